From an optimization exercise on the open Yosys and OpenROAD flow, aimed at small area; shortcuts taken in it are not production practice.
In this exercise RTL edits were held to simulation tests only and were not proved equivalent to the original.
The runs stand in the order in which they began. Some may have run side by side, so a run need not build on the results above it, and the first need not be the original design.
Not every run is shown, and edits may drop behaviour that the tests do not exercise.

$ cat design/flow/design.v
module dcpu16_core (
    input  wire        clk,
    input  wire        rst,
    output wire        mem_req,
    output wire        mem_we,
    output wire [15:0] mem_addr,
    output wire [15:0] mem_wdata,
    input  wire        mem_ready,
    input  wire [15:0] mem_rdata,
    output wire        halted,
    output wire        fault,
    input  wire [3:0]  dbg_sel,
    output wire [15:0] dbg_data
);
    localparam [5:0]
        S_CLR   = 6'd0,  S_FETCH = 6'd1,  S_DEC   = 6'd2,  S_CYC   = 6'd3,
        S_PCINC = 6'd4,  S_A_NW  = 6'd5,  S_A_INC = 6'd6,  S_A_MEM = 6'd7,
        S_B_NW  = 6'd8,  S_B_INC = 6'd9,  S_B_ADR = 6'd10, S_SKIPX = 6'd11,
        S_SPADJ = 6'd12, S_A_REG = 6'd13, S_B_VAL = 6'd14,
        S_E_ALU = 6'd16, S_E_AL2 = 6'd17, S_E_IFD = 6'd18,
        S_M_IT  = 6'd20, S_M_FIN = 6'd21,
        S_SHROT = 6'd22, S_SHOUT = 6'd23,
        S_D_AT  = 6'd24, S_D_AW  = 6'd25, S_D_ZC  = 6'd26, S_D_IT  = 6'd27,
        S_D_NGH = 6'd28, S_D_COR = 6'd29, S_D_REM = 6'd30, S_D_ZER = 6'd31,
        S_J_SP  = 6'd32, S_J_W   = 6'd33, S_J_WR  = 6'd34, S_J_PC  = 6'd35,
        S_WB    = 6'd36, S_EXW   = 6'd37, S_IJ1   = 6'd38, S_IJ2   = 6'd39,
        S_HALT  = 6'd62, S_FAULT = 6'd63;
    localparam [4:0] OP_SET = 5'h01, OP_ADD = 5'h02, OP_SUB = 5'h03, OP_MUL = 5'h04,
               OP_MLI = 5'h05, OP_DIV = 5'h06, OP_DVI = 5'h07, OP_MOD = 5'h08,
               OP_MDI = 5'h09, OP_AND = 5'h0A, OP_BOR = 5'h0B, OP_XOR = 5'h0C,
               OP_SHR = 5'h0D, OP_ASR = 5'h0E, OP_SHL = 5'h0F,
               OP_ADX = 5'h1A, OP_SBX = 5'h1B, OP_STI = 5'h1E, OP_STD = 5'h1F;
    reg [175:0] rf;           
    reg [31:0]  cyc;
    reg [15:0]  ir, T, U, W, V;
    reg [5:0]   st;
    reg [4:0]   bc;           
    reg [4:0]   it;           
    reg         skip;
    reg         c;            
    reg         f, f2;        
    reg         c1, c2;       
    reg         na, nb;       
    reg         rs, rp;       
    reg         rv;           
    wire [10:0] hd;
    genvar g;
    generate
        for (g = 0; g < 11; g = g + 1) begin : g_hd
            assign hd[g] = rf[16*g];
        end
    endgenerate
    wire       basic   = ir[4:0] != 5'd0;
    wire [4:0] op      = ir[4:0];
    wire [4:0] sop     = ir[9:5];
    wire [5:0] ac      = ir[15:10];
    wire [4:0] bcd     = ir[9:5];
    wire       is_halt = !basic && sop == 5'd0;
    wire       is_jsr  = !basic && sop == 5'd1;
    wire       legal   = basic ? !(op == 5'h18 || op == 5'h19 || op == 5'h1C || op == 5'h1D) : is_jsr;
    wire       is_cond = basic && op[4:3] == 2'b10;
    wire       is_div  = basic && (op == OP_DIV || op == OP_DVI || op == OP_MOD || op == OP_MDI);
    wire       is_dv   = basic && (op == OP_DIV || op == OP_DVI);
    wire       is_mul  = basic && (op == OP_MUL || op == OP_MLI);
    wire       is_sh   = basic && (op == OP_SHR || op == OP_ASR || op == OP_SHL);
    wire       is_stx  = basic && (op == OP_STI || op == OP_STD);
    wire       is_xbx  = basic && (op == OP_ADX || op == OP_SBX);
    wire       sgn_op  = op[0];    
    wire a_nw   = ac[5:3] == 3'b010 || ac == 6'h1A || ac == 6'h1E || ac == 6'h1F;
    wire a_mem  = ac[5:4] == 2'b01 && !(ac == 6'h1B || ac == 6'h1C || ac == 6'h1D || ac == 6'h1F)
                  || ac[5:3] == 3'b001;
    wire a_reg  = !a_nw && !a_mem;            
    wire a_pop  = ac == 6'h18;
    wire [3:0] aidx = ac[4] ? (ac[1:0] == 2'b11 ? 4'd9 : ac[1:0] == 2'b00 ? 4'd8 : 4'd10)
                            : {1'b0, ac[2:0]};
    wire b_nw   = basic && (bcd[4:3] == 2'b10 || bcd == 5'h1A || bcd == 5'h1E || bcd == 5'h1F);
    wire b_reg  = bcd[4:3] == 2'b00 || bcd == 5'h1B || bcd == 5'h1C || bcd == 5'h1D;
    wire b_push = basic && bcd == 5'h18;
    wire b_adr  = basic && (bcd[4:3] == 2'b01 || bcd == 5'h18 || bcd == 5'h19);
    wire [3:0] bidx = bcd[4] ? (bcd[1:0] == 2'b11 ? 4'd9 : bcd[1:0] == 2'b00 ? 4'd8 : 4'd10)
                             : {1'b0, bcd[2:0]};
    wire [4:0] lit5 = ac[4:0] - 5'd1;
    reg [2:0] cost;
    always @(*) begin
        if (!basic) cost = 3'd3;
        else case (op)
            OP_SET, OP_AND, OP_BOR, OP_XOR, OP_SHR, OP_ASR, OP_SHL: cost = 3'd1;
            OP_DIV, OP_DVI, OP_MOD, OP_MDI, OP_ADX, OP_SBX: cost = 3'd3;
            default: cost = 3'd2;
        endcase
    end
    wire [2:0] inc = skip ? 3'd1 : cost + {2'b0, a_nw} + {2'b0, b_nw};
    wire stopped = st == S_HALT || st == S_FAULT;
    reg  [3:0]  asel;
    wire [3:0]  msel = stopped ? dbg_sel : asel;
    reg  [15:0] mout;
    always @(*) begin
        case (msel)
            4'd0:  mout = rf[0*16 +: 16];
            4'd1:  mout = rf[1*16 +: 16];
            4'd2:  mout = rf[2*16 +: 16];
            4'd3:  mout = rf[3*16 +: 16];
            4'd4:  mout = rf[4*16 +: 16];
            4'd5:  mout = rf[5*16 +: 16];
            4'd6:  mout = rf[6*16 +: 16];
            4'd7:  mout = rf[7*16 +: 16];
            4'd8:  mout = rf[8*16 +: 16];
            4'd9:  mout = rf[9*16 +: 16];
            4'd10: mout = rf[10*16 +: 16];
            4'd11: mout = cyc[15:0];
            4'd12: mout = cyc[31:16];
            4'd13: mout = stopped ? 16'd0 : U;
            default: mout = 16'd0;
        endcase
    end
    assign mem_addr  = mout;
    assign dbg_data  = mout;
    assign mem_wdata = W;
    assign halted    = st == S_HALT;
    assign fault     = st == S_FAULT;
    wire mrd = mem_rdata[bc[3:0]];
    reg        act;        
    reg        stream;     
    reg        wr_mem;     
    reg        en;         
    reg        aren;       
    reg        wen;        
    reg [3:0]  wsel;
    reg        x, y, cinit;
    reg        wdat;
    reg        t_en, u_en, w_en, v_en, cy_en;
    reg        t_din, u_din, w_din, v_din, cy_din;
    reg        w0_ld;      
    wire step = act && en && (!stream || rv);
    wire last = (st == S_CLR || st == S_CYC) ? bc == 5'd31
              : (st == S_M_IT) ? bc == 5'd16 : bc == 5'd15;
    wire pend = step && last;
    wire cin  = bc == 5'd0 ? cinit : c;
    wire s    = x ^ y ^ cin;
    wire cout = (x & y) | (x & cin) | (y & cin);
    wire [3:0] shk   = op == OP_SHL ? 4'd0 - T[3:0] : T[3:0];
    wire [4:0] shsum = {1'b0, bc[3:0]} + {1'b0, shk};
    wire       shlp  = op == OP_SHL ? (shsum[4] || shk == 4'd0) : !shsum[4];
    wire       shbig = T[15:5] != 11'd0;
    wire       shfil = op == OP_ASR && nb;
    reg        sh_res, sh_ex;
    always @(*) begin
        if (shbig) begin
            sh_res = shfil; sh_ex = 1'b0;
        end else if (T[4]) begin
            sh_res = shfil; sh_ex = shlp & W[0];
        end else begin
            sh_res = shlp ? W[0] : shfil; sh_ex = !shlp & W[0];
        end
    end
    wire msub = op == OP_MLI && it[3:0] == 4'd15 && T[0];
    wire dsub  = !rs;
    wire nbit  = !it[4] && W[15];
    wire rsn   = V[0] ^ dsub ^ cout;
    wire dng   = sgn_op && (na ^ nb);
    reg  p0, phi;
    always @(*) begin
        case (op)
            OP_ADD:  begin p0 = c1;        phi = 1'b0; end
            OP_SUB:  begin p0 = !c1;       phi = !c1; end
            OP_ADX:  begin p0 = c1 | c2;   phi = 1'b0; end
            default: begin p0 = c1 == c2;  phi = !c1 & !c2; end    
        endcase
    end
    reg ifc;
    always @(*) begin
        case (op[2:0])
            3'd0: ifc = f;             
            3'd1: ifc = !f;            
            3'd2: ifc = !f;            
            3'd3: ifc = f;             
            3'd4: ifc = c1 & f;        
            3'd5: ifc = !f2 & f;       
            3'd6: ifc = !c1;           
            default: ifc = f2;         
        endcase
    end
    always @(*) begin
        act = 1'b1; stream = 1'b0; wr_mem = 1'b0; en = 1'b1;
        aren = 1'b0; wen = 1'b0; wsel = 4'd0; asel = 4'd8;
        x = 1'b0; y = 1'b0; cinit = 1'b0; wdat = s;
        t_en = 1'b0; u_en = 1'b0; w_en = 1'b0; v_en = 1'b0; cy_en = 1'b0;
        t_din = T[0]; u_din = U[0]; w_din = W[0]; v_din = V[0]; cy_din = s;
        w0_ld = 1'b0;
        case (st)
            S_CLR: begin
                aren = 1'b1; wen = 1'b1; wdat = 1'b0;
                cy_en = 1'b1; cy_din = 1'b0;
            end
            S_FETCH: begin
                stream = 1'b1; asel = 4'd8;
            end
            S_DEC: act = 1'b0;
            S_CYC: begin
                cy_en = 1'b1; x = cyc[0];
                y = bc[4:2] == 3'd0 && bc[1:0] != 2'd3 && inc[bc[1:0]];
            end
            S_PCINC, S_A_INC, S_B_INC: begin
                en = st == S_PCINC || (st == S_A_INC ? a_nw : b_nw);
                aren = 1'b1; wen = 1'b1; wsel = 4'd8; x = hd[8]; cinit = 1'b1;
            end
            S_A_NW: begin
                en = a_nw; stream = 1'b1; asel = 4'd8; aren = 1'b1;
                x = ac == 6'h1A ? hd[9] : ac[5:3] == 3'b010 ? hd[ac[2:0]] : 1'b0;
                y = mrd;
                if (ac == 6'h1F) begin t_en = 1'b1; t_din = mrd; end
                else begin u_en = 1'b1; u_din = s; end
            end
            S_A_MEM: begin
                en = a_mem; stream = 1'b1;
                asel = ac[5:3] == 3'b001 ? {1'b0, ac[2:0]} : (ac == 6'h18 || ac == 6'h19) ? 4'd9 : 4'd13;
                t_en = 1'b1; t_din = mrd;
            end
            S_B_NW: begin
                en = b_nw; aren = 1'b1; u_en = 1'b1; u_din = s;
                if (bcd == 5'h1F) begin
                    x = hd[8];
                end else begin
                    stream = 1'b1; asel = 4'd8;
                    x = bcd == 5'h1A ? hd[9] : bcd[4:3] == 2'b10 ? hd[bcd[2:0]] : 1'b0;
                    y = mrd;
                end
            end
            S_B_ADR: begin
                en = b_adr; aren = 1'b1; u_en = 1'b1; u_din = s;
                x = bcd[4] ? hd[9] : hd[bcd[2:0]];
                y = bcd == 5'h18;
            end
            S_SKIPX: act = 1'b0;
            S_SPADJ: begin
                en = a_pop ^ b_push; aren = 1'b1; wen = 1'b1; wsel = 4'd9;
                x = hd[9]; y = !a_pop; cinit = a_pop;
            end
            S_A_REG: begin
                en = a_reg; aren = 1'b1; t_en = 1'b1;
                if (ac[5]) t_din = (bc[3:0] <= 4'd4) ? lit5[bc[2:0]] : ac[4:0] == 5'd0;
                else t_din = hd[aidx];
            end
            S_B_VAL: begin
                en = basic; w_en = 1'b1; v_en = 1'b1; v_din = 1'b0;
                if (b_reg) begin aren = 1'b1; w_din = hd[bidx]; end
                else begin stream = 1'b1; asel = 4'd13; w_din = mrd; end
            end
            S_E_ALU: begin
                t_en = 1'b1; w_en = 1'b1;
                x = W[0]; y = T[0] ^ (op == OP_SUB || op == OP_SBX || is_cond);
                cinit = op == OP_SUB || op == OP_SBX || is_cond;
                if (!is_cond) case (op)
                    OP_AND: w_din = W[0] & T[0];
                    OP_BOR: w_din = W[0] | T[0];
                    OP_XOR: w_din = W[0] ^ T[0];
                    OP_SET, OP_STI, OP_STD: w_din = T[0];
                    default: w_din = s;
                endcase
            end
            S_E_AL2: begin
                aren = 1'b1; w_en = 1'b1; w_din = s; x = W[0]; y = hd[10];
            end
            S_E_IFD: act = 1'b0;
            S_M_IT: begin
                if (bc == 5'd16) begin
                    v_en = 1'b1; v_din = c; t_en = 1'b1; t_din = V[0];
                end else begin
                    v_en = 1'b1; v_din = s; w_en = 1'b1;
                    x = V[0]; y = T[0] & (W[0] ^ msub); cinit = msub;
                end
            end
            S_M_FIN: begin
                t_en = 1'b1; w_en = 1'b1; w_din = T[0];
            end
            S_SHROT: act = 1'b0;
            S_SHOUT: begin
                w_en = 1'b1; w_din = sh_res; v_en = 1'b1; v_din = sh_ex;
            end
            S_D_AT: begin
                t_en = 1'b1; t_din = s; y = T[0] ^ (sgn_op & na); cinit = sgn_op & na;
            end
            S_D_AW: begin
                w_en = 1'b1; w_din = s; y = W[0] ^ (sgn_op & nb); cinit = sgn_op & nb;
            end
            S_D_ZC: act = 1'b0;
            S_D_IT: begin
                t_en = 1'b1; v_en = 1'b1; v_din = s;
                x = bc == 5'd0 ? nbit : rp; y = T[0] ^ dsub; cinit = dsub;
                if (bc == 5'd15) w0_ld = 1'b1; else w_en = 1'b1;
            end
            S_D_NGH: begin
                w_en = 1'b1; w_din = s; y = W[0] ^ dng; cinit = dng;
            end
            S_D_COR: begin
                t_en = 1'b1; v_en = 1'b1; v_din = s; x = V[0]; y = rs & T[0];
            end
            S_D_REM: begin
                v_en = 1'b1; w_en = 1'b1; w_din = s;
                y = V[0] ^ (sgn_op & nb); cinit = sgn_op & nb;
            end
            S_D_ZER: begin
                w_en = 1'b1; w_din = 1'b0;
            end
            S_J_SP: begin
                aren = 1'b1; wen = 1'b1; wsel = 4'd9; x = hd[9]; y = 1'b1;
            end
            S_J_W: begin
                aren = 1'b1; w_en = 1'b1; w_din = hd[8];
            end
            S_J_WR: begin
                act = 1'b0; wr_mem = 1'b1; asel = 4'd9;
            end
            S_J_PC: begin
                aren = 1'b1; wen = 1'b1; wsel = 4'd8; t_en = 1'b1; wdat = T[0];
            end
            S_WB: begin
                en = bcd != 5'h1F;
                if (b_reg) begin
                    aren = 1'b1; wen = 1'b1; wsel = bidx; w_en = 1'b1; wdat = W[0];
                end else begin
                    act = 1'b0; wr_mem = 1'b1; asel = 4'd13;
                end
            end
            S_EXW: begin
                en = !is_cond && !(op == OP_SET || op == OP_AND || op == OP_BOR || op == OP_XOR ||
                                   op == OP_MOD || op == OP_MDI || is_stx);
                aren = 1'b1; wen = 1'b1; wsel = 4'd10;
                if (is_mul || is_sh) begin v_en = 1'b1; wdat = V[0]; end
                else if (is_dv) begin w_en = 1'b1; y = W[0] ^ dng; cinit = dng; end
                else wdat = bc == 5'd0 ? p0 : phi;
            end
            S_IJ1, S_IJ2: begin
                en = is_stx; aren = 1'b1; wen = 1'b1; wsel = st == S_IJ1 ? 4'd6 : 4'd7;
                x = st == S_IJ1 ? hd[6] : hd[7]; y = op == OP_STD; cinit = op == OP_STI;
            end
            default: act = 1'b0;
        endcase
    end
    wire hold_addr = stream;    
    integer k;
    always @(posedge clk) begin
        for (k = 0; k < 11; k = k + 1)
            if (step && aren && !(hold_addr && asel == k[3:0]))
                rf[16*k +: 16] <= {(wen && (st == S_CLR || wsel == k[3:0])) ? wdat : hd[k],
                                   rf[16*k+1 +: 15]};
        if (step && cy_en) cyc <= {cy_din, cyc[31:1]};
        if (step && t_en)  T <= {t_din, T[15:1]};
        if (step && u_en)  U <= {u_din, U[15:1]};
        if (step && w_en)  W <= {w_din, W[15:1]};
        if (step && w0_ld) W[0] <= !rsn;
        if (step && v_en)  V <= {v_din, V[15:1]};
        if (st == S_FETCH && step) ir <= {mrd, ir[15:1]};
        if (st == S_SHROT && bc[3:0] != shk) W <= {W[0], W[15:1]};
        if (step) c <= cout;
        if (step && st == S_M_IT && bc == 5'd15) c <= (op == OP_MLI) ? (x ^ y ^ cout) : cout;
        if (step && st == S_D_IT) rp <= V[0];
        if (step && st == S_D_IT && bc == 5'd15) rs <= rsn;
        if (st == S_D_ZC) rs <= 1'b0;
        if (step && st == S_E_ALU) begin
            f <= (bc == 5'd0 ? 1'b0 : f) | (op[2:1] == 2'b00 ? (W[0] & T[0]) : (W[0] ^ T[0]));
            if (bc == 5'd15) begin f2 <= W[0] ^ !T[0] ^ cout; c1 <= cout; end
        end
        if (step && st == S_E_AL2 && bc == 5'd15) c2 <= cout;
        if (st == S_B_VAL) begin
            na <= T[15];
            if (step && bc == 5'd15) nb <= w_din;
        end
        rv <= mem_req && mem_ready && !mem_we && !pend;
        if (rst) begin
            st <= S_CLR;
            bc <= 5'd0;
            rv <= 1'b0;
        end else begin
            if (st == S_SHROT) bc <= bc[3:0] == shk ? 5'd0 : bc + 5'd1;
            else if (pend) bc <= 5'd0;
            else if (step) bc <= bc + 5'd1;
            if (act && !en && st != S_WB)       
                st <= st == S_B_VAL ? S_J_SP : st == S_IJ2 ? S_FETCH : st + 6'd1;
            else case (st)
                S_CLR:   if (pend) begin st <= S_FETCH; skip <= 1'b0; end
                S_FETCH: if (pend) st <= S_DEC;
                S_DEC: begin
                    it <= 5'd0;
                    st <= is_halt ? S_HALT : !legal ? S_FAULT : S_CYC;
                end
                S_SKIPX: begin
                    if (skip) begin skip <= is_cond; st <= S_FETCH; end
                    else st <= S_SPADJ;
                end
                S_B_VAL: if (pend) st <= is_mul ? S_M_IT : is_sh ? S_SHROT : is_div ? S_D_AT : S_E_ALU;
                S_E_ALU: if (pend) st <= is_cond ? S_E_IFD : is_xbx ? S_E_AL2 : S_WB;
                S_E_AL2: if (pend) st <= S_WB;
                S_E_IFD: begin if (!ifc) skip <= 1'b1; st <= S_FETCH; end
                S_M_IT:  if (pend) begin it <= it + 5'd1; if (it[3:0] == 4'd15) st <= S_M_FIN; end
                S_M_FIN: if (pend) st <= S_WB;
                S_SHROT: if (bc[3:0] == shk) st <= S_SHOUT;
                S_SHOUT: if (pend) st <= S_WB;
                S_D_AT:  if (pend) st <= S_D_AW;
                S_D_AW:  if (pend) st <= S_D_ZC;
                S_D_ZC:  st <= T == 16'd0 ? S_D_ZER : S_D_IT;
                S_D_IT:  if (pend) begin
                    it <= it + 5'd1;
                    if (it[3:0] == 4'd15)
                        st <= it[4] ? S_EXW : is_dv ? S_D_NGH : S_D_COR;
                end
                S_D_NGH: if (pend) st <= S_WB;
                S_D_COR: if (pend) st <= S_D_REM;
                S_D_REM: if (pend) st <= S_WB;
                S_D_ZER: if (pend) st <= S_WB;
                S_J_SP:  if (pend) st <= S_J_W;
                S_J_W:   if (pend) st <= S_J_WR;
                S_J_WR:  if (mem_ready) st <= S_J_PC;
                S_J_PC:  if (pend) st <= S_FETCH;
                S_WB: begin
                    if (!en || (b_reg ? pend : mem_ready))
                        st <= (is_dv && it == 5'd16) ? S_D_IT : S_EXW;
                end
                S_IJ2:   if (pend) st <= S_FETCH;
                S_HALT:  st <= S_HALT;
                S_FAULT: st <= S_FAULT;
                default: if (pend) st <= st + 6'd1;
            endcase
        end
    end
    assign mem_req = en && (stream || wr_mem) && !stopped;
    assign mem_we  = en && wr_mem;
endmodule
$ cat design/flow/run.sh
#!/bin/bash
# synth_recipe.tcl (not shown) runs the flow's synth.tcl, then flattens the netlist and writes it again
# the make line also repeats each setting of config.mk as NAME=value (left out here)
make -C /OpenROAD-flow-scripts/flow DESIGN_CONFIG=/design/flow/config.mk WORK_HOME=/design/flow/orfs CLKGATE_MAP_FILE= SYNTH_SCRIPT=/design/flow/synth_recipe.tcl finish
$ cat design/flow/config.mk
export PLATFORM = sky130hd
export DESIGN_NAME = dcpu16_core
export DESIGN_NICKNAME = dcpu16_core
export VERILOG_FILES = /design/flow/design.v
export SDC_FILE = /design/flow/constraint.sdc
export NUM_CORES = 4
export LEC_CHECK = 0
export CAP_MARGIN = 20
export CORE_MARGIN = 2
export CORE_UTILIZATION = 40
export SLEW_MARGIN = 20
$ cat design/flow/constraint.sdc
create_clock -name core_clock -period 10.0 [get_ports {clk}]
set_input_delay 2.0000 -clock core_clock [delete_from_list [all_inputs] [get_ports {clk}]]
set_output_delay 2.0000 -clock core_clock [all_outputs]
set_load 0.01 [all_outputs]
==> metrics.md, run 1 <==
| Metric | Value |
|---|---|
| Status | `timing/DRC/antenna clean` |
| Reg2reg path depth | `19` |
| Synth Instances | `between 1k and 1.5k` |
| Vias per cell | `between 6 and 7` |
| Synth-to-Final Area Change | `12.97%` |
| PortBufs | `74` |
| Critical path's slowest cell | `nor3b_4` |
| Global-route wire length before repair | `79380 µm` |
| Clock Skews | `between 0.02 and 0.03 ns` |
| Worst path top cell family by delay | `simple AND/OR/NAND/NOR gates` |
| Mapped Nets | `1392` |
| CTS sink cnt | `about 320` |
| Syn avg cell area | `between 10 and 15 µm²` |
| Tmin final | `between 7 and 8 ns` |
| Grt ovf | `0` |
| Final routed DRC violation total | `0` |
| Nets | `1427` |
| Worst Tran Pin Value | `roughly 1.0 ns` |
| Die Span Y | `~210 µm` |
| Drt initial violations | `about 1.8k` |
| GPL Wtd Cong | `between 0.9 and 1` |
| CTS Buffer Depth | `3` |
| Worst endpoint required time | `around 8 ns` |
| Most used cell, CP | `nand4_1` |
| CP peak stage delay | `~0.87 ns` |
| Warnings, synthesis | `1` |
| RR Endpoint | `W[15]` |
| # fillers | `3718` |
| Skew-Pair Late Insertion Delay | `approximately 0.56 ns` |
| Worst-path clk slew | `approximately 0.060 ns` |
| Dpl cell area | `approximately 0.018 mm²` |
| Max-cap viol count | `0` |
| Core area | `0.04111 mm²` |
| Setup WS pre-CTS | `2.906 ns` |
| Worst r2r src | `ir[11]` |
| Die width | `208.6 µm` |
| CTS tree | `done` |
| Clock buffer count from CTS | `35` |
| Crit Path Category | `reg -> out` |
| Drt first pass iters | `6` |
| Share of layout cells above drive strength 1 | `between 10 and 15%` |
| Vias in the first global route | `12.19k` |
| Clock H-tree levels | `2` |
| Netlist cell types | `between 100 and 150` |
| Buf/Inv on CP | `2` |
| GRT Total Usage | `between 20 and 25%` |
| Initial antenna violation count | `1` |
| Vias | `12.51k` |
| DP HPWL | `between 30000 and 40000 µm` |
| Synthesized area | `0.01674 mm²` |
| CTS root buf | `clkbuf_16` |
| Crit end category | `output pin` |
| CP max FO | `between 40 and 50` |
| HP Class | `reg -> reg` |
| Final Max Tran Viols | `0` |
| Number of synthesized register bits | `317` |
| Row Count | `74` |
| CP Launch Type | `register` |
| Max frequency | `0.1359 GHz` |
| # setup viols final | `0` |
| Reg-to-reg slack, setup | `4.12 ns` |
| Pin count of the biggest net entering global routing | `47` |
| Initial core utilization | `roughly 41%` |
| Worst EP arrival | `around 5.4 ns` |
| DRT Wirelength | `roughly 53000 µm` |
| Design area | `0.01891 mm²` |
| Final worst setup slack | `between 2 and 3 ns` |
| Main flop type after synthesis | `edfxtp_1` |
| # resized after CTS | `0` |
| Most common cell after layout, fill and taps aside | `edfxtp_1` |
| EDFF count, synth | `approximately 300` |
| Hold path start | `V[1]` |
| Cells along the critical path | `buf_4 > nor4b_2 > nand4_1 > nor2_1 > o21ai_2 > nor3b_4 > a22oi_1 > and3_1 > nand4_1 > clkdlybuf4s50_1` |
| Die Area | `0.04351 mm²` |
| I/O pin count | `75` |
| Final worst path period share | `73.58%` |
| Hold buffers post-CTS | `0` |
| DRT antenna net count | `0` |
| Avg WL per Cell | `27.51 µm` |
| Final Hold Violating Endpoints | `0` |
| Leading cell types in the layout, fill and taps excluded | `302 x edfxtp_1, 75 x nor2_1, 74 x nand2_1, 74 x clkdlybuf4s50_1, 58 x a22oi_1` |
| Worst Hold End | `V[0]` |
| Setup Fix Bufs, Post-CTS | `0` |
| Sequential area share after synthesis | `between 50% and 60%` |
| RSZ-0062 raised after global routing | `no` |
| Hold path depth | `0` |
| Relative slew slack | `approximately 30%` |
| Async S/R FF share, synth | `0%` |
| Setup TNS Final | `0 ns` |
Yosys cell counts (9+ instances only):
cell,number,area (µm²)
inv_1,40,150.1
mux4_2,12,270.3
nor2b_1,16,100.1
buf_4,25,187.7
buf_2,31,155.2
and2_1,12,75.07
nor4_1,10,62.56
a211oi_1,10,75.07
nand4_1,28,175.2
xnor2_1,12,105.1
o21ai_1,10,50.05
buf_6,19,214.0
o211ai_1,12,90.09
mux2_2,15,168.9
nand2_1,74,277.8
ha_1,28,350.3
a22oi_1,58,435.4
a31oi_1,17,106.4
dfxtp_1,15,300.3
nor2_1,78,292.8
mux2i_1,10,100.1
o22ai_1,12,75.07
a222oi_1,32,320.3
o21ai_0,48,240.2
nand3_1,37,185.2
nor3_1,19,95.09
and3_1,20,125.1
a221oi_1,9,78.83
clkbuf_1,23,86.33
a21oi_1,59,295.3
edfxtp_1,302,9069
xor2_1,9,78.83
nand2b_1,15,93.84
worst max path at each step:
stage               start            to  cells after the start
3_3_place_gp   dbg_sel[0]   dbg_data[6]                      8
3_5_place_dp   dbg_sel[0]   mem_addr[6]                      8
2_1_floorplan  dbg_sel[3]  mem_addr[10]                      8
5_1_grt             st[2]  dbg_data[15]                     10
4_1_cts             st[2]   mem_addr[6]                     10
6_report            st[2]  dbg_data[15]                     10
worst register-to-register path, delay by kind of cell, from the launching register on:
kind / cells / cell delay, ns
compound gates: 10 / 2.51
simple gates: 5 / 0.66
fa+ha+maj: 4 / 1.76
flops: 1 / 0.69
state kept, by name, indices dropped and copies added, names as in the netlist, 6 cells and up, named ones only:
register	count
cyc	32
T	16
rf	176
st	6
W	16
U	16
V	16
ir	16
logic make-up after synthesis:
family,share of synthesized area (%)
flops,55.96
fa+ha+maj,2.451
mux,3.378
xor+xnor,1.099
simple gates,14.64
buf+inv,5.022
compound gates,17.46
layer usage:
metal	routed length (µm)	global-route usage (%)	share of wire [%]
met2	24100	37.95	45
met3	4772	4.358	9.0
met4	1965	9.729	3.7
met5	0	0	0
met1	22130	33.22	42
metrics by stage:
stage	hold slack, ns	util, %	cells
after floorplan	0.4003	-	1338
after global routing	0.4221	46.00	1925
final	0.4151	46.01	1926
after CTS	0.4182	45.97	1925
after detailed placement	0.4054	43.19	1868
after global placement	0.4068	43.17	1868
area by class of cell:
class,count,area (µm²),area share (%)
multi-input cells,874,6625,35.03
repair buffers,100,935.9,4.948
clock buffers,43,905.9,4.789
flip-flops and latches,317,9369,49.53
well taps,532,665.6,3.519
inverters,45,171.4,0.9063
clock inverters,14,239.0,1.263
diodes,1,2.502,0.01323
Power of run 1 is not shown: the default activity estimate is doubtful for this run.
==> inputs of run 2 (changes only) <==
--- a/design/flow/design.v
+++ b/design/flow/design.v
@@ -15,13 +15,14 @@
     localparam [5:0]
-        S_CLR   = 6'd0,  S_FETCH = 6'd1,  S_DEC   = 6'd2,  S_CYC   = 6'd3,
-        S_PCINC = 6'd4,  S_A_NW  = 6'd5,  S_A_INC = 6'd6,  S_A_MEM = 6'd7,
-        S_B_NW  = 6'd8,  S_B_INC = 6'd9,  S_B_ADR = 6'd10, S_SKIPX = 6'd11,
-        S_SPADJ = 6'd12, S_A_REG = 6'd13, S_B_VAL = 6'd14,
-        S_E_ALU = 6'd16, S_E_AL2 = 6'd17, S_E_IFD = 6'd18,
-        S_M_IT  = 6'd20, S_M_FIN = 6'd21,
-        S_SHROT = 6'd22, S_SHOUT = 6'd23,
-        S_D_AT  = 6'd24, S_D_AW  = 6'd25, S_D_ZC  = 6'd26, S_D_IT  = 6'd27,
-        S_D_NGH = 6'd28, S_D_COR = 6'd29, S_D_REM = 6'd30, S_D_ZER = 6'd31,
-        S_J_SP  = 6'd32, S_J_W   = 6'd33, S_J_WR  = 6'd34, S_J_PC  = 6'd35,
-        S_WB    = 6'd36, S_EXW   = 6'd37, S_IJ1   = 6'd38, S_IJ2   = 6'd39,
+        S_CLR   = 6'd0,  S_F_U   = 6'd1,  S_FETCH = 6'd2,  S_DEC   = 6'd3,
+        S_PCINC = 6'd4,  S_A_P   = 6'd5,  S_A_NW  = 6'd6,  S_A_INC = 6'd7,
+        S_A_U   = 6'd8,  S_A_MEM = 6'd9,  S_B_P   = 6'd10, S_B_NW  = 6'd11,
+        S_B_INC = 6'd12, S_B_U   = 6'd13, S_SKIPX = 6'd14, S_SPADJ = 6'd15,
+        S_A_REG = 6'd16, S_B_VAL = 6'd17,
+        S_E_ALU = 6'd20, S_E_AL2 = 6'd21, S_E_IFD = 6'd22,
+        S_M_IT  = 6'd23, S_M_FIN = 6'd24,
+        S_SHROT = 6'd25, S_SHOUT = 6'd26,
+        S_D_AT  = 6'd27, S_D_AW  = 6'd28, S_D_ZC  = 6'd29, S_D_IT  = 6'd30,
+        S_D_NGH = 6'd31, S_D_COR = 6'd32, S_D_REM = 6'd33, S_D_ZER = 6'd34,
+        S_J_SP  = 6'd36, S_J_WR  = 6'd37, S_J_PC  = 6'd38,
+        S_WB    = 6'd40, S_EXW   = 6'd41, S_IJ1   = 6'd42, S_IJ2   = 6'd43,
         S_HALT  = 6'd62, S_FAULT = 6'd63;
@@ -33,4 +34,5 @@
     reg [175:0] rf;           
-    reg [31:0]  cyc;
+    reg [15:0]  cyl, cyh;     
     reg [15:0]  ir, T, U, W, V;
+    reg [3:0]   ph;           
     reg [5:0]   st;
@@ -40,2 +42,3 @@
     reg         c;            
+    reg         cc, chh;      
     reg         f, f2;        
@@ -54,7 +57,6 @@
     wire [4:0] op      = ir[4:0];
-    wire [4:0] sop     = ir[9:5];
     wire [5:0] ac      = ir[15:10];
     wire [4:0] bcd     = ir[9:5];
-    wire       is_halt = !basic && sop == 5'd0;
-    wire       is_jsr  = !basic && sop == 5'd1;
+    wire       is_halt = !basic && bcd == 5'd0;
+    wire       is_jsr  = !basic && bcd == 5'd1;
     wire       legal   = basic ? !(op == 5'h18 || op == 5'h19 || op == 5'h1C || op == 5'h1D) : is_jsr;
@@ -68,2 +70,5 @@
     wire       sgn_op  = op[0];    
+    wire       wr_ex   = basic && !is_cond &&
+                         !(op == OP_SET || op == OP_AND || op == OP_BOR || op == OP_XOR ||
+                           op == OP_MOD || op == OP_MDI || is_stx);
     wire a_nw   = ac[5:3] == 3'b010 || ac == 6'h1A || ac == 6'h1E || ac == 6'h1F;
@@ -78,3 +83,3 @@
     wire b_push = basic && bcd == 5'h18;
-    wire b_adr  = basic && (bcd[4:3] == 2'b01 || bcd == 5'h18 || bcd == 5'h19);
+    wire b_adr  = basic && !b_reg && bcd != 5'h1F;
     wire [3:0] bidx = bcd[4] ? (bcd[1:0] == 2'b11 ? 4'd9 : bcd[1:0] == 2'b00 ? 4'd8 : 4'd10)
@@ -92,27 +97,27 @@
     wire [2:0] inc = skip ? 3'd1 : cost + {2'b0, a_nw} + {2'b0, b_nw};
-    wire stopped = st == S_HALT || st == S_FAULT;
-    reg  [3:0]  asel;
-    wire [3:0]  msel = stopped ? dbg_sel : asel;
-    reg  [15:0] mout;
+    reg [15:0] dm;
     always @(*) begin
-        case (msel)
-            4'd0:  mout = rf[0*16 +: 16];
-            4'd1:  mout = rf[1*16 +: 16];
-            4'd2:  mout = rf[2*16 +: 16];
-            4'd3:  mout = rf[3*16 +: 16];
-            4'd4:  mout = rf[4*16 +: 16];
-            4'd5:  mout = rf[5*16 +: 16];
-            4'd6:  mout = rf[6*16 +: 16];
-            4'd7:  mout = rf[7*16 +: 16];
-            4'd8:  mout = rf[8*16 +: 16];
-            4'd9:  mout = rf[9*16 +: 16];
-            4'd10: mout = rf[10*16 +: 16];
-            4'd11: mout = cyc[15:0];
-            4'd12: mout = cyc[31:16];
-            4'd13: mout = stopped ? 16'd0 : U;
-            default: mout = 16'd0;
+        case (dbg_sel)
+            4'd0:  dm = rf[0*16 +: 16];
+            4'd1:  dm = rf[1*16 +: 16];
+            4'd2:  dm = rf[2*16 +: 16];
+            4'd3:  dm = rf[3*16 +: 16];
+            4'd4:  dm = rf[4*16 +: 16];
+            4'd5:  dm = rf[5*16 +: 16];
+            4'd6:  dm = rf[6*16 +: 16];
+            4'd7:  dm = rf[7*16 +: 16];
+            4'd8:  dm = rf[8*16 +: 16];
+            4'd9:  dm = rf[9*16 +: 16];
+            4'd10: dm = rf[10*16 +: 16];
+            4'd11: dm = cyl;
+            4'd12: dm = cyh;
+            default: dm = 16'd0;
         endcase
     end
-    assign mem_addr  = mout;
-    assign dbg_data  = mout;
+    wire [15:0] dr0 = ph[0] ? {dm[14:0],  dm[15]}     : dm;
+    wire [15:0] dr1 = ph[1] ? {dr0[13:0], dr0[15:14]} : dr0;
+    wire [15:0] dr2 = ph[2] ? {dr1[11:0], dr1[15:12]} : dr1;
+    wire [15:0] dr3 = ph[3] ? {dr2[7:0],  dr2[15:8]}  : dr2;
+    assign dbg_data  = dr3;
+    assign mem_addr  = U;
     assign mem_wdata = W;
@@ -122,6 +127,5 @@
     reg        act;        
+    reg        apass;      
     reg        stream;     
     reg        wr_mem;     
-    reg        en;         
-    reg        aren;       
     reg        wen;        
@@ -130,8 +134,8 @@
     reg        wdat;
-    reg        t_en, u_en, w_en, v_en, cy_en;
-    reg        t_din, u_din, w_din, v_din, cy_din;
+    reg        t_en, u_en, w_en, v_en;
+    reg        t_din, u_din, w_din, v_din;
     reg        w0_ld;      
-    wire step = act && en && (!stream || rv);
-    wire last = (st == S_CLR || st == S_CYC) ? bc == 5'd31
-              : (st == S_M_IT) ? bc == 5'd16 : bc == 5'd15;
+    wire go   = !apass || bc != 5'd0 || ph == 4'd0;
+    wire step = act && go && (!stream || rv);
+    wire last = (st == S_M_IT) ? bc == 5'd16 : bc == 5'd15;
     wire pend = step && last;
@@ -183,7 +187,7 @@
     always @(*) begin
-        act = 1'b1; stream = 1'b0; wr_mem = 1'b0; en = 1'b1;
-        aren = 1'b0; wen = 1'b0; wsel = 4'd0; asel = 4'd8;
+        act = 1'b1; apass = 1'b0; stream = 1'b0; wr_mem = 1'b0;
+        wen = 1'b0; wsel = 4'd0;
         x = 1'b0; y = 1'b0; cinit = 1'b0; wdat = s;
-        t_en = 1'b0; u_en = 1'b0; w_en = 1'b0; v_en = 1'b0; cy_en = 1'b0;
-        t_din = T[0]; u_din = U[0]; w_din = W[0]; v_din = V[0]; cy_din = s;
+        t_en = 1'b0; u_en = 1'b0; w_en = 1'b0; v_en = 1'b0;
+        t_din = T[0]; u_din = U[0]; w_din = W[0]; v_din = V[0];
         w0_ld = 1'b0;
@@ -191,43 +195,27 @@
             S_CLR: begin
-                aren = 1'b1; wen = 1'b1; wdat = 1'b0;
-                cy_en = 1'b1; cy_din = 1'b0;
+                wen = 1'b1; wdat = 1'b0;
             end
-            S_FETCH: begin
-                stream = 1'b1; asel = 4'd8;
-            end
-            S_DEC: act = 1'b0;
-            S_CYC: begin
-                cy_en = 1'b1; x = cyc[0];
-                y = bc[4:2] == 3'd0 && bc[1:0] != 2'd3 && inc[bc[1:0]];
+            S_F_U, S_A_P, S_B_P: begin
+                apass = 1'b1; u_en = 1'b1; u_din = hd[8];
             end
+            S_FETCH: stream = 1'b1;
+            S_DEC:   act = 1'b0;
             S_PCINC, S_A_INC, S_B_INC: begin
-                en = st == S_PCINC || (st == S_A_INC ? a_nw : b_nw);
-                aren = 1'b1; wen = 1'b1; wsel = 4'd8; x = hd[8]; cinit = 1'b1;
+                apass = 1'b1; wen = 1'b1; wsel = 4'd8; x = hd[8]; cinit = 1'b1;
+            end
+            S_A_NW, S_A_MEM: begin
+                stream = 1'b1; t_en = 1'b1; t_din = mrd;
             end
-            S_A_NW: begin
-                en = a_nw; stream = 1'b1; asel = 4'd8; aren = 1'b1;
-                x = ac == 6'h1A ? hd[9] : ac[5:3] == 3'b010 ? hd[ac[2:0]] : 1'b0;
-                y = mrd;
-                if (ac == 6'h1F) begin t_en = 1'b1; t_din = mrd; end
-                else begin u_en = 1'b1; u_din = s; end
-            end
-            S_A_MEM: begin
-                en = a_mem; stream = 1'b1;
-                asel = ac[5:3] == 3'b001 ? {1'b0, ac[2:0]} : (ac == 6'h18 || ac == 6'h19) ? 4'd9 : 4'd13;
-                t_en = 1'b1; t_din = mrd;
+            S_A_U: begin
+                apass = 1'b1; u_en = 1'b1; u_din = s; t_en = 1'b1;
+                x = ac[4:3] == 2'b11 ? (ac[2:0] == 3'd6 ? 1'b0 : hd[9]) : hd[ac[2:0]];
+                y = a_nw && T[0];
             end
             S_B_NW: begin
-                en = b_nw; aren = 1'b1; u_en = 1'b1; u_din = s;
-                if (bcd == 5'h1F) begin
-                    x = hd[8];
-                end else begin
-                    stream = 1'b1; asel = 4'd8;
-                    x = bcd == 5'h1A ? hd[9] : bcd[4:3] == 2'b10 ? hd[bcd[2:0]] : 1'b0;
-                    y = mrd;
-                end
+                stream = 1'b1; w_en = 1'b1; w_din = mrd;
             end
-            S_B_ADR: begin
-                en = b_adr; aren = 1'b1; u_en = 1'b1; u_din = s;
-                x = bcd[4] ? hd[9] : hd[bcd[2:0]];
-                y = bcd == 5'h18;
+            S_B_U: begin
+                apass = 1'b1; u_en = 1'b1; u_din = s; w_en = 1'b1;
+                x = bcd[4:3] == 2'b11 ? (bcd[2:0] == 3'd6 ? 1'b0 : hd[9]) : hd[bcd[2:0]];
+                y = b_nw ? W[0] : bcd == 5'h18;
             end
@@ -235,3 +223,3 @@
             S_SPADJ: begin
-                en = a_pop ^ b_push; aren = 1'b1; wen = 1'b1; wsel = 4'd9;
+                apass = 1'b1; wen = 1'b1; wsel = 4'd9;
                 x = hd[9]; y = !a_pop; cinit = a_pop;
@@ -239,3 +227,3 @@
             S_A_REG: begin
-                en = a_reg; aren = 1'b1; t_en = 1'b1;
+                apass = 1'b1; t_en = 1'b1;
                 if (ac[5]) t_din = (bc[3:0] <= 4'd4) ? lit5[bc[2:0]] : ac[4:0] == 5'd0;
@@ -244,5 +232,5 @@
             S_B_VAL: begin
-                en = basic; w_en = 1'b1; v_en = 1'b1; v_din = 1'b0;
-                if (b_reg) begin aren = 1'b1; w_din = hd[bidx]; end
-                else begin stream = 1'b1; asel = 4'd13; w_din = mrd; end
+                w_en = 1'b1; v_en = 1'b1; v_din = 1'b0;
+                if (b_reg) begin apass = 1'b1; w_din = hd[bidx]; end
+                else begin stream = 1'b1; w_din = mrd; end
             end
@@ -261,3 +249,3 @@
             S_E_AL2: begin
-                aren = 1'b1; w_en = 1'b1; w_din = s; x = W[0]; y = hd[10];
+                apass = 1'b1; w_en = 1'b1; w_din = s; x = W[0]; y = hd[10];
             end
@@ -305,19 +293,16 @@
             S_J_SP: begin
-                aren = 1'b1; wen = 1'b1; wsel = 4'd9; x = hd[9]; y = 1'b1;
-            end
-            S_J_W: begin
-                aren = 1'b1; w_en = 1'b1; w_din = hd[8];
+                apass = 1'b1; wen = 1'b1; wsel = 4'd9; x = hd[9]; y = 1'b1;
+                u_en = 1'b1; u_din = s; w_en = 1'b1; w_din = hd[8];
             end
             S_J_WR: begin
-                act = 1'b0; wr_mem = 1'b1; asel = 4'd9;
+                act = 1'b0; wr_mem = 1'b1;
             end
             S_J_PC: begin
-                aren = 1'b1; wen = 1'b1; wsel = 4'd8; t_en = 1'b1; wdat = T[0];
+                apass = 1'b1; wen = 1'b1; wsel = 4'd8; t_en = 1'b1; wdat = T[0];
             end
             S_WB: begin
-                en = bcd != 5'h1F;
                 if (b_reg) begin
-                    aren = 1'b1; wen = 1'b1; wsel = bidx; w_en = 1'b1; wdat = W[0];
+                    apass = 1'b1; wen = 1'b1; wsel = bidx; w_en = 1'b1; wdat = W[0];
                 end else begin
-                    act = 1'b0; wr_mem = 1'b1; asel = 4'd13;
+                    act = 1'b0; wr_mem = 1'b1;
                 end
@@ -325,5 +310,3 @@
             S_EXW: begin
-                en = !is_cond && !(op == OP_SET || op == OP_AND || op == OP_BOR || op == OP_XOR ||
-                                   op == OP_MOD || op == OP_MDI || is_stx);
-                aren = 1'b1; wen = 1'b1; wsel = 4'd10;
+                apass = 1'b1; wen = 1'b1; wsel = 4'd10;
                 if (is_mul || is_sh) begin v_en = 1'b1; wdat = V[0]; end
@@ -333,3 +316,3 @@
             S_IJ1, S_IJ2: begin
-                en = is_stx; aren = 1'b1; wen = 1'b1; wsel = st == S_IJ1 ? 4'd6 : 4'd7;
+                apass = 1'b1; wen = 1'b1; wsel = st == S_IJ1 ? 4'd6 : 4'd7;
                 x = st == S_IJ1 ? hd[6] : hd[7]; y = op == OP_STD; cinit = op == OP_STI;
@@ -339,3 +322,42 @@
     end
-    wire hold_addr = stream;    
+    reg [17:5] en1;
+    always @(*) begin
+        en1 = 13'd0;
+        en1[S_A_P]   = a_nw && !skip;
+        en1[S_A_NW]  = a_nw && !skip;
+        en1[S_A_INC] = a_nw;
+        en1[S_A_U]   = a_mem && !skip;
+        en1[S_A_MEM] = a_mem && !skip;
+        en1[S_B_P]   = b_nw && !skip;
+        en1[S_B_NW]  = b_nw && !skip && bcd != 5'h1F;
+        en1[S_B_INC] = b_nw;
+        en1[S_B_U]   = b_adr && !skip;
+        en1[S_SKIPX] = skip;
+        en1[S_SPADJ] = a_pop ^ b_push;
+        en1[S_A_REG] = a_reg;
+        en1[S_B_VAL] = basic;
+    end
+    wire [5:0] disp = !basic ? S_J_SP : is_mul ? S_M_IT : is_sh ? S_SHROT :
+                      is_div ? S_D_AT : S_E_ALU;
+    reg [5:0] nx1;
+    integer n;
+    always @(*) begin
+        nx1 = disp;
+        for (n = 17; n >= 5; n = n - 1)
+            if (n > st && en1[n]) nx1 = n[5:0];
+    end
+    reg [43:40] en2;
+    always @(*) begin
+        en2[S_WB]  = basic && !is_cond && bcd != 5'h1F;
+        en2[S_EXW] = wr_ex;
+        en2[S_IJ1] = is_stx;
+        en2[S_IJ2] = is_stx;
+    end
+    reg [5:0] nx2;
+    always @(*) begin
+        nx2 = S_F_U;
+        for (n = 43; n >= 40; n = n - 1)
+            if (n > st && en2[n]) nx2 = n[5:0];
+    end
+    wire awr = wen && (st == S_CLR || step);
     integer k;
@@ -343,6 +365,13 @@
         for (k = 0; k < 11; k = k + 1)
-            if (step && aren && !(hold_addr && asel == k[3:0]))
-                rf[16*k +: 16] <= {(wen && (st == S_CLR || wsel == k[3:0])) ? wdat : hd[k],
-                                   rf[16*k+1 +: 15]};
-        if (step && cy_en) cyc <= {cy_din, cyc[31:1]};
+            rf[16*k +: 16] <= {(awr && (st == S_CLR || wsel == k[3:0])) ? wdat : hd[k],
+                               rf[16*k+1 +: 15]};
+        if (st == S_CLR) begin
+            cyl <= {1'b0, cyl[15:1]};
+            cyh <= {1'b0, cyh[15:1]};
+        end else begin
+            cyl <= {(st == S_PCINC && step) ? cyl[0] ^ cyy ^ cyc_in : cyl[0], cyl[15:1]};
+            cyh <= {chh ? cyh[0] ^ cc : cyh[0], cyh[15:1]};
+        end
+        if (st == S_PCINC && step) cc <= (cyl[0] & cyy) | (cyl[0] & cyc_in) | (cyy & cyc_in);
+        else if (chh) cc <= cyh[0] & cc;
         if (step && t_en)  T <= {t_din, T[15:1]};
@@ -370,6 +399,11 @@
         if (rst) begin
-            st <= S_CLR;
-            bc <= 5'd0;
-            rv <= 1'b0;
+            st  <= S_CLR;
+            bc  <= 5'd0;
+            ph  <= 4'd0;
+            rv  <= 1'b0;
+            chh <= 1'b0;
         end else begin
+            ph <= ph + 4'd1;
+            if (st == S_PCINC && pend) chh <= 1'b1;
+            else if (ph == 4'd15) chh <= 1'b0;
             if (st == S_SHROT) bc <= bc[3:0] == shk ? 5'd0 : bc + 5'd1;
@@ -377,6 +411,5 @@
             else if (step) bc <= bc + 5'd1;
-            if (act && !en && st != S_WB)       
-                st <= st == S_B_VAL ? S_J_SP : st == S_IJ2 ? S_FETCH : st + 6'd1;
-            else case (st)
-                S_CLR:   if (pend) begin st <= S_FETCH; skip <= 1'b0; end
+            case (st)
+                S_CLR:   if (pend) begin st <= S_F_U; skip <= 1'b0; end
+                S_F_U:   if (pend) st <= S_FETCH;
                 S_FETCH: if (pend) st <= S_DEC;
@@ -384,16 +417,9 @@
                     it <= 5'd0;
-                    st <= is_halt ? S_HALT : !legal ? S_FAULT : S_CYC;
-                end
-                S_SKIPX: begin
-                    if (skip) begin skip <= is_cond; st <= S_FETCH; end
-                    else st <= S_SPADJ;
+                    st <= is_halt ? S_HALT : !legal ? S_FAULT : S_PCINC;
                 end
-                S_B_VAL: if (pend) st <= is_mul ? S_M_IT : is_sh ? S_SHROT : is_div ? S_D_AT : S_E_ALU;
-                S_E_ALU: if (pend) st <= is_cond ? S_E_IFD : is_xbx ? S_E_AL2 : S_WB;
-                S_E_AL2: if (pend) st <= S_WB;
-                S_E_IFD: begin if (!ifc) skip <= 1'b1; st <= S_FETCH; end
+                S_SKIPX: begin skip <= is_cond; st <= S_F_U; end
+                S_E_ALU: if (pend) st <= is_cond ? S_E_IFD : is_xbx ? S_E_AL2 : nx2;
+                S_E_IFD: begin if (!ifc) skip <= 1'b1; st <= S_F_U; end
                 S_M_IT:  if (pend) begin it <= it + 5'd1; if (it[3:0] == 4'd15) st <= S_M_FIN; end
-                S_M_FIN: if (pend) st <= S_WB;
                 S_SHROT: if (bc[3:0] == shk) st <= S_SHOUT;
-                S_SHOUT: if (pend) st <= S_WB;
                 S_D_AT:  if (pend) st <= S_D_AW;
@@ -406,18 +432,16 @@
                 end
-                S_D_NGH: if (pend) st <= S_WB;
                 S_D_COR: if (pend) st <= S_D_REM;
-                S_D_REM: if (pend) st <= S_WB;
-                S_D_ZER: if (pend) st <= S_WB;
-                S_J_SP:  if (pend) st <= S_J_W;
-                S_J_W:   if (pend) st <= S_J_WR;
+                S_J_SP:  if (pend) st <= S_J_WR;
                 S_J_WR:  if (mem_ready) st <= S_J_PC;
-                S_J_PC:  if (pend) st <= S_FETCH;
+                S_J_PC:  if (pend) st <= S_F_U;
                 S_WB: begin
-                    if (!en || (b_reg ? pend : mem_ready))
-                        st <= (is_dv && it == 5'd16) ? S_D_IT : S_EXW;
+                    if (b_reg ? pend : mem_ready)
+                        st <= (is_dv && it == 5'd16) ? S_D_IT : nx2;
                 end
-                S_IJ2:   if (pend) st <= S_FETCH;
+                S_D_NGH: if (pend) st <= en2[S_WB] ? S_WB : S_D_IT;
+                S_EXW, S_IJ1, S_IJ2, S_E_AL2, S_M_FIN, S_SHOUT, S_D_REM, S_D_ZER:
+                    if (pend) st <= nx2;
                 S_HALT:  st <= S_HALT;
                 S_FAULT: st <= S_FAULT;
-                default: if (pend) st <= st + 6'd1;
+                default: if (pend) st <= nx1;    
             endcase
@@ -425,4 +449,6 @@
     end
-    assign mem_req = en && (stream || wr_mem) && !stopped;
-    assign mem_we  = en && wr_mem;
+    wire cyy    = ph[3:2] == 2'b00 && ph[1:0] != 2'd3 && inc[ph[1:0]];
+    wire cyc_in = ph != 4'd0 && cc;
+    assign mem_req = (stream || wr_mem) && !rst;
+    assign mem_we  = wr_mem;
 endmodule
--- a/design/flow/config.mk
+++ b/design/flow/config.mk
@@ -7,2 +7,3 @@
 export LEC_CHECK = 0
+export ABC_AREA = 1
 export CAP_MARGIN = 20
@@ -10,2 +11,3 @@
 export CORE_UTILIZATION = 40
+export CTS_BUF_LIST = sky130_fd_sc_hd__clkbuf_4
 export SLEW_MARGIN = 20
==> run 2 against run 1 <==
Hold slack got worse by 0.088 ns. Die area down 12%. Highest routed layer unchanged. Critical path depth up 4. First-iteration DRC count down 36%. Design area shrank 10%. Clock skew rose by 0.045 ns.
==> metrics.md, run 2 <==
| Metric | Value |
|---|---|
| Netlist cell types | `61 (-49%)` |
| Synthesized area | `0.01468 mm² (-12%)` |
| Worst endpoint required time | `8.00 ns (about the same)` |
| Sequential area share after synthesis | `50.54% (-5.4 points)` |
| Initial core utilization | `40.38% (-0.35 points)` |
| Synth top cells by count | `444 x nand2_1, 228 x dfxtp_1, 190 x inv_1, 168 x nand3_1, 166 x nor2_1` |
| Dpl cell area | `0.01588 mm² (-11%)` |
| Setup TNS Final | `0 ns (unchanged)` |
| Die Span Y | `195.6 µm (-6.3%)` |
| Worst EP arrival | `5.48 ns (+0.12 ns)` |
| Nets | `1989 (+39%)` |
| Clock H-tree levels | `3 (+1)` |
| I/O pin count | `75 (unchanged)` |
| Syn avg cell area | `8.082 µm² (-35%)` |
| Worst Tran Pin Value | `0.9766 ns (-0.06551 ns)` |
| Count leader, synth | `nand2_1` |
| Largest register by flop count | `rf` |
| Hold buffers post-CTS | `0 (unchanged)` |
| EDFF count, synth | `95 (-69%)` |
| DRT Wirelength | `48590 µm (-8.3%)` |
| Critical path's slowest cell | `clkdlybuf4s50_1` |
| CTS root buf | `clkbuf_4` |
| Synth-to-Final Area Change | `15.39%` |
| Reg-to-reg slack, setup | `5.15 ns (+1.03 ns)` |
| GRT Total Usage | `25.61% (+1.5 points)` |
| Final routed DRC violation total | `0 (unchanged)` |
| CP peak stage delay | `0.53 ns (-0.34 ns)` |
| Most used cell, CP | `nand2_1` |
| Global-route wire length before repair | `74900 µm (-5.6%)` |
| Row Count | `70 (-5.4%)` |
| Max reg flops | `176 (unchanged)` |
| Buf/Inv on CP | `4 (+2)` |
| Largest cells by area after synthesis | `dfxtp_1 31%, edfxtp_1 19%, nand2_1 11%` |
| CP max FO | `14 (-70%)` |
| DP HPWL | `36790 µm (+0.75%)` |
| GPL Wtd Cong | `1.038 (+4.6%)` |
| Relative slew slack | `34.65% (+4.2 points)` |
| Final worst path period share | `74.83% (+1.2 points)` |
| Design area | `0.01694 mm² (-10%)` |
| # fillers | `3616 (-2.7%)` |
| # resized after CTS | `0 (unchanged)` |
| Avg WL per Cell | `19.74 µm (-28%)` |
| Drt initial violations | `1144 (-36%)` |
| Skew-Pair Late Insertion Delay | `0.76 ns (+0.20 ns)` |
| Most common cell after layout, fill and taps aside | `nand2_1` |
| Final core utilization | `46.59% (+0.58 points)` |
| Worst-path clk slew | `0.06 ns (about the same)` |
| HP Class | `reg -> reg` |
| Mapped Nets | `1869 (+34%)` |
| Clock buffer count from CTS | `82 (+130%)` |
| DRT antenna net count | `0 (unchanged)` |
| Leading cell types in the layout, fill and taps excluded | `444 x nand2_1, 228 x dfxtp_1, 190 x inv_1` |
| Tmin final | `7.483 ns (+0.1243 ns)` |
| CTS tree | `done` |
| Synth area leader | `dfxtp_1` |
| CP Launch Type | `input pin` |
| # setup viols final | `0 (unchanged)` |
| Top cell type's share of synthesized area | `31.10% (-23 points)` |
| Pin count of the biggest net entering global routing | `25 (-47%)` |
| Max-cap viol count | `0 (unchanged)` |
| PortBufs | `74 (unchanged)` |
| Core area | `0.03635 mm² (-12%)` |
| Initial antenna violation count | `1 (unchanged)` |
| CTS sink cnt | `323 (+1.9%)` |
| Max frequency | `0.1336 GHz (-1.7%)` |
| Vias in the first global route | `13.19k (+8.2%)` |
| Async S/R FF share, synth | `0% (unchanged)` |
| Warnings, synthesis | `1 (unchanged)` |
| Die width | `195.6 µm (-6.3%)` |
| Vias per cell | `5.457 (-16%)` |
| Die Area | `0.03824 mm² (-12%)` |
| Crit end category | `output pin` |
| CTS Buffer Depth | `3 (unchanged)` |
| Vias | `13.44k (+7.4%)` |
| Status | `timing/DRC/antenna clean` |
| Final Hold Violating Endpoints | `0 (unchanged)` |
| Number of synthesized register bits | `323 (+1.9%)` |
| Setup Fix Bufs, Post-CTS | `0 (unchanged)` |
| Main flop type after synthesis | `dfxtp_1` |
| Grt ovf | `0 (unchanged)` |
| Drt first pass iters | `5 (-1)` |
| Final Max Tran Viols | `0 (unchanged)` |
| Share of layout cells above drive strength 1 | `9.734% (-4.4 points)` |
| Clock Skews | `0.07174 ns (+0.04505 ns)` |
| Worst path top cell family by delay | `buffers and inverters` |
| Cells along the critical path | `clkdlybuf4s50_1 > nand2_1 > inv_1 > nand2_1 > inv_1 > nand2_1 > nand4_1 > nor3_1 > o21ai_0 > nand2_1 > nand3_1 > nand3_1 > nand2_1 > clkdlybuf4s50_1` |
| Crit Path Category | `in -> out` |
| RSZ-0062 raised after global routing | `no` |
| Synth Instances | `1816 (+36%)` |
-- run 2: routing by layer --
layer,wire length [µm],vias up,global-route usage (%)
met1,20100,6328,30.89
li1,-,6421,-
met2,22730,549,42.80
met3,2883,137,4.508
met4,2871,0,15.47
met5,0,-,0
-- run 2: cell type report --
class / count / area (µm²) / area share (%)
sequential: 323 / 7417 / 43.80
multi-input combinational: 1241 / 6307 / 37.24
clock buffer: 118 / 885.9 / 5.231
timing repair buffer: 81 / 793.3 / 4.684
inverter: 207 / 783.3 / 4.625
tap: 468 / 585.6 / 3.458
clock inverter: 23 / 160.2 / 0.9457
antenna: 1 / 2.502 / 0.01478
-- run 2: worst paths after layout --
path	from	end	depth (start not counted)
setup reg to reg	ir[4]	rf[111]	17
hold / removal	rf[142]	rf[141]	0
hold reg to reg	rf[142]	rf[141]	0
setup / recovery	dbg_sel[0]	dbg_data[4]	14
-- run 2: worst reg2reg max path: cells and delay by family (launching register included) --
family,cells,cell delay (ns)
buffers and inverters,5,0.81
DFF,1,0.58
and+or+nand+nor,4,1.36
AOI/OAI and AO/OA,7,1.33
adders and majority gates,1,0.63
-- run 2: stage by stage --
stage	worst slack, ns	hold slack [ns]	cells
finish	2.517	0.3272	2462
global route	2.221	0.3370	2462
CTS	2.391	0.3181	2461
detailed placement	2.396	0.3352	2320
global placement	2.396	0.3345	2320
floorplan	4.422	0.3308	1816
-- run 2: cell families (layout without fill, tap and decap cells) --
| group | Yosys count | after routing | share of synthesized area (%) |
|---|---|---|---|
| compound gates | 284 | 284 | 11.63 |
| xor+xnor | 14 | 14 | 0.8355 |
| fa+ha+maj | 30 | 30 | 2.762 |
| buf+inv | 252 | 429 | 6.624 |
| flops | 323 | 323 | 50.54 |
| mux | 3 | 3 | 0.2046 |
| other cells | 0 | 1 | 0 |
| simple gates | 910 | 910 | 27.41 |
Power of run 2 is not shown: the default activity estimate is doubtful for this run.
==> inputs of run 3 (changes only) <==
--- a/design/flow/config.mk
+++ b/design/flow/config.mk
@@ -11,3 +11,3 @@
 export CORE_UTILIZATION = 40
-export CTS_BUF_LIST = sky130_fd_sc_hd__clkbuf_4
+export CTS_BUF_LIST = sky130_fd_sc_hd__clkbuf_2
 export SLEW_MARGIN = 20
==> run 3 against run 2 <==
Still clean. First-iteration DRC count fell by 6.7%. Via count is 0.59% lower. Register-to-register slack about the same. Final cell count increased by 0.16%. Critical path depth up 1. Maximum frequency is 0.45% lower. Wire length grew 0.27%. Clock skew rose by 0.047 ns. Sequential share of layout area is 0.72 points higher. Largest cell class unchanged.
==> metrics.md, run 3 <==
| Metric | Value |
|---|---|
| Crit Path Category | `in -> out` |
| Max frequency | `0.1330 GHz (-0.45%)` |
| Clock buffer count from CTS | `82 (unchanged)` |
| Final worst path period share | `75.17% (+0.34 points)` |
| Reg2reg path depth | `17 (unchanged)` |
| Synth Instances | `1816 (unchanged)` |
| Status | `timing/DRC/antenna clean` |
| # setup viols final | `0 (unchanged)` |
| DRT Wirelength | `48720 µm (+0.27%)` |
| Drt initial violations | `1067 (-6.7%)` |
| Nets | `1989 (unchanged)` |
| Worst-path clk slew | `0.09 ns (+0.03 ns)` |
| CTS root buf | `clkbuf_2` |
| Synth top cells by count | `444 x nand2_1, 228 x dfxtp_1, 190 x inv_1, 168 x nand3_1, 166 x nor2_1` |
| Synthesized area | `0.01468 mm² (unchanged)` |
| # fillers | `3653 (+1.0%)` |
| Syn avg cell area | `8.082 µm² (unchanged)` |
| Vias | `13.36k (-0.59%)` |
| # resized after CTS | `0 (unchanged)` |
| Reg-to-reg slack, setup | `5.16 ns (about the same)` |
| Worst EP arrival | `5.52 ns (+0.04 ns)` |
| Worst Tran Pin Value | `0.9919 ns (+0.01529 ns)` |
| Worst r2r src | `ir[4]` |
| Final Max Tran Viols | `0 (unchanged)` |
| Die width | `195.6 µm (unchanged)` |
| Vias in the first global route | `13.23k (+0.30%)` |
| GRT Total Usage | `25.70% (+0.091 points)` |
| Row Count | `70 (unchanged)` |
| EDFF count, synth | `95 (unchanged)` |
| HP Class | `reg -> reg` |
| Core area | `0.03635 mm² (unchanged)` |
| Setup Fix Bufs, Post-CTS | `0 (unchanged)` |
| Netlist cell types | `61 (unchanged)` |
| Synth-to-Final Area Change | `13.51%` |
| Initial antenna violation count | `1 (unchanged)` |
| CP max FO | `14 (unchanged)` |
| RSZ-0062 raised after global routing | `no` |
| Most common cell after layout, fill and taps aside | `nand2_1` |
| Clock Skews | `0.1183 ns (+0.04656 ns)` |
| Main flop type after synthesis | `dfxtp_1` |
| DP HPWL | `36790 µm (unchanged)` |
| Hold path depth | `0 (unchanged)` |
| Sequential area share after synthesis | `50.54% (unchanged)` |
| Synth area leader | `dfxtp_1` |
| CP Launch Type | `input pin` |
| Pin count of the biggest net entering global routing | `25 (unchanged)` |
| Count leader, synth | `nand2_1` |
| Global-route wire length before repair | `75120 µm (+0.30%)` |
| Vias per cell | `5.416 (-0.75%)` |
| Hold buffers post-CTS | `0 (unchanged)` |
| Avg WL per Cell | `19.76 µm (+0.10%)` |
| Async S/R FF share, synth | `0% (unchanged)` |
| Worst endpoint required time | `8.00 ns (about the same)` |
| Relative slew slack | `33.63% (-1.0 points)` |
| Warnings, synthesis | `1 (unchanged)` |
| CTS tree | `done` |
| Largest cells by area after synthesis | `dfxtp_1 31%, edfxtp_1 19%, nand2_1 11%` |
| Grt ovf | `0 (unchanged)` |
| Mapped Nets | `1869 (unchanged)` |
| Number of synthesized register bits | `323 (unchanged)` |
| Leading cell types in the layout, fill and taps excluded | `444 x nand2_1, 228 x dfxtp_1, 190 x inv_1` |
| Max-cap viol count | `0 (unchanged)` |
| Largest register by flop count | `rf` |
| I/O pin count | `75 (unchanged)` |
| Die Span Y | `195.6 µm (unchanged)` |
| Skew-Pair Late Insertion Delay | `1.01 ns (+0.25 ns)` |
| Tmin final | `7.517 ns (+0.03408 ns)` |
| Die Area | `0.03824 mm² (unchanged)` |
| Final Hold Violating Endpoints | `0 (unchanged)` |
| RR Endpoint | `rf[111]` |
| Setup TNS Final | `0 ns (unchanged)` |
| PortBufs | `74 (unchanged)` |
| Share of layout cells above drive strength 1 | `9.915% (+0.18 points)` |
| Area of the multi-input gates | `0.006307 mm² (unchanged)` |
| Hold path start | `rf[132]` |
| Final routed DRC violation total | `0 (unchanged)` |
| Drt first pass iters | `6 (+1)` |
| CTS Buffer Depth | `3 (unchanged)` |
| Max reg flops | `176 (unchanged)` |
| Worst Hold End | `rf[131]` |
| Top cell type's share of synthesized area | `31.10% (unchanged)` |
| GPL Wtd Cong | `1.038 (unchanged)` |
| Initial core utilization | `40.38% (unchanged)` |
| Clock H-tree levels | `3 (unchanged)` |
| Reg area | `0.007417 mm² (unchanged)` |
| CTS sink cnt | `323 (unchanged)` |
| Crit end category | `output pin` |
| DRT antenna net count | `0 (unchanged)` |
[run 3: worst max-delay path, cell delays in order]
cell             delay [ns]
clkdlybuf4s50_1        0.50
inv_1                  0.06
nand2_1                0.11
inv_1                  0.24
nand2_1                0.21
inv_1                  0.28
nand2_1                0.13
nand3_1                0.07
nor4_1                 0.68
mux2i_1                0.30
nand2_1                0.15
nand3_1                0.11
nand3_1                0.13
nand2_1                0.07
clkdlybuf4s50_1        0.48
[run 3: kinds of logic (layout without fill, tap and decap cells)]
kind of cell    after synthesis  in the layout  synth area share (%)
compound gates              284            284                 11.63
xor+xnor                     14             14                0.8355
buf+inv                     252            433                 6.624
flops                       323            323                 50.54
other cells                   0              1                     0
simple gates                910            910                 27.41
mux                           3              3                0.2046
fa+ha+maj                    30             30                 2.762
[run 3: routing by layer]
layer / track usage (%) / vias to the layer above / routed length (µm)
met5: 0 / - / 0
met4: 15.92 / 0 / 3062
met3: 4.491 / 145 / 2802
met2: 42.66 / 513 / 22650
met1: 31.11 / 6281 / 20200
li1: - / 6417 / -
[run 3: final cells by class]
cell class                      count  share of cell area [%]
Antenna cell                        1                 0.01502
Clock buffer                      119                   3.575
Clock inverter                     26                   1.051
Inverter                          207                   4.701
Multi-Input combinational cell   1241                   37.86
Sequential cell                   323                   44.52
Tap cell                          468                   3.515
Timing Repair Buffer               81                   4.762
[run 3: metrics by stage]
step	hold WS [ns]	worst slack, ns	util [%]	instance area, µm²	instances
final	0.2868	2.483	45.83	16660	2466
after global routing	0.3201	2.221	45.83	16660	2466
after CTS	0.2946	2.391	45.80	16650	2465
after detailed placement	0.3352	2.396	43.68	15880	2320
after global placement	0.3345	2.396	43.67	15870	2320
after floorplan	0.3308	4.422	-	14680	1816
[run 3: worst max path at each step]
stage / from / to / slack [ns] / depth (start not counted)
after floorplan: dbg_sel[3] / dbg_data[7] / 4.42 / 15
after global placement: dbg_sel[2] / dbg_data[0] / 2.40 / 13
after detailed placement: dbg_sel[0] / dbg_data[4] / 2.40 / 15
after CTS: dbg_sel[0] / dbg_data[4] / 2.39 / 15
after global routing: dbg_sel[0] / dbg_data[3] / 2.22 / 14
final: dbg_sel[3] / dbg_data[13] / 2.48 / 15
Power of run 3 is not shown: the default activity estimate is doubtful for this run.
==> inputs of run 4 (changes only) <==
==> design/flow/flow/run.sh (new file) <==
#!/bin/bash
# Standard layout, except that the port buffers are the smallest buffer cell.
# Each tool's full output goes to its own log in this folder (ORFS also keeps
# per-step logs under orfs/logs).
set -euo pipefail
export BUFFER_PORTS_ARGS="-buffer_cell sky130_fd_sc_hd__buf_1"
bash standard.sh > standard.log 2>&1
==> design/flow/standard.sh (new file) <==
#!/bin/bash
# synth_recipe.tcl (not shown) runs the flow's synth.tcl, then flattens the netlist and writes it again
# the make line also repeats each setting of config.mk as NAME=value (left out here)
make -C /OpenROAD-flow-scripts/flow DESIGN_CONFIG=/design/flow/config.mk WORK_HOME=/design/flow/orfs CLKGATE_MAP_FILE= SYNTH_SCRIPT=/design/flow/synth_recipe.tcl "${@:-finish}"
removed: design/flow/run.sh
==> run 4 against run 3 <==
Still clean on timing, DRC and antenna. Global-route usage rose by 0.13 points. First-iteration DRC count fell by 7.6%. Clock skew fell by 0.028 ns. Area after synthesis did not move. Sequential share of layout area rose by 1.3 points. Synthesized cell count did not move. Setup slack improved by 0.75 ns. Critical path type unchanged. Largest cell class unchanged.
==> metrics.md, run 4 <==
| Metric | Value |
|---|---|
| Status | `timing/DRC/antenna clean` |
| Syn avg cell area | `8.082 µm² (unchanged)` |
| Grt ovf | `0 (unchanged)` |
| DRT Wirelength | `48500 µm (-0.46%)` |
| Setup Fix Bufs, Post-CTS | `0 (unchanged)` |
| Synth Instances | `1816 (unchanged)` |
| Crit end category | `output pin` |
| Dpl cell area | `0.01541 mm² (-2.9%)` |
| Die Area | `0.03824 mm² (unchanged)` |
| Dpl cells | `2320 (unchanged)` |
| Relative slew slack | `24.44% (-9.2 points)` |
| Synthesized area | `0.01468 mm² (unchanged)` |
| CTS tree | `done` |
| GPL Wtd Cong | `1.006 (-3.1%)` |
| DP HPWL | `36770 µm (about the same)` |
| CP max FO | `13 (-1)` |
| CTS root buf | `clkbuf_2` |
| Design area | `0.01617 mm² (-2.9%)` |
| Largest register by flop count | `rf` |
| Synth-to-Final Area Change | `10.20%` |
| Mapped Nets | `1869 (unchanged)` |
| CTS sink cnt | `323 (unchanged)` |
| Core area | `0.03635 mm² (unchanged)` |
| Warnings, synthesis | `1 (unchanged)` |
| Synth top cells by count | `444 x nand2_1, 228 x dfxtp_1, 190 x inv_1, 168 x nand3_1, 166 x nor2_1` |
| Hold buffers post-CTS | `0 (unchanged)` |
| Synth area leader | `dfxtp_1` |
| Clock Skews | `0.09060 ns (-0.02769 ns)` |
| RSZ-0062 raised after global routing | `no` |
| Finished Layout Cells | `2463 (-0.12%)` |
| DRT antenna net count | `0 (unchanged)` |
| Worst endpoint required time | `8.00 ns (about the same)` |
| # fillers | `3681 (+0.77%)` |
| Sequential area share after synthesis | `50.54% (unchanged)` |
| Clock buffer count from CTS | `81 (-1.2%)` |
| I/O pin count | `75 (unchanged)` |
| Netlist cell types | `61 (unchanged)` |
| # setup viols final | `0 (unchanged)` |
| Avg WL per Cell | `19.69 µm (-0.34%)` |
| Worst-path clk slew | `0.11 ns (+0.02 ns)` |
| Worst EP arrival | `4.77 ns (-0.75 ns)` |
| Final Hold Violating Endpoints | `0 (unchanged)` |
| Initial antenna violation count | `1 (unchanged)` |
| Most common cell after layout, fill and taps aside | `nand2_1` |
| Max frequency | `0.1477 GHz (+11%)` |
| Pin count of the biggest net entering global routing | `25 (unchanged)` |
| Hold slack | `0.3230 ns (+0.03622 ns)` |
| Leading cell types in the layout, fill and taps excluded | `444 x nand2_1, 228 x dfxtp_1, 190 x inv_1` |
| CTS Buffer Depth | `3 (unchanged)` |
| # resized after CTS | `0 (unchanged)` |
| EDFF count, synth | `95 (unchanged)` |
| Share of layout cells above drive strength 1 | `9.935% (+0.020 points)` |
| Top cell type's share of synthesized area | `31.10% (unchanged)` |
| Initial core utilization | `40.38% (unchanged)` |
| Worst Tran Pin Value | `1.123 ns (+0.1311 ns)` |
| HP Class | `reg -> reg` |
| Global-route wire length before repair | `75380 µm (+0.34%)` |
| Number of synthesized register bits | `323 (unchanged)` |
| Row Count | `70 (unchanged)` |
| Vias in the first global route | `13.23k (+0.060%)` |
| Crit Path Category | `in -> out` |
| Max reg flops | `176 (unchanged)` |
| Final Max Tran Viols | `0 (unchanged)` |
| PortBufs | `74 (unchanged)` |
| Die width | `195.6 µm (unchanged)` |
| Vias per cell | `5.364 (-0.96%)` |
| Tmin final | `6.771 ns (-0.7461 ns)` |
| Die Span Y | `195.6 µm (unchanged)` |
| Final worst path period share | `67.71% (-7.5 points)` |
| Main flop type after synthesis | `dfxtp_1` |
| Clock H-tree levels | `3 (unchanged)` |
| Vias | `13.21k (-1.1%)` |
| Final routed DRC violation total | `0 (unchanged)` |
| Setup TNS Final | `0 ns (unchanged)` |
| Nets | `1988 (-0.050%)` |
| GRT Total Usage | `25.82% (+0.13 points)` |
| Async S/R FF share, synth | `0% (unchanged)` |
| CP Launch Type | `input pin` |
| Drt first pass iters | `5 (-1)` |
| Count leader, synth | `nand2_1` |
| Largest cells by area after synthesis | `dfxtp_1 31%, edfxtp_1 19%, nand2_1 11%` |
| Max-cap viol count | `0 (unchanged)` |
| Drt initial violations | `986 (-7.6%)` |
| Skew-Pair Late Insertion Delay | `1.00 ns (about the same)` |
## run 4: cell count changes in the layout (fill, tap and decap cells not counted), sizes merged
cell | before | now
inv | 207 | 208
clkdlybuf4s50 | 74 | 0
clkinv | 23 | 18
diode | 1 | 2
buf | 7 | 81
## run 4: stage by stage
stage / util, % / setup slack (ns)
floorplan: - / 4.422
global placement: 42.40 / 3.160
detailed placement: 42.40 / 3.093
CTS: 44.47 / 3.085
global route: 44.50 / 3.020
finish: 44.50 / 3.229
## run 4: metal layers
layer | wire length, µm | track usage (%) | vias to the layer above
met5 | 0 | 0 | -
met4 | 3081 | 16.34 | 0
met3 | 2729 | 4.680 | 161
met2 | 22620 | 43.06 | 488
met1 | 20070 | 30.87 | 6156
li1 | - | - | 6407
## run 4: worst paths after layout
path	startpoint	to	slack [ns]	cells past startpoint
min reg2reg	rf[62]	rf[61]	0.32	0
max	dbg_sel[3]	dbg_data[4]	3.23	15
min	rf[62]	rf[61]	0.32	0
max reg2reg	ir[4]	rf[47]	5.07	19
## run 4: worst max-delay path: stages
cell and delay (ns):
buf_1 0.12, inv_1 0.07, nand2_1 0.09, inv_1 0.22, nand2_1 0.35, o22ai_1 0.13, nor2_1 0.09, nand2_1 0.06
nor4_1 0.85, nand2_1 0.15, nand3_1 0.16, nand3_1 0.15, nand3_1 0.13, nand2_1 0.07, buf_1 0.12
## run 4: area by class of cell
cell class                 instances  area [µm²]  area share, %
clock buffer                     119       595.6          3.683
multi-input combinational       1241        6299          38.94
timing repair buffer              81       330.3          2.042
tap                              468       585.6          3.621
antenna                            2       5.005        0.03095
inverter                         207       783.3          4.843
sequential                       323        7417          45.86
clock inverter                    22       157.7         0.9748
## run 4: kinds of logic (layout without fill, tap and decap cells)
family	Yosys count	count (layout)	share of synthesized area (%)
AO/OA/AOI/OAI	284	284	11.63
multiplexers	3	3	0.2046
flip-flops	323	323	50.54
XOR/XNOR	14	14	0.8355
buffers and inverters	252	429	6.624
AND/OR/NAND/NOR	910	910	27.41
other	0	2	0
adder cells (fa/ha/maj)	30	30	2.762
Power of run 4 is not shown: the default activity estimate is doubtful for this run.
==> inputs of run 5 (changes only) <==
--- a/design/flow/config.mk
+++ b/design/flow/config.mk
@@ -11,3 +11,3 @@
 export CORE_UTILIZATION = 40
-export CTS_BUF_LIST = sky130_fd_sc_hd__clkbuf_2
+export CTS_BUF_LIST = sky130_fd_sc_hd__clkbuf_1 sky130_fd_sc_hd__clkbuf_2 sky130_fd_sc_hd__clkbuf_4 sky130_fd_sc_hd__clkbuf_8
 export SLEW_MARGIN = 20
==> run 5 against run 4 <==
Still clean on timing, DRC and antenna. Setup slack better by 0.0055 ns. Global-route usage down 0.30 points. Hold slack better by 0.017 ns. Design area increased by 2.2%. Register-to-register slack hardly changed. Clock-buffer cell count decreased by 30. Area after synthesis unchanged. Synthesized cell count did not move. First-iteration DRC count fell by 5.3%. Clock skew shrank 0.039 ns. Largest cell class unchanged.
==> metrics.md, run 5 <==
| Metric | Value |
|---|---|
| Status | `timing/DRC/antenna clean` |
| # resized after CTS | `0 (unchanged)` |
| Largest cells by area after synthesis | `dfxtp_1 31%, edfxtp_1 19%, nand2_1 11%` |
| Worst path top cell family by delay | `simple AND/OR/NAND/NOR gates` |
| Worst EP arrival | `4.77 ns (about the same)` |
| Most used cell, CP | `nand2_1` |
| PortBufs | `74 (unchanged)` |
| Setup TNS Final | `0 ns (unchanged)` |
| Worst Tran Pin Value | `1.135 ns (+0.01202 ns)` |
| Ant. Diodes | `0 (-2)` |
| Initial core utilization | `40.38% (unchanged)` |
| Synth top cells by count | `444 x nand2_1, 228 x dfxtp_1, 190 x inv_1, 168 x nand3_1, 166 x nor2_1` |
| GRT Total Usage | `25.53% (-0.30 points)` |
| Clock H-tree levels | `2 (-1)` |
| Die Span Y | `195.6 µm (unchanged)` |
| Core area | `0.03635 mm² (unchanged)` |
| Crit Path Category | `in -> out` |
| Vias | `13.08k (-0.99%)` |
| CP peak stage delay | `0.86 ns (about the same)` |
| RSZ-0062 raised after global routing | `no` |
| Mapped Nets | `1869 (unchanged)` |
| Synthesized area | `0.01468 mm² (unchanged)` |
| DRT antenna net count | `0 (unchanged)` |
| Final Max Tran Viols | `0 (unchanged)` |
| CP max FO | `13 (unchanged)` |
| Drt initial violations | `934 (-5.3%)` |
| Final worst path period share | `67.65% (about the same)` |
| Buf/Inv on CP | `4 (unchanged)` |
| Main flop type after synthesis | `dfxtp_1` |
| Nets | `1959 (-1.5%)` |
| Number of synthesized register bits | `323 (unchanged)` |
| DRT Wirelength | `48460 µm (about the same)` |
| Worst endpoint required time | `8.00 ns (about the same)` |
| EDFF count, synth | `95 (unchanged)` |
| CP Launch Type | `input pin` |
| Final routed DRC violation total | `0 (unchanged)` |
| Drt first pass iters | `5 (unchanged)` |
| Critical path launch point | `dbg_sel[3]` |
| Cells along the critical path | `buf_1 > inv_1 > nand2_1 > inv_1 > nand2_1 > o22ai_1 > nor2_1 > nand2_1 > nor4_1 > nand2_1 > nand3_1 > nand3_1 > nand3_1 > nand2_1 > buf_1` |
| Final Hold Violating Endpoints | `0 (unchanged)` |
| Global-route wire length before repair | `74780 µm (-0.80%)` |
| Hold path start | `cyh[1]` |
| Row Count | `70 (unchanged)` |
| Worst-path clk slew | `0.06 ns (-0.05 ns)` |
| CTS sink cnt | `323 (unchanged)` |
| Setup Fix Bufs, Post-CTS | `0 (unchanged)` |
| Crit end category | `output pin` |
| CTS root buf | `clkbuf_8` |
| Die width | `195.6 µm (unchanged)` |
| Relative slew slack | `23.63% (-0.81 points)` |
| Die Area | `0.03824 mm² (unchanged)` |
| Pin count of the biggest net entering global routing | `25 (unchanged)` |
| Grt ovf | `0 (unchanged)` |
| HP Class | `reg -> reg` |
| Synth Instances | `1816 (unchanged)` |
| CTS Buffer Depth | `3 (unchanged)` |
| Top cell type's share of synthesized area | `31.10% (unchanged)` |
| Async S/R FF share, synth | `0% (unchanged)` |
| Netlist cell types | `61 (unchanged)` |
| Leading cell types in the layout, fill and taps excluded | `444 x nand2_1, 228 x dfxtp_1, 190 x inv_1` |
| Synth area leader | `dfxtp_1` |
| I/O pin count | `75 (unchanged)` |
| Max-cap viol count | `0 (unchanged)` |
| Warnings, synthesis | `1 (unchanged)` |
| Syn avg cell area | `8.082 µm² (unchanged)` |
| Max reg flops | `176 (unchanged)` |
| Largest register by flop count | `rf` |
| Tmin final | `6.765 ns (-0.005500 ns)` |
| Critical path's slowest cell | `nor4_1` |
| Initial antenna violation count | `0 (-1)` |
| Worst r2r src | `ir[4]` |
| Clock Skews | `0.05117 ns (-0.03943 ns)` |
| Share of layout cells above drive strength 1 | `7.447% (-2.5 points)` |
| Most common cell after layout, fill and taps aside | `nand2_1` |
| # setup viols final | `0 (unchanged)` |
| GPL Wtd Cong | `1.006 (unchanged)` |
| DP HPWL | `36770 µm (unchanged)` |
| CTS tree | `done` |
| Skew-Pair Late Insertion Delay | `0.63 ns (-0.37 ns)` |
| Synth-to-Final Area Change | `12.67%` |
| Hold buffers post-CTS | `0 (unchanged)` |
| Vias per cell | `5.417 (+0.98%)` |
| Max frequency | `0.1478 GHz (about the same)` |
| Clock buffer count from CTS | `52 (-36%)` |
| Avg WL per Cell | `20.07 µm (+1.9%)` |
| Vias in the first global route | `13.02k (-1.6%)` |
| Sequential area share after synthesis | `50.54% (unchanged)` |
| Count leader, synth | `nand2_1` |
==> run 5: logic make-up after synthesis <==
family | count (synthesis) | synth area share (%)
xor+xnor | 14 | 0.8355
compound gates | 284 | 11.63
buf+inv | 252 | 6.624
flops | 323 | 50.54
fa+ha+maj | 30 | 2.762
simple gates | 910 | 27.41
mux | 3 | 0.2046
==> run 5: path summary, 6_finish.rpt <==
path / endpoint / cells after the start / slack, ns
max: dbg_data[4] / 15 / 3.23
min: cyh[0] / 0 / 0.34
max reg2reg: rf[111] / 17 / 5.07
min reg2reg: cyh[0] / 0 / 0.34
==> run 5: metrics by stage <==
step / setup slack [ns] / instances / cell area [µm²] / hold WS (ns) / utilization, %
2_1_floorplan: 4.422 / 1816 / 14680 / 0.3308 / -
4_1_cts: 3.085 / 2415 / 16520 / 0.3397 / 45.46
3_5_place_dp: 3.093 / 2320 / 15410 / 0.3354 / 42.40
3_3_place_gp: 3.160 / 2320 / 15410 / 0.3335 / 42.40
5_1_grt: 3.000 / 2415 / 16540 / 0.3491 / 45.49
6_report: 3.235 / 2415 / 16540 / 0.3399 / 45.49
==> run 5: layout make-up <==
type,instances,area [µm²]
well taps,468,585.6
clock buffers,89,1035
repair buffers,81,330.3
multi-input cells,1241,6307
inverters,207,783.3
flip-flops and latches,323,7417
clock inverters,6,77.57
fillers,3588,19810
==> run 5: per-layer routing <==
metal | part of all wire, % | GRT usage (%)
met2 | 46 | 42.92
met3 | 6.3 | 4.594
met1 | 41 | 30.92
met4 | 5.9 | 14.39
met5 | 0 | 0
Power of run 5 is not shown: the default activity estimate is doubtful for this run.
==> inputs of run 6 (changes only) <==
==> design/flow/flow/run.sh (replaced) <==
#!/bin/bash
# Standard layout, except that the port buffers are the smallest buffer cell.
# The clock tree settings come from config.mk (CTS_BUF_LIST, CTS_CLUSTER_SIZE,
# CTS_CLUSTER_DIAMETER). The make output goes to standard.log here; ORFS also
# keeps per-step logs under orfs/logs.
set -euo pipefail
export BUFFER_PORTS_ARGS="-buffer_cell sky130_fd_sc_hd__buf_1"
bash standard.sh > standard.log 2>&1
--- a/design/flow/config.mk
+++ b/design/flow/config.mk
@@ -11,3 +11,5 @@
 export CORE_UTILIZATION = 40
-export CTS_BUF_LIST = sky130_fd_sc_hd__clkbuf_1 sky130_fd_sc_hd__clkbuf_2 sky130_fd_sc_hd__clkbuf_4 sky130_fd_sc_hd__clkbuf_8
+export CTS_BUF_LIST = sky130_fd_sc_hd__clkbuf_4
+export CTS_CLUSTER_DIAMETER = 50
+export CTS_CLUSTER_SIZE = 10
 export SLEW_MARGIN = 20
==> run 6 against run 5 <==
Die area unchanged. Clock skew fell by 0.0070 ns. Sequential share of layout area is 1.8 points higher. Area after synthesis unchanged. Sequential cell count is the same. First-iteration DRC count is 3.6% higher. Non-clock buffer count did not move. Critical endpoint unchanged.
==> metrics.md, run 6 <==
| Metric | Value |
|---|---|
| Grt ovf | `0 (unchanged)` |
| GPL Wtd Cong | `1.006 (unchanged)` |
| CP Launch Type | `input pin` |
| CTS tree | `done` |
| Avg WL per Cell | `20.18 µm (+0.59%)` |
| Leading cell types in the layout, fill and taps excluded | `444 x nand2_1, 228 x dfxtp_1, 190 x inv_1` |
| Synthesized area | `0.01468 mm² (unchanged)` |
| Synth Instances | `1816 (unchanged)` |
| Global-route wire length before repair | `74200 µm (-0.78%)` |
| Initial core utilization | `40.38% (unchanged)` |
| Max-cap viol count | `0 (unchanged)` |
| Hold buffers post-CTS | `0 (unchanged)` |
| Vias in the first global route | `12.83k (-1.5%)` |
| Syn avg cell area | `8.082 µm² (unchanged)` |
| Setup TNS Final | `0 ns (unchanged)` |
| Max reg flops | `176 (unchanged)` |
| CTS sink cnt | `323 (unchanged)` |
| CTS root buf | `clkbuf_4` |
| Final core utilization | `43.77% (-1.7 points)` |
| Clock buffer count from CTS | `42 (-19%)` |
| Initial antenna violation count | `1 (+1)` |
| Skew-Pair Late Insertion Delay | `0.75 ns (+0.12 ns)` |
| Largest register by flop count | `rf` |
| HP Class | `reg -> reg` |
| GRT Total Usage | `25.37% (-0.16 points)` |
| CP max FO | `13 (unchanged)` |
| CTS Buffer Depth | `3 (unchanged)` |
| Final routed DRC violation total | `0 (unchanged)` |
| Setup Fix Bufs, Post-CTS | `0 (unchanged)` |
| Relative slew slack | `23.41% (-0.22 points)` |
| I/O pin count | `75 (unchanged)` |
| Worst EP arrival | `4.80 ns (+0.03 ns)` |
| Sequential area share after synthesis | `50.54% (unchanged)` |
| Dpl cells | `2320 (unchanged)` |
| Mapped Nets | `1869 (unchanged)` |
| Finished Layout Cells | `2385 (-1.2%)` |
| Die Span Y | `195.6 µm (unchanged)` |
| Most common cell after layout, fill and taps aside | `nand2_1` |
| Pin count of the biggest net entering global routing | `25 (unchanged)` |
| Die Area | `0.03824 mm² (unchanged)` |
| Dpl cell area | `0.01541 mm² (unchanged)` |
| Clock Skews | `0.04417 ns (-0.007003 ns)` |
| RSZ-0062 raised after global routing | `no` |
| # fillers | `3665 (+2.1%)` |
| Crit end category | `output pin` |
| Max frequency | `0.1470 GHz (-0.55%)` |
| Status | `timing/DRC/antenna clean` |
| Die width | `195.6 µm (unchanged)` |
| Count leader, synth | `nand2_1` |
| Worst-path clk slew | `0.11 ns (+0.05 ns)` |
| Crit Path Category | `in -> out` |
| Number of synthesized register bits | `323 (unchanged)` |
| Final Max Tran Viols | `0 (unchanged)` |
| PortBufs | `74 (unchanged)` |
| Final worst path period share | `68.02% (+0.37 points)` |
| Design area | `0.01591 mm² (-3.8%)` |
| Synth area leader | `dfxtp_1` |
| Core area | `0.03635 mm² (unchanged)` |
| Synth-to-Final Area Change | `8.397%` |
| Worst Tran Pin Value | `1.138 ns (+0.003280 ns)` |
| # resized after CTS | `0 (unchanged)` |
| DRT antenna net count | `0 (unchanged)` |
| Worst endpoint required time | `8.00 ns (about the same)` |
| Largest cells by area after synthesis | `dfxtp_1 31%, edfxtp_1 19%, nand2_1 11%` |
| EDFF count, synth | `95 (unchanged)` |
| Row Count | `70 (unchanged)` |
| Drt first pass iters | `8 (+3)` |
| Vias per cell | `5.433 (+0.30%)` |
| DRT Wirelength | `48140 µm (-0.66%)` |
| DP HPWL | `36770 µm (unchanged)` |
| Clock H-tree levels | `2 (unchanged)` |
| Final Hold Violating Endpoints | `0 (unchanged)` |
| Top cell type's share of synthesized area | `31.10% (unchanged)` |
| Share of layout cells above drive strength 1 | `6.942% (-0.51 points)` |
| Synth top cells by count | `444 x nand2_1, 228 x dfxtp_1, 190 x inv_1, 168 x nand3_1, 166 x nor2_1` |
| Warnings, synthesis | `1 (unchanged)` |
| Netlist cell types | `61 (unchanged)` |
| Nets | `1949 (-0.51%)` |
| Main flop type after synthesis | `dfxtp_1` |
| Reg area | `0.007417 mm² (unchanged)` |
| Async S/R FF share, synth | `0% (unchanged)` |
| Tmin final | `6.802 ns (+0.03717 ns)` |
| Vias | `12.96k (-0.95%)` |
| # setup viols final | `0 (unchanged)` |
| Drt initial violations | `968 (+3.6%)` |
| Area of the multi-input gates | `0.006299 mm² (-0.14%)` |
==> run 6: cell counts after synthesis <==
No cell type changed its count.
==> run 6: cells by family after synthesis <==
logic type,Yosys count,synth area share (%)
AO/OA/AOI/OAI,284,11.63
XOR/XNOR,14,0.8355
AND/OR/NAND/NOR,910,27.41
buffers and inverters,252,6.624
adder cells (fa/ha/maj),30,2.762
multiplexers,3,0.2046
flip-flops,323,50.54
==> run 6: area by class of cell <==
class | count | area share [%]
flip-flops and latches | 323 | 46.62
clock inverters | 13 | 0.6842
well taps | 468 | 3.681
clock buffers | 51 | 2.407
inverters | 207 | 4.923
multi-input cells | 1241 | 39.59
repair buffers | 81 | 2.076
diodes | 1 | 0.01573
==> run 6: routing by layer <==
layer / vias to the layer above / global-route usage [%] / part of all wire, %
li1: 6280 / - / -
met5: - / 0 / 0
met2: 454 / 42.76 / 47
met4: 0 / 14.33 / 5.9
met1: 6094 / 30.91 / 42
met3: 129 / 4.111 / 5.5
==> run 6: through the flow <==
step / setup slack [ns] / hold WS, ns
after floorplan: 4.422 / 0.3308
after global placement: 3.160 / 0.3335
after detailed placement: 3.093 / 0.3354
after CTS: 3.085 / 0.3117
after global routing: 3.021 / 0.3289
final: 3.198 / 0.3377
==> run 6: critical path, stage by stage <==
cell and delay (ns):
buf_1 0.13, inv_1 0.07, nand2_1 0.09, inv_1 0.23, nand2_1 0.36, o22ai_1 0.13
nor2_1 0.09, nand2_1 0.07, nor4_1 0.86, nand2_1 0.16, nand3_1 0.15, nand3_1 0.15
nand3_1 0.13, nand2_1 0.07, buf_1 0.12
==> run 6: worst paths after layout <==
kind / cells past startpoint / startpoint / slack [ns] / endpoint
min: 0 / rf[81] / 0.34 / rf[80]
max reg2reg: 19 / ir[4] / 5.08 / rf[47]
max: 15 / dbg_sel[3] / 3.20 / dbg_data[4]
min reg2reg: 0 / rf[81] / 0.34 / rf[80]
Power of run 6 is not shown: the default activity estimate is doubtful for this run.
==> inputs of run 7 (changes only) <==
--- a/design/flow/design.v
+++ b/design/flow/design.v
@@ -25,4 +25,5 @@
         S_D_NGH = 6'd31, S_D_COR = 6'd32, S_D_REM = 6'd33, S_D_ZER = 6'd34,
-        S_J_SP  = 6'd36, S_J_WR  = 6'd37, S_J_PC  = 6'd38,
-        S_WB    = 6'd40, S_EXW   = 6'd41, S_IJ1   = 6'd42, S_IJ2   = 6'd43,
+        S_M_Z   = 6'd35, S_J_SP  = 6'd36, S_J_WR  = 6'd37, S_J_PC  = 6'd38,
+        S_MR1   = 6'd40, S_MR2   = 6'd41, S_MR3   = 6'd42, S_MR4   = 6'd43,
+        S_WB    = 6'd44, S_EXW   = 6'd45, S_IJ1   = 6'd46, S_IJ2   = 6'd47,
         S_HALT  = 6'd62, S_FAULT = 6'd63;
@@ -35,3 +36,3 @@
     reg [15:0]  cyl, cyh;     
-    reg [15:0]  ir, T, U, W, V;
+    reg [15:0]  ir, T, U, W;
     reg [3:0]   ph;           
@@ -70,5 +71,7 @@
     wire       sgn_op  = op[0];    
-    wire       wr_ex   = basic && !is_cond &&
+    wire       ex_op   = basic && !is_cond &&       
                          !(op == OP_SET || op == OP_AND || op == OP_BOR || op == OP_XOR ||
                            op == OP_MOD || op == OP_MDI || is_stx);
+    wire       wr_ex   = ex_op && !is_mul && !is_sh;    
+    wire       is_md   = is_div && !is_dv;              
     wire a_nw   = ac[5:3] == 3'b010 || ac == 6'h1A || ac == 6'h1E || ac == 6'h1F;
@@ -134,4 +137,4 @@
     reg        wdat;
-    reg        t_en, u_en, w_en, v_en;
-    reg        t_din, u_din, w_din, v_din;
+    reg        t_en, u_en, w_en;
+    reg        t_din, u_din, w_din;
     reg        w0_ld;      
@@ -139,3 +142,3 @@
     wire step = act && go && (!stream || rv);
-    wire last = (st == S_M_IT) ? bc == 5'd16 : bc == 5'd15;
+    wire last = bc == 5'd15;
     wire pend = step && last;
@@ -160,5 +163,10 @@
     wire msub = op == OP_MLI && it[3:0] == 4'd15 && T[0];
+    wire my0  = T[0] & (W[0] ^ msub);                       
+    wire mp0  = hd[10] ^ my0 ^ msub;                        
+    wire mc0  = (hd[10] & my0) | (hd[10] & msub) | (my0 & msub);
+    wire mtop = op == OP_MLI ? hd[10] ^ my0 ^ c : c;        
     wire dsub  = !rs;
     wire nbit  = !it[4] && W[15];
-    wire rsn   = V[0] ^ dsub ^ cout;
+    wire rhd   = is_dv ? hd[10] : U[0];      
+    wire rsn   = rhd ^ dsub ^ cout;
     wire dng   = sgn_op && (na ^ nb);
@@ -190,4 +198,4 @@
         x = 1'b0; y = 1'b0; cinit = 1'b0; wdat = s;
-        t_en = 1'b0; u_en = 1'b0; w_en = 1'b0; v_en = 1'b0;
-        t_din = T[0]; u_din = U[0]; w_din = W[0]; v_din = V[0];
+        t_en = 1'b0; u_en = 1'b0; w_en = 1'b0;
+        t_din = T[0]; u_din = U[0]; w_din = W[0];
         w0_ld = 1'b0;
@@ -232,3 +240,3 @@
             S_B_VAL: begin
-                w_en = 1'b1; v_en = 1'b1; v_din = 1'b0;
+                w_en = 1'b1;
                 if (b_reg) begin apass = 1'b1; w_din = hd[bidx]; end
@@ -252,9 +260,9 @@
             S_E_IFD: act = 1'b0;
+            S_M_Z: begin
+                apass = 1'b1; wen = 1'b1; wsel = 4'd10; wdat = 1'b0;
+            end
             S_M_IT: begin
-                if (bc == 5'd16) begin
-                    v_en = 1'b1; v_din = c; t_en = 1'b1; t_din = V[0];
-                end else begin
-                    v_en = 1'b1; v_din = s; w_en = 1'b1;
-                    x = V[0]; y = T[0] & (W[0] ^ msub); cinit = msub;
-                end
+                apass = 1'b1; wen = 1'b1; wsel = 4'd10; w_en = 1'b1;
+                x = rf[161]; y = T[0] & (W[1] ^ msub); cinit = mc0;
+                if (bc == 5'd15) begin wdat = mtop; t_en = 1'b1; t_din = rp; end
             end
@@ -265,3 +273,4 @@
             S_SHOUT: begin
-                w_en = 1'b1; w_din = sh_res; v_en = 1'b1; v_din = sh_ex;
+                apass = 1'b1; w_en = 1'b1; w_din = sh_res;
+                wen = 1'b1; wsel = 4'd10; wdat = sh_ex;
             end
@@ -271,3 +280,5 @@
             S_D_AW: begin
-                w_en = 1'b1; w_din = s; y = W[0] ^ (sgn_op & nb); cinit = sgn_op & nb;
+                apass = 1'b1; w_en = 1'b1; w_din = s; y = W[0] ^ (sgn_op & nb); cinit = sgn_op & nb;
+                if (is_dv) begin wen = 1'b1; wsel = 4'd10; wdat = 1'b0; end
+                else begin u_en = 1'b1; u_din = 1'b0; end
             end
@@ -275,3 +286,5 @@
             S_D_IT: begin
-                t_en = 1'b1; v_en = 1'b1; v_din = s;
+                apass = 1'b1; t_en = 1'b1;
+                if (is_dv) begin wen = 1'b1; wsel = 4'd10; end
+                else begin u_en = 1'b1; u_din = s; end
                 x = bc == 5'd0 ? nbit : rp; y = T[0] ^ dsub; cinit = dsub;
@@ -283,7 +296,7 @@
             S_D_COR: begin
-                t_en = 1'b1; v_en = 1'b1; v_din = s; x = V[0]; y = rs & T[0];
+                t_en = 1'b1; u_en = 1'b1; u_din = s; x = U[0]; y = rs & T[0];
             end
             S_D_REM: begin
-                v_en = 1'b1; w_en = 1'b1; w_din = s;
-                y = V[0] ^ (sgn_op & nb); cinit = sgn_op & nb;
+                u_en = 1'b1; w_en = 1'b1; w_din = s;
+                y = U[0] ^ (sgn_op & nb); cinit = sgn_op & nb;
             end
@@ -311,6 +324,19 @@
                 apass = 1'b1; wen = 1'b1; wsel = 4'd10;
-                if (is_mul || is_sh) begin v_en = 1'b1; wdat = V[0]; end
-                else if (is_dv) begin w_en = 1'b1; y = W[0] ^ dng; cinit = dng; end
+                if (is_dv) begin w_en = 1'b1; y = W[0] ^ dng; cinit = dng; end
                 else wdat = bc == 5'd0 ? p0 : phi;
             end
+            S_MR1: begin    
+                apass = 1'b1; u_en = 1'b1; u_din = s; x = hd[8]; y = 1'b1;
+            end
+            S_MR2: begin    
+                stream = 1'b1; t_en = 1'b1; t_din = mrd;
+            end
+            S_MR3: begin    
+                apass = 1'b1; u_en = 1'b1; u_din = s; t_en = 1'b1;
+                x = bcd[4:3] == 2'b11 ? (bcd[2:0] == 3'd6 ? 1'b0 : hd[9]) : hd[bcd[2:0]];
+                y = b_nw && T[0];
+            end
+            S_MR4: begin    
+                u_en = 1'b1; u_din = s; x = U[0]; y = 1'b1;
+            end
             S_IJ1, S_IJ2: begin
@@ -339,3 +365,3 @@
     end
-    wire [5:0] disp = !basic ? S_J_SP : is_mul ? S_M_IT : is_sh ? S_SHROT :
+    wire [5:0] disp = !basic ? S_J_SP : is_mul ? S_M_Z : is_sh ? S_SHROT :
                       is_div ? S_D_AT : S_E_ALU;
@@ -348,5 +374,10 @@
     end
-    reg [43:40] en2;
+    reg [47:40] en2;
+    wire mr_en = is_md && !b_reg && bcd != 5'h1F;
     always @(*) begin
-        en2[S_WB]  = basic && !is_cond && bcd != 5'h1F;
+        en2[S_MR1] = mr_en && b_nw;
+        en2[S_MR2] = mr_en && b_nw;
+        en2[S_MR3] = mr_en;
+        en2[S_MR4] = mr_en && bcd[4:3] == 2'b11 && bcd[2:1] != 2'b11 && a_pop;
+        en2[S_WB]  = basic && !is_cond && bcd != 5'h1F && !(bcd == 5'h1D && ex_op);
         en2[S_EXW] = wr_ex;
@@ -358,3 +389,3 @@
         nx2 = S_F_U;
-        for (n = 43; n >= 40; n = n - 1)
+        for (n = 47; n >= 40; n = n - 1)
             if (n > st && en2[n]) nx2 = n[5:0];
@@ -380,3 +411,2 @@
         if (step && w0_ld) W[0] <= !rsn;
-        if (step && v_en)  V <= {v_din, V[15:1]};
         if (st == S_FETCH && step) ir <= {mrd, ir[15:1]};
@@ -384,4 +414,4 @@
         if (step) c <= cout;
-        if (step && st == S_M_IT && bc == 5'd15) c <= (op == OP_MLI) ? (x ^ y ^ cout) : cout;
-        if (step && st == S_D_IT) rp <= V[0];
+        if (step && st == S_M_IT && bc == 5'd0) rp <= mp0;
+        if (step && st == S_D_IT) rp <= rhd;
         if (step && st == S_D_IT && bc == 5'd15) rs <= rsn;
@@ -441,3 +471,5 @@
                 S_D_NGH: if (pend) st <= en2[S_WB] ? S_WB : S_D_IT;
-                S_EXW, S_IJ1, S_IJ2, S_E_AL2, S_M_FIN, S_SHOUT, S_D_REM, S_D_ZER:
+                S_M_Z:   if (pend) st <= S_M_IT;
+                S_EXW, S_IJ1, S_IJ2, S_E_AL2, S_M_FIN, S_SHOUT, S_D_REM, S_D_ZER,
+                S_MR1, S_MR2, S_MR3, S_MR4:
                     if (pend) st <= nx2;
==> run 7 against run 6 <==
Final cell count up 3.2%. Design area is 0.87% higher. First-iteration DRC count increased by 43%. Non-clock buffer count rose by 6. Still clean. Die area is 1.1% higher. Clock skew rose by 0.011 ns. Area after synthesis rose by 1.1%. Register-to-register slack got worse by 0.29 ns. Sequential cell count decreased by 16. Setup slack worse by 0.10 ns. Via count grew 6.8%.
==> metrics.md, run 7 <==
| Metric | Value |
|---|---|
| Status | `timing/DRC/antenna clean` |
| Worst EP arrival | `4.91 ns (+0.11 ns)` |
| RSZ-0062 raised after global routing | `no` |
| Largest register by flop count | `rf` |
| Skew-Pair Late Insertion Delay | `0.79 ns (+0.04 ns)` |
| PortBufs | `74 (unchanged)` |
| Clock Skews | `0.05505 ns (+0.01088 ns)` |
| Vias | `13.84k (+6.8%)` |
| CP max FO | `31 (+18)` |
| Leading cell types in the layout, fill and taps excluded | `447 x nand2_1, 243 x nand3_1, 228 x dfxtp_1` |
| Drt initial violations | `1384 (+43%)` |
| DRT Wirelength | `53800 µm (+12%)` |
| Synth area leader | `dfxtp_1` |
| Clock H-tree levels | `2 (unchanged)` |
| Share of layout cells above drive strength 1 | `8.032% (+1.1 points)` |
| CTS Buffer Depth | `3 (unchanged)` |
| Top cell type's share of synthesized area | `30.77% (-0.33 points)` |
| Nets | `2028 (+4.1%)` |
| Main flop type after synthesis | `dfxtp_1` |
| Clock buffer count from CTS | `41 (-2.4%)` |
| CTS tree | `done` |
| Final worst path period share | `69.05% (+1.0 points)` |
| Largest cells by area after synthesis | `dfxtp_1 31%, edfxtp_1 16%, nand2_1 11%` |
| # resized after CTS | `0 (unchanged)` |
| Design area | `0.01605 mm² (+0.87%)` |
| DRT antenna net count | `0 (unchanged)` |
| Die Area | `0.03865 mm² (+1.1%)` |
| Relative slew slack | `24.63% (+1.2 points)` |
| Final core utilization | `43.83% (+0.065 points)` |
| DP HPWL | `41480 µm (+13%)` |
| Max frequency | `0.1448 GHz (-1.5%)` |
| Die Span Y | `196.6 µm (+0.53%)` |
| Dpl cell area | `0.01553 mm² (+0.80%)` |
| Number of synthesized register bits | `307 (-5.0%)` |
| Netlist cell types | `63 (+3.3%)` |
| GRT Total Usage | `27.89% (+2.5 points)` |
| Worst Tran Pin Value | `1.102 ns (-0.03628 ns)` |
| Setup Fix Bufs, Post-CTS | `0 (unchanged)` |
| Mapped Nets | `1951 (+4.4%)` |
| Finished Layout Cells | `2462 (+3.2%)` |
| Core area | `0.03661 mm² (+0.72%)` |
| Final routed DRC violation total | `0 (unchanged)` |
| Drt first pass iters | `5 (-3)` |
| Synth-to-Final Area Change | `8.172%` |
| CTS sink cnt | `307 (-5.0%)` |
| Synth top cells by count | `447 x nand2_1, 243 x nand3_1, 228 x dfxtp_1, 178 x nor2_1, 172 x inv_1` |
| Pin count of the biggest net entering global routing | `32 (+28%)` |
| Avg WL per Cell | `21.85 µm (+8.3%)` |
| Crit end category | `output pin` |
| Vias in the first global route | `13.30k (+3.7%)` |
| HP Class | `reg -> reg` |
| Max-cap viol count | `0 (unchanged)` |
| Hold buffers post-CTS | `0 (unchanged)` |
| # setup viols final | `0 (unchanged)` |
| EDFF count, synth | `79 (-17%)` |
| Row Count | `70 (unchanged)` |
| Initial core utilization | `40.52% (+0.14 points)` |
| Vias per cell | `5.623 (+3.5%)` |
| Most common cell after layout, fill and taps aside | `nand2_1` |
| Syn avg cell area | `7.820 µm² (-3.2%)` |
| Worst endpoint required time | `8.00 ns (about the same)` |
| Synth Instances | `1897 (+4.5%)` |
| CP Launch Type | `input pin` |
| Setup TNS Final | `0 ns (unchanged)` |
| Die width | `196.6 µm (+0.53%)` |
| Sequential area share after synthesis | `46.76% (-3.8 points)` |
| Final Hold Violating Endpoints | `0 (unchanged)` |
| Count leader, synth | `nand2_1` |
| Max reg flops | `176 (unchanged)` |
| # fillers | `3772 (+2.9%)` |
| Tmin final | `6.905 ns (+0.1027 ns)` |
| Final Max Tran Viols | `0 (unchanged)` |
| Initial antenna violation count | `1 (unchanged)` |
| GPL Wtd Cong | `0.9827 (-2.3%)` |
| Async S/R FF share, synth | `0% (unchanged)` |
| Grt ovf | `0 (unchanged)` |
| I/O pin count | `75 (unchanged)` |
| CTS root buf | `clkbuf_4` |
| Synthesized area | `0.01484 mm² (+1.1%)` |
| Crit Path Category | `in -> out` |
| Global-route wire length before repair | `80920 µm (+9.1%)` |
| Worst-path clk slew | `0.10 ns (about the same)` |
| Warnings, synthesis | `1 (unchanged)` |
| Dpl cells | `2399 (+3.4%)` |
[run 7: changes by cell type in the layout (fill, tap and decap cells not counted), moves of 6 or more]
cell,before,now
nand4_1,35,44
nand3_1,168,243
edfxtp_1,95,79
inv_1,190,172
clkbuf_4,51,45
a22o_1,5,19
o21ai_0,103,93
a31oi_1,15,5
a221oi_1,15,7
o21ai_1,4,12
nor2_1,164,176
a21oi_1,72,65
buf_4,7,13
[run 7: critical path, stage by stage]
cell and delay, ns:
buf_1 0.15, inv_1 0.06, nand2_1 0.15, inv_1 0.41, nand3_1 0.24, nand2_1 0.06
a2111oi_0 0.87, nand3_1 0.33, nand3_1 0.19, nand3_1 0.11, nand3_1 0.12, nand2_1 0.06
buf_1 0.12
[run 7: metrics by stage]
stage	setup WS (ns)	hold WS [ns]
2_1_floorplan	4.514	0.3269
3_3_place_gp	3.257	0.3343
3_5_place_dp	3.206	0.3366
4_1_cts	3.196	0.2947
5_1_grt	2.880	0.3334
6_report	3.095	0.3307
[run 7: metal layers]
| metal | GRT usage, % | vias to the layer above | part of all wire (%) | routed length [µm] |
|---|---|---|---|---|
| met5 | 0 | - | 0 | 0 |
| met4 | 14.54 | 0 | 5.0 | 2702 |
| met3 | 5.031 | 149 | 7.2 | 3873 |
| met2 | 45.72 | 616 | 46 | 24950 |
| met1 | 35.22 | 6511 | 41 | 22270 |
| li1 | - | 6567 | - | - |
[run 7: area by class of cell]
class | count | area, µm² | share of cell area [%]
multi-input cells | 1338 | 6869 | 42.80
repair buffers | 87 | 375.4 | 2.339
diodes | 2 | 5.005 | 0.03119
flip-flops and latches | 307 | 6937 | 43.22
inverters | 199 | 767.0 | 4.779
clock buffers | 45 | 337.8 | 2.105
clock inverters | 16 | 171.4 | 1.068
well taps | 468 | 585.6 | 3.649
[run 7: kinds of logic (layout without fill, tap and decap cells)]
kind of cell,after synthesis,after routing,synth area share [%]
AOI/OAI and AO/OA,262,262,10.70
xor gates and xnor gates,13,13,0.7675
adders and majority gates,31,31,2.817
buffers and inverters,252,347,7.017
DFF,307,307,46.76
muxes,1,1,0.06747
other,0,2,0
and+or+nand+nor,1031,1031,31.87
[run 7: path summary, 6_finish.rpt]
| check | startpoint | slack (ns) | depth (start not counted) | end |
|---|---|---|---|---|
| worst max-delay path | dbg_sel[2] | 3.09 | 13 | dbg_data[5] |
| worst min-delay path | rf[33] | 0.33 | 0 | rf[32] |
| worst max register to register | bc[0] | 4.79 | 15 | rf[159] |
| worst min register to register | rf[33] | 0.33 | 0 | rf[32] |
Power of run 7 is not shown: the default activity estimate is doubtful for this run.
==> inputs of run 8 (changes only) <==
==> design/flow/design.v: back to that of run 2 <==
--- a/design/flow/config.mk
+++ b/design/flow/config.mk
@@ -14,2 +14,3 @@
 export CTS_CLUSTER_SIZE = 10
+export PLACE_DENSITY = 0.75
 export SLEW_MARGIN = 20
==> run 8 against run 7 <==
Die area decreased by 1.1%. Via count decreased by 4.7%. Sequential share of layout area increased by 3.6 points. Still clean on timing, DRC and antenna. Synthesized cell count decreased by 4.3%. Design area decreased by 1.3%.
==> metrics.md, run 8 <==
| Metric | Value |
|---|---|
| Worst EP arrival | `4.77 ns (-0.14 ns)` |
| Synth-to-Final Area Change | `7.963%` |
| # setup viols final | `0 (unchanged)` |
| Pin count of the biggest net entering global routing | `25 (-22%)` |
| Die width | `195.6 µm (-0.53%)` |
| Grt ovf | `0 (unchanged)` |
| # resized after CTS | `0 (unchanged)` |
| Largest register by flop count | `rf` |
| Final Max Tran Viols | `0 (unchanged)` |
| Synth Instances | `1816 (-4.3%)` |
| Max reg flops | `176 (unchanged)` |
| Crit Path Category | `in -> out` |
| Top cell type's share of synthesized area | `31.10% (+0.33 points)` |
| Worst Tran Pin Value | `1.137 ns (+0.03472 ns)` |
| Leading cell types in the layout, fill and taps excluded | `444 x nand2_1, 228 x dfxtp_1, 190 x inv_1` |
| Setup TNS Final | `0 ns (unchanged)` |
| Mapped Nets | `1869 (-4.2%)` |
| Largest cells by area after synthesis | `dfxtp_1 31%, edfxtp_1 19%, nand2_1 11%` |
| Max frequency | `0.1477 GHz (+2.0%)` |
| Tmin final | `6.770 ns (-0.1349 ns)` |
| Initial core utilization | `40.38% (-0.14 points)` |
| Hold buffers post-CTS | `0 (unchanged)` |
| Main flop type after synthesis | `dfxtp_1` |
| HP Class | `reg -> reg` |
| Ant. Diodes | `0 (-2)` |
| CTS root buf | `clkbuf_4` |
| CTS sink cnt | `323 (+5.2%)` |
| Most common cell after layout, fill and taps aside | `nand2_1` |
| Global-route wire length before repair | `73770 µm (-8.8%)` |
| Drt first pass iters | `7 (+2)` |
| Netlist cell types | `61 (-3.2%)` |
| Clock buffer count from CTS | `39 (-4.9%)` |
| DRT Wirelength | `47320 µm (-12%)` |
| Vias per cell | `5.555 (-1.2%)` |
| Synth area leader | `dfxtp_1` |
| Core area | `0.03635 mm² (-0.72%)` |
| Warnings, synthesis | `1 (unchanged)` |
| Row Count | `70 (unchanged)` |
| EDFF count, synth | `95 (+20%)` |
| DP HPWL | `36230 µm (-13%)` |
| Hold path depth | `0 (unchanged)` |
| DRT antenna net count | `0 (unchanged)` |
| GRT Total Usage | `24.75% (-3.1 points)` |
| Drt initial violations | `1187 (-14%)` |
| PortBufs | `74 (unchanged)` |
| Sequential area share after synthesis | `50.54% (+3.8 points)` |
| Worst endpoint required time | `8.00 ns (about the same)` |
| Final worst path period share | `67.70% (-1.3 points)` |
| Syn avg cell area | `8.082 µm² (+3.3%)` |
| Clock Skews | `0.06267 ns (+0.007623 ns)` |
| Synth top cells by count | `444 x nand2_1, 228 x dfxtp_1, 190 x inv_1, 168 x nand3_1, 166 x nor2_1` |
| Vias in the first global route | `13.22k (-0.59%)` |
| Crit end category | `output pin` |
| RSZ-0062 raised after global routing | `no` |
| GPL Wtd Cong | `1.008 (+2.6%)` |
| Die Span Y | `195.6 µm (-0.53%)` |
| Clock H-tree levels | `2 (unchanged)` |
| Nets | `1945 (-4.1%)` |
| CP Launch Type | `input pin` |
| Skew-Pair Late Insertion Delay | `0.74 ns (-0.05 ns)` |
| Avg WL per Cell | `19.91 µm (-8.9%)` |
| CTS tree | `done` |
| Share of layout cells above drive strength 1 | `6.551% (-1.5 points)` |
| Max-cap viol count | `0 (unchanged)` |
| Async S/R FF share, synth | `0% (unchanged)` |
| Status | `timing/DRC/antenna clean` |
| Synthesized area | `0.01468 mm² (-1.1%)` |
| Worst-path clk slew | `0.10 ns (about the same)` |
| Die Area | `0.03824 mm² (-1.1%)` |
| CP max FO | `14 (-55%)` |
| Reg2reg path depth | `19 (+4)` |
| CTS Buffer Depth | `3 (unchanged)` |
| Setup Fix Bufs, Post-CTS | `0 (unchanged)` |
| Final core utilization | `43.59% (-0.24 points)` |
| Relative slew slack | `23.94% (-0.69 points)` |
| Count leader, synth | `nand2_1` |
| Number of synthesized register bits | `323 (+5.2%)` |
| I/O pin count | `75 (unchanged)` |
| Final routed DRC violation total | `0 (unchanged)` |
| Vias | `13.20k (-4.7%)` |
| Initial antenna violation count | `1 (unchanged)` |
| Final Hold Violating Endpoints | `0 (unchanged)` |
==> run 8: layout make-up <==
class / instances / area [µm²]
fill: 3607 / 20500
sequential: 323 / 7417
multi-input combinational: 1241 / 6295
inverter: 207 / 783.3
tap: 468 / 585.6
clock buffer: 50 / 375.4
timing repair buffer: 80 / 322.8
clock inverter: 7 / 66.31
==> run 8: critical path, cell delays in order <==
cell     delay [ns]
buf_1          0.11
inv_1          0.06
nand2_1        0.07
inv_1          0.18
nand2_1        0.18
inv_1          0.27
nand2_1        0.15
nand3_1        0.10
nor4_1         0.70
mux2i_1        0.28
nand2_1        0.16
nand3_1        0.13
nand3_1        0.16
nand2_1        0.07
buf_1          0.12
==> run 8: stage by stage <==
stage / setup WS [ns] / area (µm²) / hold WS [ns] / instances
after floorplan: 4.422 / 14680 / 0.3308 / 1816
after global placement: 3.251 / 15400 / 0.3339 / 2319
after detailed placement: 3.246 / 15400 / 0.3350 / 2319
after global routing: 2.960 / 15850 / 0.3125 / 2376
final: 3.230 / 15850 / 0.3096 / 2376
after CTS: 3.240 / 15840 / 0.2906 / 2376
==> run 8: logic make-up after synthesis <==
group           count (synthesis)  share of synthesized area [%]
simple gates                  910                          27.41
flops                         323                          50.54
buf+inv                       252                          6.624
mux                             3                         0.2046
xor+xnor                       14                         0.8355
fa+ha+maj                      30                          2.762
compound gates                284                          11.63
==> run 8: final timing paths <==
kind	start	endpoint	slack (ns)
min reg2reg	rf[115]	rf[114]	0.31
max reg2reg	ir[4]	rf[63]	5.01
min	rf[115]	rf[114]	0.31
max	dbg_sel[3]	dbg_data[11]	3.23
==> run 8: per-layer routing <==
metal | vias up | GRT usage (%) | share of wire (%) | routed length, µm
li1 | 6273 | - | - | -
met1 | 6187 | 30.21 | 41 | 19370
met2 | 575 | 41.38 | 46 | 21740
met3 | 161 | 4.732 | 6.9 | 3280
met4 | 2 | 13.46 | 6.2 | 2911
met5 | - | 0 | 0.027 | 13
Power of run 8 is not shown: the default activity estimate is doubtful for this run.

[port drivers added, routing unchanged]
No port has a modelled driver above. Below, the same layouts with a new extraction and two added sets of constraints. Step 1: set_driving_cell puts a clkbuf_16 on clk and a buf_2 on each other input, an assumption about the parent block. Step 2 adds t to the input delays and takes it off the output delays; t is the mean of the earliest and latest rising clock arrival at the registers after step 1. Input paths then give back, and output paths get back, about the clock's delay inside the block. Three values: no drivers, after step 1, after step 2; two values: the first two.
| run | t (ns) | setup slack, ns | worst hold slack (ns) | worst setup path after step 2 |
|---|---|---|---|---|
| run 1 | 0.609 | 2.642 / 2.581 / 2.862 | 0.415 / 0.415 / 0.415 | input to output |
| run 2 | 0.766 | 2.517 / 2.490 / 2.490 | 0.327 / 0.327 / 0.327 | input to output |
| run 3 | 0.996 | 2.483 / 2.458 / 2.458 | 0.287 / 0.287 / 0.287 | input to output |
| run 4 | 0.994 | 3.229 / 3.189 / 3.189 | 0.323 / 0.323 / 0.323 | input to output |
| run 5 | 0.657 | 3.235 / 3.194 / 3.194 | 0.340 / 0.340 / 0.340 | input to output |
| run 6 | 0.782 | 3.198 / 3.157 / 3.157 | 0.338 / 0.338 / 0.338 | input to output |
| run 7 | 0.812 | 3.095 / 3.072 / 3.072 | 0.331 / 0.331 / 0.331 | input to output |
| run 8 | 0.750 | 3.230 / 3.175 / 3.175 | 0.310 / 0.310 / 0.310 | input to output |
After both steps every run listed still meets setup and hold. The setup slack of run 8, which loses most, moves by -0.055 ns with the drivers and by -0.055 ns with both steps.
